Context: an optimization exercise on an open-source flow, tuned for small area, a short achievable clock period and few clock cycles per item. The choices shown serve that exercise and are no tape-out recipe.
The RTL was checked by simulation tests, not by an equivalence proof against the original design.
The runs stand in the order in which they began. Some may have run side by side, so a run need not build on the results above it, and the first need not be the original design.
Not every run is shown, and edits may drop behaviour that the tests do not exercise.
The clock port is modelled as an ideal driver; clocking choices that lean on that would not hold on a real chip.
No activity file was given, so power comes from the tool's default toggle rates.

`flow/run.sh`:
```
#!/bin/bash
# synth_recipe.tcl (not shown) runs the flow's synth.tcl, then flattens the netlist and writes it again
# the make line also repeats each setting of config.mk as NAME=value (left out here)
make -C /OpenROAD-flow-scripts/flow DESIGN_CONFIG=/design/flow/config.mk WORK_HOME=/design/flow/orfs CLKGATE_MAP_FILE= SYNTH_SCRIPT=/design/flow/synth_recipe.tcl finish
```
`flow/config.mk`:
```
export PLATFORM = sky130hd
export DESIGN_NAME = permcore
export DESIGN_NICKNAME = permcore
export VERILOG_FILES = /design/flow/design.v
export SDC_FILE = /design/flow/constraint.sdc
export NUM_CORES = 8
export LEC_CHECK = 0
export CAP_MARGIN = 20
export CORE_MARGIN = 2
export CORE_UTILIZATION = 40
export SLEW_MARGIN = 20
```
`flow/constraint.sdc`:
```
create_clock -name core_clock -period 12.0 [get_ports {clk}]
set_input_delay 2.4000 -clock core_clock [delete_from_list [all_inputs] [get_ports {clk}]]
set_output_delay 2.4000 -clock core_clock [all_outputs]
set_load 0.01 [all_outputs]
```
`flow/design.v`:
```
module permcore (
    input  wire         clk,
    input  wire         rst,           
    input  wire         cmd_valid,
    output wire         cmd_ready,
    input  wire [162:0] cmd,
    output reg          rsp_valid,
    output reg  [1:0]   rsp_status,
    output reg  [63:0]  rsp_data
);
    localparam [1:0] PH_EMPTY = 2'd0, PH_SEEDED = 2'd1, PH_BUILT = 2'd2;
    localparam [1:0] ST_OK = 2'd0, ST_ILLEGAL = 2'd1, ST_PHASE = 2'd2;
    parameter  UPS  = 8;           
    localparam NSTG = 64 / UPS;   
    wire [2:0]  op    = cmd[2:0];
    wire [63:0] cmd_x = cmd[66:3];
    wire [31:0] cmd_a = cmd[98:67];
    wire [31:0] cmd_b = cmd[130:99];
    wire [31:0] cmd_c = cmd[162:131];
    function [63:0] rev64;
        input [63:0] x;
        integer i;
        begin
            for (i = 0; i < 64; i = i + 1) rev64[i] = x[63 - i];
        end
    endfunction
    function [63:0] rotl;
        input [63:0] x;
        input [5:0]  r;
        reg   [63:0] y;
        begin
            y = x;
            y = r[0] ? {y[62:0], y[63]}    : y;
            y = r[1] ? {y[61:0], y[63:62]} : y;
            y = r[2] ? {y[59:0], y[63:60]} : y;
            y = r[3] ? {y[55:0], y[63:56]} : y;
            y = r[4] ? {y[47:0], y[63:48]} : y;
            y = r[5] ? {y[31:0], y[63:32]} : y;
            rotl = y;
        end
    endfunction
    function [63:0] window;
        input [7:0] lo;
        input [7:0] hi;
        integer j;
        begin
            for (j = 0; j < 64; j = j + 1) window[j] = (j >= lo) && (j <= hi);
        end
    endfunction
    reg        rdy;
    reg [1:0]  phase;
    reg        building;
    reg [7:0]  bc;
    assign cmd_ready = rdy;
    wire acc = cmd_valid & rdy;
    wire ok_gload = (op == 3'd1) && (phase == PH_EMPTY);
    wire ok_gadv  = (op == 3'd2) && (phase == PH_SEEDED);
    wire ok_build = (op == 3'd3) && (phase == PH_SEEDED);
    wire is_mix   = (op == 3'd4) || (op == 3'd5);
    wire ok_mix   = is_mix && (phase == PH_BUILT);
    wire illegal  = (op == 3'd0) || (op == 3'd6) || (op == 3'd7);
    always @(posedge clk) begin
        if (rst) begin
            rdy      <= 1'b1;
            phase    <= PH_EMPTY;
            building <= 1'b0;
        end else begin
            if (acc && ok_gload) phase <= PH_SEEDED;
            if (acc && ok_build) begin
                phase    <= PH_BUILT;
                building <= 1'b1;
                rdy      <= 1'b0;
            end
            if (building) begin
                if (bc == 8'd127) rdy <= 1'b1;
                if (bc == 8'd128) building <= 1'b0;
            end
        end
    end
    always @(posedge clk)
        if (acc && ok_build) bc <= 8'd0;
        else if (building)   bc <= bc + 8'd1;
    reg [6:0]  ra, rb, rc;
    reg [63:0] state;
    reg        gz;                     
    reg [41:0] g_rot;
    reg [55:0] g_lo, g_hi;
    wire [5:0] A = ra[5:0], B = rb[5:0], Cs = rc[5:0];
    wire eA = ~ra[6], eB = ~rb[6], eC = ~rc[6];
    wire [7:0] A8 = {2'b0, A}, B8 = {2'b0, B}, C8 = {2'b0, Cs};
    wire [7:0] amb  = (A >= B) ? A8 - B8 : 8'd0;             
    wire [7:0] hi67 = (Cs >= B) ? 8'd63 : 8'd63 - B8 + C8;   
    wire       zz   = (ra == 7'd0) || (rb == 7'd0) || (rc == 7'd0);
    always @(posedge clk) begin
        gz <= zz;
        g_rot <= {A - B + Cs, Cs - B, A + Cs, Cs, A - B, 6'd0 - B, A};
        g_lo  <= {(zz | ~(eA & eB & eC)) ? 8'hff : C8 + amb,
                  (zz | ~(eB & eC))      ? 8'hff : C8,
                  (zz | ~(eA & eC))      ? 8'hff : A8 + C8,
                  (zz | ~eC)             ? 8'hff : C8,
                  (zz | ~(eA & eB))      ? 8'hff : amb,
                  (zz | ~eB)             ? 8'hff : 8'd0,
                  (zz | ~eA)             ? 8'hff : A8};
        g_hi  <= {hi67, hi67, 8'd63, 8'd63, 8'd63 - B8, 8'd63 - B8, 8'd63};
    end
    reg [63:0] g_out;
    integer t;
    always @(*) begin
        g_out = state & {64{~gz}};
        for (t = 0; t < 7; t = t + 1)
            g_out = g_out ^ (rotl(state, g_rot[6*t +: 6]) & window(g_lo[8*t +: 8], g_hi[8*t +: 8]));
    end
    reg [NSTG-1:0] p_val, p_act, p_dir, p_keep, p_an, p_ad;
    reg [2*NSTG-1:0] p_st;
    reg [64*NSTG-1:0] p_v;
    reg [NSTG-1:0] p_gadv;
    wire gstep = (p_val[0] & p_gadv[0]) | (building & ~bc[7]);
    always @(posedge clk) begin
        if (acc && ok_gload) begin
            state <= cmd_x;
            ra <= {|cmd_a[31:6], cmd_a[5:0]};
            rb <= {|cmd_b[31:6], cmd_b[5:0]};
            rc <= {|cmd_c[31:6], cmd_c[5:0]};
        end else if (gstep)
            state <= g_out;
    end
    reg [4095:0] tbl;        
    reg [63:0]   C, Cp;
    wire        b_load = building & bc[0] & ~bc[7];             
    wire        b_xor  = building & ~bc[0] & (bc != 8'd0);      
    wire [5:0]  bj     = bc[6:1];
    reg  [63:0] below, above;
    integer q;
    always @(*)
        for (q = 0; q < 64; q = q + 1) begin
            below[q] = (q < bj);
            above[q] = (q > bj);
        end
    always @(posedge clk) begin
        if (acc && ok_build) begin
            C  <= 64'd0;
            Cp <= 64'd0;
        end else if (b_load) begin
            C  <= C  ^ (~state & above);
            Cp <= Cp ^ (~state & below);
        end
        if (b_load)
            tbl <= {state, tbl[4095:64]};
        else if (b_xor)
            tbl[4095:4032] <= tbl[4095:4032] ^ state;
    end
    reg [64*NSTG-1:0] seg_out;
    reg [63:0] v, o;
    reg [UPS-1:0] s, sn, sd;
    reg x;
    integer g, i, j, b, kk, qq;
    always @(*) begin
        for (g = 0; g < NSTG; g = g + 1) begin
            v = p_v[64*g +: 64];
            for (i = 0; i < UPS; i = i + 1) begin
                kk = UPS*g + i;
                x = v[kk];
                for (j = 0; j < i; j = j + 1) begin
                    qq = UPS*g + j;
                    x = x ^ (s[j] & ((p_an[g] & tbl[64*qq + kk]) | (p_ad[g] & tbl[64*(63-qq) + 63 - kk])));
                end
                s[i]  = x;
                sn[i] = x & p_an[g];
                sd[i] = x & p_ad[g];
            end
            for (b = 0; b < 64; b = b + 1) begin
                o[b] = v[b];
                if (b >= UPS*g && b < UPS*(g+1))
                    o[b] = s[b - UPS*g];
                for (j = 0; j < UPS; j = j + 1) begin
                    qq = UPS*g + j;
                    if (!(b >= UPS*g && b < UPS*(g+1) && qq <= b))
                        o[b] = o[b] ^ ((sn[j] & tbl[64*qq + b]) | (sd[j] & tbl[64*(63-qq) + 63 - b]));
                end
            end
            seg_out[64*g +: 64] = o;
        end
    end
    wire [63:0] x_map   = cmd_x ^ C;
    wire [63:0] x_unmap = rev64(cmd_x ^ Cp);
    wire [63:0] last    = seg_out[64*(NSTG-1) +: 64];
    always @(posedge clk) begin
        if (rst) begin
            p_val     <= {NSTG{1'b0}};
            rsp_valid <= 1'b0;
        end else begin
            p_val     <= {p_val[NSTG-2:0], acc};
            rsp_valid <= p_val[NSTG-1];
        end
        p_st   <= {p_st[2*NSTG-3:0], illegal ? ST_ILLEGAL :
                   (ok_gload | ok_gadv | ok_build | ok_mix) ? ST_OK : ST_PHASE};
        p_act  <= {p_act[NSTG-2:0], ok_mix};
        p_dir  <= {p_dir[NSTG-2:0], op[0]};
        p_an   <= {p_an[NSTG-2:0], ok_mix & ~op[0]};
        p_ad   <= {p_ad[NSTG-2:0], ok_mix & op[0]};
        p_gadv <= {p_gadv[NSTG-2:0], ok_gadv};
        p_keep <= {p_keep[NSTG-2:0], ok_gadv};
        p_v[63:0] <= op[0] ? x_unmap : x_map;
        p_v[127:64] <= seg_out[63:0];
        p_v[191:128] <= p_gadv[1] ? state : seg_out[127:64];
        p_v[64*NSTG-1:192] <= seg_out[64*(NSTG-1)-1:128];
        rsp_status <= p_st[2*NSTG-1 -: 2];
        rsp_data   <= p_act[NSTG-1] ? (p_dir[NSTG-1] ? rev64(last) ^ C : last ^ Cp)
                    : (p_keep[NSTG-1] ? last : 64'd0);
    end
endmodule
```
==> results of run 1 <==
==> sequential cells by signal (all words and copies together), names as in the netlist, 13 cells and up <==
name / flops
state: 64
g_hi: 13
rsp_data: 64
tbl: 4095
C: 64
p_v: 512
g_lo: 45
g_rot: 42
Cp: 63
p_st: 16
==> layout make-up <==
class | instances | area, µm²
Multi-Input combinational cell | 16400 | 127000
Clock buffer | 792 | 15800
Inverter | 109 | 414
Tap cell | 9210 | 11500
Sequential cell | 5063 | 143000
Clock inverter | 264 | 2610
Antenna cell | 110 | 275
Fill cell | 62600 | 381000
Timing Repair Buffer | 826 | 7200
==> metrics by stage <==
stage / power [W] / setup WS, ns / utilization / instance area (µm²)
2_1_floorplan: 0.0244 / -49.68 / - / 277000
4_1_cts: 0.0443 / 5.40 / 0.447 / 308000
6_report: 0.0443 / 5.20 / 0.447 / 308000
5_1_grt: 0.0454 / 4.97 / 0.447 / 308000
3_3_place_gp: 0.0268 / 5.50 / 0.420 / 289000
3_5_place_dp: 0.0268 / 5.43 / 0.420 / 290000
==> synthesized netlist by cell type, drive strengths merged, types with 331 or more instances <==
| master | number | area [µm²] |
|---|---|---|
| dfxtp | 883 | 17700 |
| edfxtp | 4180 | 126000 |
| xor2 | 583 | 5110 |
| xnor2 | 4229 | 37100 |
| nand2 | 1411 | 5300 |
| mux4 | 686 | 15400 |
| a22o | 599 | 5250 |
| nor2 | 1754 | 6580 |
| o21ai | 924 | 4630 |
| mux2 | 331 | 3730 |
| clkbuf | 1607 | 6030 |
| a21oi | 638 | 3340 |
| a22oi | 3321 | 24900 |
| mux2i | 343 | 3430 |
==> cells by family (layout without fill, tap and decap cells) <==
| group | Yosys count | after routing | synth area share |
|---|---|---|---|
| AND/OR/NAND/NOR | 4026 | 4026 | 0.0614 |
| flip-flops | 5063 | 5063 | 0.517 |
| XOR/XNOR | 4815 | 4815 | 0.153 |
| adder cells (fa/ha/maj) | 39 | 39 | 0.00193 |
| multiplexers | 1360 | 1360 | 0.0817 |
| other | 0 | 110 | 0 |
| AO/OA/AOI/OAI | 6143 | 6143 | 0.157 |
| buffers and inverters | 2018 | 1991 | 0.0279 |
==> power breakdown <==
| part | internal [W] | switching [W] |
|---|---|---|
| Combinational | 0.00270 | 0.00430 |
| Sequential | 0.0192 | 0.000500 |
| Clock | 0.00988 | 0.00768 |
| Total | 0.0318 | 0.0125 |
==> final timing paths <==
path | startpoint | to | slack (ns)
hold / removal | p_st[13] | p_st[15] | 0.32
setup / recovery | p_an[7] | rsp_data[57] | 5.20
hold reg to reg | p_st[13] | p_st[15] | 0.32
setup reg to reg | p_an[7] | rsp_data[57] | 5.20
==> critical path, stage by stage, from the launching register on <==
cell and delay [ns]:
dfxtp_4 0.85, a22oi_2 0.20, or3_1 0.38, and2_1 0.22
o32ai_2 0.43, a2111oi_0 0.20, nor4_1 0.75, nor4_4 0.16
buf_12 0.22, o21ai_4 0.92, buf_4 0.63, a211oi_1 0.15
a211oi_1 0.31, xnor2_1 0.12, xnor2_1 0.47, xnor2_1 0.20
o221ai_1 0.17
==> layer usage <==
layer / part of all wire / up-vias
li1: - / 87100
met1: 0.41 / 108000
met2: 0.42 / 13800
met3: 0.12 / 2286
met4: 0.045 / 48
met5: 0.00090 / -
==> reports/results.txt, run 1 <==
WP data required - 12.91 ns
Root Buffer - clkbuf_16
endpoint class of the critical path - flip-flop
Worst VDD drop - 0.000163 V
Slew @ Worst Pin - 1.52 ns
post_cts resized - 0
Hold Buf Count CTS - 0
Slew Limit Fails - 8
f_max - 147 MHz
Ports - 234
Unique masters post-synth - 96
initial core utilization - 0.401
Die Wd - 836 µm
Arr. time, crit path - 7.71 ns
Inserted Clock Buffers - 568
FF-to-FF path depth - 16
Synth Warn # - 1
setup TNS - 0 ns
synthesized net count - 23700
most common cell after layout, fill and taps aside - xnor2_1
WS Path Type - flip-flop to flip-flop
Seq cells post-synth - 5063
die area - 0.699 mm²
Top FF cell, synth - edfxtp_1
Worst Hold Class - flip-flop to flip-flop
Finished Layout Cells - 32800
Final Hold Viols - 0
Max-slew headroom - -0.0193
MaxCap Viol Count - 1
layout cell share with drive strength beyond 1 - 0.118
Port Buf Inserts - 233
Placed Instances - 31600
vias in the first global route - 198000
area grow syn2layout - 11.4%
number of remaining DRC errors - 0
share of synthesized flip-flops with an asynchronous set or reset - 0
GR Util met2 - 0.428
first-pass GRT wire length - 1540000 µm
RSZ-0062 raised after global routing - false
CTS max path bufs - 4
Max FO, Critical Path - 66
post-route clock period utilization - 0.566
met1 Use GR - 0.426
CTS HTree Levels - 6
mapped cell area - 0.277 mm²
Nets - 23200
sequential-to-total area share from yosys stat - 0.517
commonest cells after routing, fill and taps aside - xnor2_1 (4198), edfxtp_1 (4180), a22oi_1 (3318)
setup bufs post-CTS - 0
Routed Antenna Nets - 6
Tmin final - 6.80 ns
core box area - 0.690 mm²
Reg clk slew, reported paths - 0.06 ns
GR Util met3 - 0.0871
hold depth - 0
CTS tree - done
WL per Instance - 33.4 µm
# rows - 305
DRT iter0 DRCs - 32000
routed wire length - 1100000 µm
Startpoint Class - flip-flop
Clock Skew - 0.0773 ns
grt ovf - 0
global placement routability congestion - 1.04
drt via density - 6.44
hold_ws - 0.325 ns
Power Dens Cells - 144 mW/mm²
clk sinks - 5063
dpl hpwl - 738000 µm
Final setup viols - 0
Lkg Pwr - 88.0 nW
EDFF count, synth - 4180
GR Util All Layers - 0.299
antenna violations before repair - 112
outcome - finished with violations
Mean Syn Cell Area - 11.8 µm²
cell count after synthesis - 23500
Most Crowded Layer GR - met2
Via Count - 211000
SO Viols - antenna rules, capacitance limit, slew limit
die height - 836 µm
largest net degree at the start of global routing - 207
Pre-antenna DRT Iters - 10
worst skew pair latency - 1.12 ns
Testbench counts, summed over its fixed seeds: cycles 3,160, items 2,048.
==> run 2: changes to the inputs <==
--- a/flow/design.v
+++ b/flow/design.v
@@ -11,6 +11,6 @@
     localparam [1:0] PH_EMPTY = 2'd0, PH_SEEDED = 2'd1, PH_BUILT = 2'd2;
     localparam [1:0] ST_OK = 2'd0, ST_ILLEGAL = 2'd1, ST_PHASE = 2'd2;
-    parameter  UPS  = 8;           
-    localparam NSTG = 64 / UPS;   
+    parameter  UPS  = 4;           
+    localparam NSTG = (64 + UPS - 1) / UPS;   
     wire [2:0]  op    = cmd[2:0];
     wire [63:0] cmd_x = cmd[66:3];
@@ -18,11 +18,4 @@
     wire [31:0] cmd_b = cmd[130:99];
     wire [31:0] cmd_c = cmd[162:131];
-    function [63:0] rev64;
-        input [63:0] x;
-        integer i;
-        begin
-            for (i = 0; i < 64; i = i + 1) rev64[i] = x[63 - i];
-        end
-    endfunction
     function [63:0] rotl;
         input [63:0] x;
@@ -154,14 +147,18 @@
     reg [UPS-1:0] s, sn, sd;
     reg x;
-    integer g, i, j, b, kk, qq;
+    integer g, i, j, b, kk, qq, lo;
     always @(*) begin
         for (g = 0; g < NSTG; g = g + 1) begin
+            lo = UPS*g;
             v = p_v[64*g +: 64];
-            for (i = 0; i < UPS; i = i + 1) begin
-                kk = UPS*g + i;
-                x = v[kk];
+            s = {UPS{1'b0}};
+            sn = {UPS{1'b0}};
+            sd = {UPS{1'b0}};
+            for (i = 0; i < UPS; i = i + 1) if (UPS*g + i < 64) begin
+                kk = lo + i;
+                x = p_dir[g] ? v[63-kk] : v[kk];
                 for (j = 0; j < i; j = j + 1) begin
-                    qq = UPS*g + j;
-                    x = x ^ (s[j] & ((p_an[g] & tbl[64*qq + kk]) | (p_ad[g] & tbl[64*(63-qq) + 63 - kk])));
+                    qq = lo + j;
+                    x = x ^ (s[j] & (p_dir[g] ? tbl[64*(63-qq) + 63 - kk] : tbl[64*qq + kk]));
                 end
                 s[i]  = x;
@@ -171,10 +168,8 @@
             for (b = 0; b < 64; b = b + 1) begin
                 o[b] = v[b];
-                if (b >= UPS*g && b < UPS*(g+1))
-                    o[b] = s[b - UPS*g];
-                for (j = 0; j < UPS; j = j + 1) begin
-                    qq = UPS*g + j;
-                    if (!(b >= UPS*g && b < UPS*(g+1) && qq <= b))
-                        o[b] = o[b] ^ ((sn[j] & tbl[64*qq + b]) | (sd[j] & tbl[64*(63-qq) + 63 - b]));
+                for (j = 0; j < UPS; j = j + 1) if (UPS*g + j < 64) begin
+                    qq = lo + j;
+                    o[b] = o[b] ^ ((sn[j] & (b != qq) & tbl[64*qq + b])
+                                 | (sd[j] & (b != 63 - qq) & tbl[64*(63-qq) + b]));
                 end
             end
@@ -182,7 +177,5 @@
         end
     end
-    wire [63:0] x_map   = cmd_x ^ C;
-    wire [63:0] x_unmap = rev64(cmd_x ^ Cp);
-    wire [63:0] last    = seg_out[64*(NSTG-1) +: 64];
+    wire [63:0] last = seg_out[64*(NSTG-1) +: 64];
     always @(posedge clk) begin
         if (rst) begin
@@ -201,10 +194,10 @@
         p_gadv <= {p_gadv[NSTG-2:0], ok_gadv};
         p_keep <= {p_keep[NSTG-2:0], ok_gadv};
-        p_v[63:0] <= op[0] ? x_unmap : x_map;
+        p_v[63:0] <= cmd_x ^ (op[0] ? Cp : C);
         p_v[127:64] <= seg_out[63:0];
         p_v[191:128] <= p_gadv[1] ? state : seg_out[127:64];
         p_v[64*NSTG-1:192] <= seg_out[64*(NSTG-1)-1:128];
         rsp_status <= p_st[2*NSTG-1 -: 2];
-        rsp_data   <= p_act[NSTG-1] ? (p_dir[NSTG-1] ? rev64(last) ^ C : last ^ Cp)
+        rsp_data   <= p_act[NSTG-1] ? last ^ (p_dir[NSTG-1] ? C : Cp)
                     : (p_keep[NSTG-1] ? last : 64'd0);
     end
==> flow/flow/run.sh (new file) <==
#!/bin/bash
# The standard layout, with timing repair aimed well below the clock period:
# repair_timing works until every path has SETUP_SLACK_MARGIN ns of slack.
set -euo pipefail
bash standard.sh SETUP_SLACK_MARGIN=8.0 finish > flow_standard.log 2>&1
==> flow/standard.sh (new file) <==
#!/bin/bash
# synth_recipe.tcl (not shown) runs the flow's synth.tcl, then flattens the netlist and writes it again
# the make line also repeats each setting of config.mk as NAME=value (left out here)
make -C /OpenROAD-flow-scripts/flow DESIGN_CONFIG=/design/flow/config.mk WORK_HOME=/design/flow/orfs CLKGATE_MAP_FILE= SYNTH_SCRIPT=/design/flow/synth_recipe.tcl "${@:-finish}"
--- a/flow/config.mk
+++ b/flow/config.mk
@@ -6,6 +6,6 @@
 export NUM_CORES = 8
 export LEC_CHECK = 0
-export CAP_MARGIN = 20
+export CAP_MARGIN = 30
 export CORE_MARGIN = 2
-export CORE_UTILIZATION = 40
-export SLEW_MARGIN = 20
+export CORE_UTILIZATION = 55
+export SLEW_MARGIN = 30
removed: flow/run.sh
==> run 2 against run 1 <==
The layout fails its checks (antenna rules); area after synthesis up 2.9%; non-clock buffer count up 197; critical path depth down 5; sequential power up 13%; routed wire length up 8.1%; worst setup slack better by 2.5 ns; clock power up 7%; global-route usage up 13 points; sequential cell count up 576; clock-buffer cell count up 51.
==> reports/results.txt, run 2 <==
most numerous cell on the critical path - mux4_2
Max FO, Critical Path - 21
WS Path Type - flip-flop to flip-flop
share of synthesized flip-flops with an asynchronous set or reset - 0
Nets - 22300
reg2reg start - state[6]
area grow syn2layout - 13.4%
area occupied by multi-input gates - 0.128 mm²
Unique masters post-synth - 90
Reg2Reg Setup Slack - 7.71 ns
Root Buffer - clkbuf_16
Port Buf Inserts - 233
WP data required - 12.84 ns
dpl hpwl - 794000 µm
slowest CP cell - mux4_2
commonest cells after routing, fill and taps aside - xnor2_1 (4227), edfxtp_1 (4180), a22oi_1 (4007)
die height - 724 µm
Via Count - 216000
Tmin final - 4.29 ns
max FFs per register - 4095
EDFF count, synth - 4180
sequential power share - 0.452
Top reg by flops - tbl
Area after DPL - 0.295 mm²
MaxCap Viol Count - 0
worst skew pair latency - 1.13 ns
Worst VDD drop - 0.000162 V
CTS HTree Levels - 6
die area - 0.524 mm²
synthesized net count - 22400
sw power - 0.0138 W
cell with the most instances after synthesis - xnor2_1
routed wire length - 1180000 µm
most common cell after layout, fill and taps aside - xnor2_1
Die Wd - 724 µm
Slew @ Worst Pin - 1.15 ns
Top FF cell, synth - edfxtp_1
Synth Warn # - 1
Reg clk slew, reported paths - 0.06 ns
initial core utilization - 0.552
Clock Skew - 0.0721 ns
worst slack, placed - 5.97 ns
CTS tree - done
core box area - 0.517 mm²
RSZ-0062 raised after global routing - true
Worst Min Path Start - p_st[13]
clk sinks - 5639
Critical Path, Cell by Cell - buf_6 > buf_12 > mux4_2 > mux4_2 > mux2i_2 > nand2_1 > o211ai_1 > xor2_1 > xnor2_1 > xnor2_2 > a21oi_1
outcome - finished with violations
P_int - 0.0355 W
Final Hold Viols - 0
Hold EP - p_st[15]
first-pass GRT wire length - 1600000 µm
Power Dens Cells - 152 mW/mm²
endpoint class of the critical path - flip-flop
antenna violations before repair - 129
combinational share of power - 0.164
vias in the first global route - 198000
hold depth - 0
f_max - 233 MHz
total power after layout - 0.0493 W
Finished Cell Area - 0.323 mm²
Synth top area share - 0.441
crit path from - state[6]
Critical R2R Capture - state[41]
Slew Limit Fails - 0
switching share of power - 0.279
Routed Antenna Nets - 5
Max stage delay on crit path - 0.60 ns
GR Util All Layers - 0.432
FF-to-FF path depth - 11
Ports - 234
Pre-antenna DRT Iters - 9
drt via density - 7.26
Area contributors post-synth - edfxtp_1 (44%), xnor2_1 (13%), a22oi_1 (11%)
Arr. time, crit path - 5.13 ns
Layout Utilization - 0.625
cell count after synthesis - 22200
clock share of power - 0.384
Mean Syn Cell Area - 12.8 µm²
Seq cells post-synth - 5639
synth cell count leaders - xnor2_1 (4377), edfxtp_1 (4180), a22oi_1 (4014)
WL per Instance - 39.9 µm
Inserted Clock Buffers - 596
Lkg Pwr - 97.6 nW
# rows - 264
grt ovf - 0
global placement routability congestion - 1.11
DRT iter0 DRCs - 38700
# fillers - 39600
Worst Hold Class - flip-flop to flip-flop
mapped cell area - 0.285 mm²
Register Area - 0.155 mm²
layout cell share with drive strength beyond 1 - 0.160
largest net degree at the start of global routing - 184
Max-slew headroom - 0.230
Final setup viols - 0
sequential-to-total area share from yosys stat - 0.543
Startpoint Class - flip-flop
cell accounting for the most synthesized area - edfxtp_1
Regs by FF count - tbl: 4095 flops, p_v: 1024 flops
number of remaining DRC errors - 0
post-route clock period utilization - 0.357
Final WS setup - 7.71 ns
SO Viols - antenna rules
CTS max path bufs - 4
[run 2: cell types whose count changed after synthesis, sizes merged, moves of 110 or more]
cell,delta
a21oi,-246
a22o,-493
a22oi,+694
clkbuf,-125
dfxtp,+576
mux2i,+371
nand2,-588
nor2,-1132
o211ai,+110
o21ai,-496
o22ai,+154
xnor2,+148
xnor3,+132
xor2,-395
[run 2: area by class of cell]
| class | instances | area share |
|---|---|---|
| timing repair inverter | 8 | 0.000170 |
| antenna | 177 | 0.00137 |
| timing repair buffer | 1023 | 0.0347 |
| multi-input combinational | 14700 | 0.395 |
| sequential | 5639 | 0.479 |
| tap | 6916 | 0.0268 |
| inverter | 99 | 0.00138 |
| clock buffer | 843 | 0.0522 |
| clock inverter | 267 | 0.00897 |
[run 2: per-layer routing]
layer  track usage  wire (µm)
met1         0.584     441000
met2         0.602     484000
met3         0.180     185000
met4         0.203      73400
met5       0.00550       1020
[run 2: power groups by stage]
stage          sequential (W)  combinational, W  clock (W)
6_report               0.0223           0.00808     0.0189
5_1_grt                0.0223           0.00823     0.0197
4_1_cts                0.0222           0.00757     0.0190
3_5_place_dp           0.0226           0.00721          0
3_3_place_gp           0.0226           0.00726          0
2_1_floorplan          0.0223           0.00480          0
[run 2: how the worst max path moves through the flow]
| stage | endpoint | slack [ns] | depth (start not counted) |
|---|---|---|---|
| floorplan | C[41] | -0.49 | 8 |
| global placement | state[46] | 5.94 | 8 |
| detailed placement | state[52] | 5.97 | 7 |
| CTS | state[63] | 7.85 | 10 |
| global route | state[0] | 7.83 | 10 |
| finish | state[41] | 7.71 | 11 |
[run 2: timing repair]
| item | 4_1_cts | 5_1_grt |
|---|---|---|
| pin swaps | 111 | 159 |
| setup endpoints to repair | 3918 | 1453 |
| hold buffers | 0 | 0 |
| gates cloned | 37 | 17 |
| endpoints found under the hold margin | 0 | 0 |
| resized for setup | 1129 | 422 |
| setup buffers | 127 | 82 |
[run 2: critical path: cells and delay by family, from the launching register on]
kind	cells	cell delay [ns]
muxes	3	1.57
xor gates and xnor gates	3	1.03
AOI/OAI and AO/OA	2	0.41
DFF	1	0.41
buffers and inverters	2	0.40
and+or+nand+nor	1	0.10
[run 2: cell families after synthesis]
family,after synthesis,share of synthesized area
compound gates,5796,0.146
xor+xnor,4700,0.151
fa+ha+maj,39,0.00187
buf+inv,1834,0.0254
flops,5639,0.543
mux,1702,0.0915
simple gates,2478,0.0411
[run 2: stage by stage]
| step | hold WS, ns | instances | setup TNS (ns) |
|---|---|---|---|
| 3_3_place_gp | 0.310 | 28100 | 0 |
| 2_1_floorplan | 0.310 | 22200 | -2.26 |
| 3_5_place_dp | 0.312 | 28200 | 0 |
| 6_report | 0.323 | 29700 | 0 |
| 5_1_grt | 0.325 | 29600 | 0 |
| 4_1_cts | 0.320 | 29400 | 0 |
Testbench counts for the RTL of run 2, summed over its fixed seeds: cycles 3,224, items 2,048.
==> run 3: changes to the inputs <==
==> flow/flow/run.sh (replaced) <==
#!/bin/bash
# The standard layout, with timing repair aimed well below the clock period
# (repair_timing works until every path has SETUP_SLACK_MARGIN ns of slack)
# and an extra antenna repair with a margin after global routing.
set -euo pipefail
export POST_GLOBAL_ROUTE_TCL="$PWD/flow/grt_post.tcl"
bash standard.sh SETUP_SLACK_MARGIN=8.0 finish > flow_standard.log 2>&1
==> flow/flow/grt_post.tcl (new file) <==
repair_antennas -iterations 5 -ratio_margin 30
check_placement -verbose
check_antennas
--- a/flow/config.mk
+++ b/flow/config.mk
@@ -8,4 +8,4 @@
 export CAP_MARGIN = 30
 export CORE_MARGIN = 2
-export CORE_UTILIZATION = 55
+export CORE_UTILIZATION = 45
 export SLEW_MARGIN = 30
==> run 3 against run 2 <==
Sequential share of layout area fell by 0.49 points; first-iteration DRC count fell by 10%; power rose by 0.79%; critical endpoint is now state[33]; clock power rose by 3%; still fails the layout checks on antenna rules; maximum frequency fell by 2.3%; area after synthesis did not move; highest routed layer unchanged; synthesized cell count did not move.
==> reports/results.txt, run 3 <==
Port Buf Inserts - 233
Worst VDD drop - 0.000169 V
Mean Syn Cell Area - 12.8 µm²
WS Path Type - flip-flop to flip-flop
Final setup viols - 0
DR WL met2 - 520000 µm
Max FO, Critical Path - 7
Routed Antenna Nets - 4
Tmin final - 4.39 ns
die height - 800 µm
routed wire length - 1190000 µm
setup bufs post-CTS - 127
Lkg Pwr - 98.1 nW
Nets - 22300
hold_ws - 0.315 ns
CTS tree - done
Highest Signal Layer - met5
antenna violations before repair - 122
met3 wire length - 136000 µm
outcome - finished with violations
Max-slew headroom - 0.243
Power Dens Cells - 152 mW/mm²
Inserted Clock Buffers - 614
grt ovf - 0
synthesized net count - 22400
first-pass GRT wire length - 1620000 µm
sequential-to-total area share from yosys stat - 0.543
global placement routability congestion - 1.04
Area contributors post-synth - edfxtp_1 (44%), xnor2_1 (13%), a22oi_1 (11%)
Reg clk slew, reported paths - 0.06 ns
reg2reg start - state[7]
initial core utilization - 0.451
Via Count - 211000
Finished Cell Area - 0.327 mm²
Synth Warn # - 1
Top reg by flops - tbl
die area - 0.640 mm²
Synth top area share - 0.441
Ports - 234
SO Viols - antenna rules
layout cell share with drive strength beyond 1 - 0.168
total power after layout - 0.0496 W
core box area - 0.632 mm²
dpl hpwl - 809000 µm
f_max - 228 MHz
Clock Skew - 0.110 ns
hold depth - 0
Slew @ Worst Pin - 1.13 ns
Regs by FF count - tbl: 4095 flops, p_v: 1024 flops
CTS max path bufs - 4
Hold Buf Count CTS - 0
cell accounting for the most synthesized area - edfxtp_1
post_cts resized - 1307
worst skew pair latency - 1.15 ns
Area after DPL - 0.297 mm²
GR Util All Layers - 0.356
CTS HTree Levels - 6
FF-to-FF path depth - 12
Worst Min Path Start - p_act[3]
largest net degree at the start of global routing - 179
most common cell after layout, fill and taps aside - xnor2_1
Top FF cell, synth - edfxtp_1
cell with the most instances after synthesis - xnor2_1
Final WS setup - 7.61 ns
Hold EP - p_act[4]
endpoint class of the critical path - flip-flop
area grow syn2layout - 14.6%
worst slack, placed - 5.77 ns
Layout Utilization - 0.517
commonest cells after routing, fill and taps aside - xnor2_1 (4226), edfxtp_1 (4180), a22oi_1 (4006)
Pre-antenna DRT Iters - 7
Reg2Reg Setup Slack - 7.61 ns
Worst Hold Class - flip-flop to flip-flop
WP data required - 12.80 ns
# rows - 292
drt via density - 6.77
WL per Instance - 38.1 µm
mapped cell area - 0.285 mm²
EDFF count, synth - 4180
Final Hold Viols - 0
synth cell count leaders - xnor2_1 (4377), edfxtp_1 (4180), a22oi_1 (4014)
Slew Limit Fails - 0
share of synthesized flip-flops with an asynchronous set or reset - 0
DRT iter0 DRCs - 34800
cell count after synthesis - 22200
post-route clock period utilization - 0.366
Unique masters post-synth - 90
vias in the first global route - 197000
Root Buffer - clkbuf_16
Seq cells post-synth - 5639
MaxCap Viol Count - 0
Arr. time, crit path - 5.19 ns
Startpoint Class - flip-flop
Met1 Wirelength - 467000 µm
max FFs per register - 4095
Die Wd - 800 µm
Critical R2R Capture - state[33]
clk sinks - 5639
number of remaining DRC errors - 0
==> run 3: changes by cell type in the layout (fill, tap and decap cells not counted), sizes merged, moves of 2 or more <==
cell    before  now
clkbuf     854  903
buf        835  858
and2       106  109
inv        119  113
and3        83   75
clkinv     200  196
bufbuf      13   11
diode      177  140
==> run 3: worst max-delay path, stage by stage, from the launching register on <==
cell      delay (ns)
edfxtp_1        0.55
buf_12          0.23
buf_16          0.18
buf_12          0.15
mux4_2          0.49
mux2_4          0.35
o22ai_4         0.19
nor2_2          0.06
o211ai_1        0.80
xnor2_1         0.17
xnor2_1         0.20
xnor2_2         0.52
a21oi_1         0.14
==> run 3: power by group <==
group          internal [W]  total (W)  switching, W
registers            0.0215     0.0223      0.000732
clock network        0.0109     0.0194       0.00844
logic               0.00336    0.00798       0.00462
total                0.0358     0.0496        0.0138
==> run 3: cell type report <==
cell class | count | area, µm²
inverter | 99 | 452
fill | 53300 | 305000
antenna | 140 | 350
sequential | 5639 | 155000
multi-input combinational | 14700 | 128000
timing repair buffer | 1047 | 11500
clock inverter | 261 | 2830
clock buffer | 888 | 17600
timing repair inverter | 3 | 25.0
tap | 8379 | 10500
==> run 3: routing by layer <==
layer	up-vias	global-route usage
met5	-	0.000675
met4	62	0.162
met3	2773	0.0881
met2	14800	0.532
met1	109000	0.489
li1	84900	-
==> run 3: worst max path at each step <==
| stage | start | to | depth (start not counted) |
|---|---|---|---|
| 2_1_floorplan | bc[0] | C[41] | 8 |
| 3_3_place_gp | cmd[1] | state[15] | 7 |
| 3_5_place_dp | cmd[1] | state[29] | 7 |
| 4_1_cts | state[36] | state[53] | 11 |
| 6_report | state[7] | state[33] | 12 |
==> run 3: logic make-up (layout without fill, tap and decap cells) <==
logic type | after synthesis | in the layout | synth area share
multiplexers | 1702 | 1702 | 0.0915
AO/OA/AOI/OAI | 5796 | 5796 | 0.146
other | 0 | 140 | 0
AND/OR/NAND/NOR | 2478 | 2493 | 0.0411
XOR/XNOR | 4700 | 4700 | 0.151
adder cells (fa/ha/maj) | 39 | 39 | 0.00187
flip-flops | 5639 | 5639 | 0.543
buffers and inverters | 1834 | 2298 | 0.0254
==> run 3: through the flow <==
stage	cells	setup TNS, ns
after floorplan	22200	-2.26
after global placement	29600	0
after detailed placement	29600	0
after CTS	30900	0
final	31200	0
==> run 4: changes to the inputs <==
--- a/flow/design.v
+++ b/flow/design.v
@@ -20,15 +20,24 @@
     function [63:0] rotl;
         input [63:0] x;
-        input [5:0]  r;
-        reg   [63:0] y;
+        input [11:0] sel;
+        reg   [63:0] y, z;
+        integer l, i;
         begin
             y = x;
-            y = r[0] ? {y[62:0], y[63]}    : y;
-            y = r[1] ? {y[61:0], y[63:62]} : y;
-            y = r[2] ? {y[59:0], y[63:60]} : y;
-            y = r[3] ? {y[55:0], y[63:56]} : y;
-            y = r[4] ? {y[47:0], y[63:48]} : y;
-            y = r[5] ? {y[31:0], y[63:32]} : y;
+            for (l = 0; l < 3; l = l + 1) begin
+                for (i = 0; i < 64; i = i + 1)
+                    z[i] = (y[i] & sel[4*l])
+                         | (y[(i + 64 - (1 << (2*l))) % 64] & sel[4*l + 1])
+                         | (y[(i + 64 - 2 * (1 << (2*l))) % 64] & sel[4*l + 2])
+                         | (y[(i + 64 - 3 * (1 << (2*l))) % 64] & sel[4*l + 3]);
+                y = z;
+            end
             rotl = y;
+        end
+    endfunction
+    function [11:0] onehot3;
+        input [5:0] r;
+        begin
+            onehot3 = {4'b0001 << r[5:4], 4'b0001 << r[3:2], 4'b0001 << r[1:0]};
         end
     endfunction
@@ -77,5 +86,5 @@
     reg [63:0] state;
     reg        gz;                     
-    reg [41:0] g_rot;
+    reg [83:0] g_rot;
     reg [55:0] g_lo, g_hi;
     wire [5:0] A = ra[5:0], B = rb[5:0], Cs = rc[5:0];
@@ -87,5 +96,6 @@
     always @(posedge clk) begin
         gz <= zz;
-        g_rot <= {A - B + Cs, Cs - B, A + Cs, Cs, A - B, 6'd0 - B, A};
+        g_rot <= {onehot3(A - B + Cs), onehot3(Cs - B), onehot3(A + Cs), onehot3(Cs),
+                  onehot3(A - B), onehot3(6'd0 - B), onehot3(A)};
         g_lo  <= {(zz | ~(eA & eB & eC)) ? 8'hff : C8 + amb,
                   (zz | ~(eB & eC))      ? 8'hff : C8,
@@ -102,11 +112,15 @@
         g_out = state & {64{~gz}};
         for (t = 0; t < 7; t = t + 1)
-            g_out = g_out ^ (rotl(state, g_rot[6*t +: 6]) & window(g_lo[8*t +: 8], g_hi[8*t +: 8]));
-    end
-    reg [NSTG-1:0] p_val, p_act, p_dir, p_keep, p_an, p_ad;
-    reg [2*NSTG-1:0] p_st;
+            g_out = g_out ^ (rotl(state, g_rot[12*t +: 12]) & window(g_lo[8*t +: 8], g_hi[8*t +: 8]));
+    end
+    reg [NSTG-1:0]    p_val, p_an, p_ad;
+    reg [2*NSTG-1:0]  p_st;
     reg [64*NSTG-1:0] p_v;
-    reg [NSTG-1:0] p_gadv;
-    wire gstep = (p_val[0] & p_gadv[0]) | (building & ~bc[7]);
+    reg [1:0]         q_val, q_gadv;
+    reg [3:0]         q_st;
+    wire       built = (phase == PH_BUILT);
+    wire [1:0] st_in = illegal ? ST_ILLEGAL :
+                       (ok_gload | ok_gadv | ok_build | ok_mix) ? ST_OK : ST_PHASE;
+    wire gstep = (q_val[0] & q_gadv[0]) | (building & ~bc[7]);
     always @(posedge clk) begin
         if (acc && ok_gload) begin
@@ -157,8 +171,8 @@
             for (i = 0; i < UPS; i = i + 1) if (UPS*g + i < 64) begin
                 kk = lo + i;
-                x = p_dir[g] ? v[63-kk] : v[kk];
+                x = p_ad[g] ? v[63-kk] : v[kk];
                 for (j = 0; j < i; j = j + 1) begin
                     qq = lo + j;
-                    x = x ^ (s[j] & (p_dir[g] ? tbl[64*(63-qq) + 63 - kk] : tbl[64*qq + kk]));
+                    x = x ^ (s[j] & (p_ad[g] ? tbl[64*(63-qq) + 63 - kk] : tbl[64*qq + kk]));
                 end
                 s[i]  = x;
@@ -181,24 +195,21 @@
         if (rst) begin
             p_val     <= {NSTG{1'b0}};
+            q_val     <= 2'b00;
             rsp_valid <= 1'b0;
         end else begin
-            p_val     <= {p_val[NSTG-2:0], acc};
-            rsp_valid <= p_val[NSTG-1];
-        end
-        p_st   <= {p_st[2*NSTG-3:0], illegal ? ST_ILLEGAL :
-                   (ok_gload | ok_gadv | ok_build | ok_mix) ? ST_OK : ST_PHASE};
-        p_act  <= {p_act[NSTG-2:0], ok_mix};
-        p_dir  <= {p_dir[NSTG-2:0], op[0]};
+            p_val     <= {p_val[NSTG-2:0], acc & built};
+            q_val     <= {q_val[0], acc & ~built};
+            rsp_valid <= p_val[NSTG-1] | q_val[1];
+        end
+        p_st   <= {p_st[2*NSTG-3:0], st_in};
         p_an   <= {p_an[NSTG-2:0], ok_mix & ~op[0]};
         p_ad   <= {p_ad[NSTG-2:0], ok_mix & op[0]};
-        p_gadv <= {p_gadv[NSTG-2:0], ok_gadv};
-        p_keep <= {p_keep[NSTG-2:0], ok_gadv};
+        q_st   <= {q_st[1:0], st_in};
+        q_gadv <= {q_gadv[0], ok_gadv};
         p_v[63:0] <= cmd_x ^ (op[0] ? Cp : C);
-        p_v[127:64] <= seg_out[63:0];
-        p_v[191:128] <= p_gadv[1] ? state : seg_out[127:64];
-        p_v[64*NSTG-1:192] <= seg_out[64*(NSTG-1)-1:128];
-        rsp_status <= p_st[2*NSTG-1 -: 2];
-        rsp_data   <= p_act[NSTG-1] ? last ^ (p_dir[NSTG-1] ? C : Cp)
-                    : (p_keep[NSTG-1] ? last : 64'd0);
+        p_v[64*NSTG-1:64] <= seg_out[64*(NSTG-1)-1:0];
+        rsp_status <= p_val[NSTG-1] ? p_st[2*NSTG-1 -: 2] : q_st[3:2];
+        rsp_data   <= ({64{p_val[NSTG-1] & (p_an[NSTG-1] | p_ad[NSTG-1])}} & (last ^ (p_ad[NSTG-1] ? C : Cp)))
+                    | ({64{q_val[1] & q_gadv[1]}} & state);
     end
 endmodule
==> flow/flow/run.sh (replaced) <==
#!/bin/bash
# The standard layout, with timing repair aimed well below the clock period
# (repair_timing works until every path has SETUP_SLACK_MARGIN ns of slack)
# and extra antenna repair after global and after detailed routing.
set -euo pipefail
export POST_GLOBAL_ROUTE_TCL="$PWD/flow/grt_post.tcl"
export POST_DETAIL_ROUTE_TCL="$PWD/flow/drt_post.tcl"
bash standard.sh SETUP_SLACK_MARGIN=7.9 MAX_REPAIR_ANTENNAS_ITER_DRT=1 finish > flow_standard.log 2>&1
==> flow/flow/drt_post.tcl (new file) <==
# After detailed routing and ORFS's own antenna loop: while antenna
# violations remain, add diodes (with a margin) and route again.
set my_iter 0
while { [check_antennas] && $my_iter < 8 } {
  repair_antennas -ratio_margin 30
  detailed_route {*}$::all_args
  incr my_iter
}
==> flow/flow/grt_post.tcl (replaced) <==
repair_antennas -iterations 5 -ratio_margin 50
check_placement -verbose
check_antennas
--- a/flow/config.mk
+++ b/flow/config.mk
@@ -8,4 +8,6 @@
 export CAP_MARGIN = 30
 export CORE_MARGIN = 2
-export CORE_UTILIZATION = 45
+export CORE_UTILIZATION = 55
+export CTS_CLUSTER_DIAMETER = 100
+export CTS_CLUSTER_SIZE = 24
 export SLEW_MARGIN = 30
==> run 4 against run 3 <==
Now clean on timing, DRC and antenna; via count increased by 6.5%; combinational power decreased by 6.4%; hold slack improved by 0.020 ns; area after synthesis decreased by 1.0%; die area decreased by 19%; worst setup slack improved by 0.019 ns; cell count decreased by 3.2%; critical endpoint is now state[36].
==> reports/results.txt, run 4 <==
endpoint class of the critical path - flip-flop
cell with the most instances after synthesis - xnor2_1
synthesized net count - 23900
max FFs per register - 4095
worst slack, placed - 6.12 ns
post-route clock period utilization - 0.364
cell accounting for the most synthesized area - edfxtp_1
dpl hpwl - 810000 µm
Worst Min Path Start - p_st[24]
Regs by FF count - tbl: 4095 flops, p_v: 1024 flops, g_rot: 84 flops
Mean Syn Cell Area - 11.9 µm²
layout cell share with drive strength beyond 1 - 0.0790
# fillers - 41000
Top FF cell, synth - edfxtp_1
Startpoint Class - flip-flop
Worst Hold Class - flip-flop to flip-flop
Reg clk slew, reported paths - 0.10 ns
sequential-to-total area share from yosys stat - 0.549
die area - 0.518 mm²
Finished Layout Cells - 30200
Top reg by flops - tbl
f_max - 229 MHz
global placement routability congestion - 1.07
area occupied by multi-input gates - 0.123 mm²
Reg2Reg Setup Slack - 7.63 ns
Placed Instances - 29300
mapped cell area - 0.282 mm²
Unique masters post-synth - 85
Final Hold Viols - 0
Nets - 23200
commonest cells after routing, fill and taps aside - xnor2_1 (4581), a22oi_1 (4567), edfxtp_1 (4180)
setup bufs post-CTS - 47
Port Buf Inserts - 233
FF-to-FF path depth - 11
share of synthesized flip-flops with an asynchronous set or reset - 0
Critical Path, Cell by Cell - buf_4 > buf_8 > a22o_1 > o21ai_0 > nand4_1 > a22oi_1 > a211oi_1 > xor2_1 > xnor2_1 > xnor2_1 > a21oi_1
WP data required - 12.77 ns
Register Area - 0.155 mm²
Power Dens Cells - 135 mW/mm²
Inserted Clock Buffers - 281
Critical R2R Capture - state[36]
Root Buffer - clkbuf_16
Arr. time, crit path - 5.14 ns
CTS tree - done
Final setup viols - 0
initial core utilization - 0.553
# rows - 262
Lkg Pwr - 86.2 nW
Tmin final - 4.37 ns
Ports - 234
Die Wd - 720 µm
first-pass GRT wire length - 1620000 µm
WL per Instance - 39.4 µm
die height - 720 µm
number of remaining DRC errors - 0
GR Util All Layers - 0.436
DRT iter0 DRCs - 47200
Pre-antenna DRT Iters - 14
Via Count - 225000
antenna violations before repair - 123
outcome - complete, no violations
CTS max path bufs - 4
Max-slew headroom - 0.192
clk sinks - 5637
hold_ws - 0.335 ns
Final WS setup - 7.63 ns
Worst VDD drop - 0.000129 V
hold depth - 0
drt via density - 7.45
reg2reg start - state[52]
Routed Antenna Nets - 0
Hold EP - p_st[26]
total power after layout - 0.0411 W
grt ovf - 0
synth cell count leaders - xnor2_1 (4740), a22oi_1 (4567), edfxtp_1 (4180)
Area contributors post-synth - edfxtp_1 (45%), xnor2_1 (15%), a22oi_1 (12%)
vias in the first global route - 202000
Max FO, Critical Path - 18
Max stage delay on crit path - 0.55 ns
Seq cells post-synth - 5637
Hold Buf Count CTS - 0
WS Path Type - flip-flop to flip-flop
post_cts resized - 740
EDFF count, synth - 4180
largest net degree at the start of global routing - 188
most numerous cell on the critical path - xnor2_1
setup TNS - 0 ns
area grow syn2layout - 8.15%
most common cell after layout, fill and taps aside - xnor2_1
routed wire length - 1190000 µm
MaxCap Viol Count - 0
core box area - 0.510 mm²
Clock Skew - 0.0618 ns
cell count after synthesis - 23700
Synth Warn # - 1
Synth top area share - 0.445
Slew Limit Fails - 0
worst skew pair latency - 1.03 ns
slowest CP cell - xnor2_1
Slew @ Worst Pin - 1.20 ns
CTS HTree Levels - 5
run 4: cell type report:
cell class | instances | share of cell area
timing repair inverter | 1 | 0.0000533
multi-input combinational | 16000 | 0.402
tap | 6732 | 0.0276
inverter | 83 | 0.00123
timing repair buffer | 934 | 0.0308
clock inverter | 39 | 0.00219
sequential | 5637 | 0.508
antenna | 260 | 0.00213
clock buffer | 471 | 0.0257
run 4: cells by family after synthesis:
logic type	Yosys count	synth area share
AO/OA/AOI/OAI	8864	0.223
XOR/XNOR	4958	0.155
adder cells (fa/ha/maj)	39	0.00189
buffers and inverters	2023	0.0291
flip-flops	5637	0.549
multiplexers	153	0.00545
AND/OR/NAND/NOR	2003	0.0368
run 4: metal layers:
metal,share of wire,GRT usage
met1,0.38,0.603
met2,0.40,0.580
met3,0.17,0.200
met4,0.054,0.194
met5,0.0025,0.0158
run 4: report_power, final:
| group | total, W | leakage [nW] | switching (W) | internal [W] |
|---|---|---|---|---|
| clock network | 0.0113 | 4.03 | 0.00665 | 0.00463 |
| registers | 0.0223 | 46.7 | 0.000823 | 0.0215 |
| logic | 0.00747 | 35.5 | 0.00457 | 0.00289 |
run 4: metrics by stage:
step,utilization,instance area [µm²]
floorplan,-,282000
global placement,0.570,290000
detailed placement,0.571,291000
CTS,0.593,302000
finish,0.598,305000
run 4: worst max path at each step:
stage	slack, ns	cells after the start	to	start
floorplan	-0.54	8	C[21]	bc[7]
finish	7.63	11	state[36]	state[52]
CTS	7.82	10	p_v[467]	p_ad[6]
detailed placement	6.12	7	state[61]	cmd[1]
global placement	6.08	7	state[61]	cmd[1]
run 4: worst max-delay path: cells and delay by family (launching register included):
kind                      cells  cell delay, ns
buffers and inverters         2            0.78
DFF                           1            0.36
xor gates and xnor gates      3            1.41
AOI/OAI and AO/OA             5            1.20
and+or+nand+nor               1            0.30
Testbench counts for the RTL of run 4, summed over its fixed seeds: cycles 3,224, items 2,048.
==> run 5: changes to the inputs <==
==> flow/flow/run.sh (replaced) <==
#!/bin/bash
# The standard layout, with timing repair aimed well below the clock period
# (repair_timing works until every path has SETUP_SLACK_MARGIN ns of slack),
# long nets buffered after CTS, and extra antenna repair after global and
# after detailed routing.
set -euo pipefail
export POST_CTS_TCL="$PWD/flow/cts_post.tcl"
export POST_GLOBAL_ROUTE_TCL="$PWD/flow/grt_post.tcl"
export POST_DETAIL_ROUTE_TCL="$PWD/flow/drt_post.tcl"
bash standard.sh SETUP_SLACK_MARGIN=7.9 MAX_REPAIR_ANTENNAS_ITER_DRT=1 finish > flow_standard.log 2>&1
==> flow/flow/cts_post.tcl (new file) <==
# After clock tree synthesis: buffer every net longer than 400 um, so that
# no routed wire is long enough to break the antenna rules, then legalize.
estimate_parasitics -placement
repair_design -max_wire_length 400 -slew_margin 30 -cap_margin 30
detailed_placement
check_placement -verbose
==> run 5 against run 4 <==
Register-to-register slack gained 0.02 ns; critical path depth shrank 3; clock skew grew 0.0059 ns; routed wire length grew 0.45%; sequential share of layout area shrank 0.89 points; largest power group unchanged; highest routed layer unchanged; sequential power is essentially flat; largest cell class unchanged.
==> reports/results.txt, run 5 <==
outcome - complete, no violations
# rows - 262
Layout Utilization - 0.609
Die Wd - 720 µm
Synth Warn # - 1
WS Path Type - flip-flop to flip-flop
Worst VDD drop - 0.000129 V
Lkg Pwr - 88.7 nW
Regs by FF count - tbl: 4095 flops, p_v: 1024 flops, g_rot: 84 flops
Reg clk slew, reported paths - 0.10 ns
vias in the first global route - 204000
f_max - 230 MHz
number of remaining DRC errors - 0
Max-slew headroom - 0.0788
initial core utilization - 0.553
Final setup viols - 0
Arr. time, crit path - 5.04 ns
Nets - 23400
Finished Layout Cells - 30400
Hold EP - p_st[24]
clk sinks - 5637
sequential-to-total area share from yosys stat - 0.549
Startpoint Class - flip-flop
WL per Instance - 39.3 µm
area grow syn2layout - 10.1%
DRT iter0 DRCs - 47800
Pre-antenna DRT Iters - 14
Slew @ Worst Pin - 1.37 ns
endpoint class of the critical path - flip-flop
dpl hpwl - 810000 µm
MaxCap Viol Count - 0
Synth top area share - 0.445
worst skew pair latency - 1.03 ns
Worst Min Path Start - p_st[22]
share of synthesized flip-flops with an asynchronous set or reset - 0
die area - 0.518 mm²
Max FO, Critical Path - 12
core box area - 0.510 mm²
synth cell count leaders - xnor2_1 (4740), a22oi_1 (4567), edfxtp_1 (4180)
Via Count - 226000
reg2reg start - rb[1]
Routed Antenna Nets - 0
# fillers - 40400
Slew Limit Fails - 0
Top reg by flops - tbl
layout cell share with drive strength beyond 1 - 0.0908
Port Buf Inserts - 233
Area contributors post-synth - edfxtp_1 (45%), xnor2_1 (15%), a22oi_1 (12%)
routed wire length - 1190000 µm
Power Dens Cells - 133 mW/mm²
Unique masters post-synth - 85
Reg2Reg Setup Slack - 7.66 ns
Placed Instances - 29300
area occupied by multi-input gates - 0.123 mm²
Clock Skew - 0.0677 ns
largest net degree at the start of global routing - 188
antenna violations before repair - 113
synthesized net count - 23900
hold depth - 0
post-route clock period utilization - 0.362
Worst Hold Class - flip-flop to flip-flop
cell with the most instances after synthesis - xnor2_1
Mean Syn Cell Area - 11.9 µm²
cell accounting for the most synthesized area - edfxtp_1
cell count after synthesis - 23700
most common cell after layout, fill and taps aside - xnor2_1
FF-to-FF path depth - 8
Critical R2R Capture - g_lo[16]
drt via density - 7.44
mapped cell area - 0.282 mm²
Register Area - 0.155 mm²
commonest cells after routing, fill and taps aside - xnor2_1 (4567), a22oi_1 (4562), edfxtp_1 (4180)
EDFF count, synth - 4180
global placement routability congestion - 1.07
CTS tree - done
max FFs per register - 4095
Final Hold Viols - 0
first-pass GRT wire length - 1630000 µm
Seq cells post-synth - 5637
Ports - 234
Tmin final - 4.34 ns
Top FF cell, synth - edfxtp_1
die height - 720 µm
grt ovf - 0
WP data required - 12.70 ns
GR Util All Layers - 0.438
## run 5: how the worst max path moves through the flow
| stage | from | end | slack, ns | cells past startpoint |
|---|---|---|---|---|
| 2_1_floorplan | bc[7] | C[21] | -0.54 | 8 |
| 3_3_place_gp | cmd[1] | state[61] | 6.08 | 7 |
| 3_5_place_dp | cmd[1] | state[61] | 6.12 | 7 |
| 6_report | rb[1] | g_lo[16] | 7.66 | 8 |
## run 5: worst max-delay path, stage by stage (launching register included)
cell	delay [ns]
edfxtp_1	0.50
clkinvlp_4	0.25
buf_4	0.23
ha_1	0.28
nand3_1	0.33
nand3_2	0.54
or2_2	0.67
nor2_2	0.61
o21ai_0	0.59
## run 5: logic make-up after synthesis
family | synth area share
compound gates | 0.223
xor+xnor | 0.155
fa+ha+maj | 0.00189
buf+inv | 0.0291
flops | 0.549
mux | 0.00545
simple gates | 0.0368
## run 5: per-layer routing
metal / vias up / global-route usage / wire length [µm]
met5: - / 0.0168 / 2040
met4: 118 / 0.192 / 64500
met3: 3037 / 0.193 / 202000
met2: 19000 / 0.585 / 472000
met1: 114000 / 0.609 / 454000
li1: 90300 / - / -
## run 5: layout make-up
cell class,count,area share
Antenna cell,180,0.00145
Clock buffer,471,0.0253
Clock inverter,39,0.00216
Inverter,83,0.00121
Multi-Input combinational cell,16000,0.396
Sequential cell,5637,0.499
Tap cell,6732,0.0271
Timing Repair Buffer,1196,0.0472
Timing Repair inverter,1,0.0000524
## run 5: where the power goes
part           leakage [nW]  total, W  switching [W]  internal (W)
logic                  38.0   0.00755        0.00461       0.00295
registers              46.7    0.0223       0.000817        0.0215
clock network          4.03    0.0113        0.00666       0.00463
## run 5: per-stage QoR
| stage | TNS [ns] | setup slack (ns) | hold slack (ns) | instance area (µm²) | power [W] |
|---|---|---|---|---|---|
| finish | 0 | 7.66 | 0.328 | 310000 | 0.0412 |
| global placement | 0 | 6.08 | 0.310 | 290000 | 0.0296 |
| detailed placement | 0 | 6.12 | 0.312 | 291000 | 0.0296 |
| floorplan | -1.32 | -0.536 | 0.310 | 282000 | 0.0269 |
==> run 6: changes to the inputs <==
--- a/flow/design.v
+++ b/flow/design.v
@@ -134,5 +134,7 @@
     reg [4095:0] tbl;        
     reg [63:0]   C, Cp;
-    wire        b_load = building & bc[0] & ~bc[7];             
+    reg         b_load;
+    always @(posedge clk)
+        b_load <= ~rst & building & ~bc[0] & (bc < 8'd127);
     wire        b_xor  = building & ~bc[0] & (bc != 8'd0);      
     wire [5:0]  bj     = bc[6:1];
==> flow/flow/run.sh (replaced) <==
#!/bin/bash
# The standard layout, with timing repair aimed well below the clock period
# (repair_timing works until every path has SETUP_SLACK_MARGIN ns of slack)
# and extra antenna repair after global and after detailed routing.
set -euo pipefail
export POST_GLOBAL_ROUTE_TCL="$PWD/flow/grt_post.tcl"
export POST_DETAIL_ROUTE_TCL="$PWD/flow/drt_post.tcl"
bash standard.sh SETUP_SLACK_MARGIN=7.7 MAX_REPAIR_ANTENNAS_ITER_DRT=1 finish > flow_standard.log 2>&1
removed: flow/flow/cts_post.tcl
==> run 6 against run 5 <==
Sequential cell count grew 1; synthesized cell count is essentially flat; global-route usage grew 1.1 points; die area shrank 0.15%; register-to-register slack lost 0.22 ns; utilization shrank 1.1 points; sequential share of layout area grew 0.99 points; maximum frequency shrank 4.8%; power grew 0.70%; worst setup slack lost 0.22 ns; non-clock buffer count shrank 277; clock-buffer cell count grew 3.
==> reports/results.txt, run 6 <==
Worst Hold Class - flip-flop to flip-flop
CTS max path bufs - 4
worst skew pair latency - 1.03 ns
core box area - 0.509 mm²
Max FO, Critical Path - 22
cell count after synthesis - 23700
reg2reg start - state[60]
MaxCap Viol Count - 0
Final setup viols - 0
Critical R2R Capture - state[36]
drt via density - 7.33
setup bufs post-CTS - 17
endpoint class of the critical path - flip-flop
Seq cells post-synth - 5638
global placement routability congestion - 1.13
Arr. time, crit path - 5.33 ns
Mean Syn Cell Area - 11.9 µm²
vias in the first global route - 205000
sequential-to-total area share from yosys stat - 0.549
max FFs per register - 4095
routed wire length - 1220000 µm
post_cts resized - 405
CTS tree - done
CTS HTree Levels - 5
cell accounting for the most synthesized area - edfxtp_1
Slew Limit Fails - 0
Lkg Pwr - 88.6 nW
cell with the most instances after synthesis - xnor2_1
Worst VDD drop - 0.000128 V
Routed Antenna Nets - 0
largest net degree at the start of global routing - 184
Pre-antenna DRT Iters - 12
Ports - 234
layout cell share with drive strength beyond 1 - 0.0685
Placed Instances - 29300
Port Buf Inserts - 233
outcome - complete, no violations
Tmin final - 4.56 ns
Area contributors post-synth - edfxtp_1 (45%), xnor2_1 (15%), a22oi_1 (12%)
Root Buffer - clkbuf_16
antenna violations before repair - 119
Clock Skew - 0.0710 ns
die area - 0.518 mm²
Hold Buf Count CTS - 0
post-route clock period utilization - 0.380
Power Dens Cells - 136 mW/mm²
WP data required - 12.76 ns
Finished Cell Area - 0.305 mm²
Unique masters post-synth - 83
commonest cells after routing, fill and taps aside - a22oi_1 (4678), xnor2_1 (4659), edfxtp_1 (4180)
# fillers - 41300
Startpoint Class - flip-flop
GR Util All Layers - 0.449
initial core utilization - 0.553
clk sinks - 5638
Synth top area share - 0.446
Worst Min Path Start - p_st[17]
share of synthesized flip-flops with an asynchronous set or reset - 0
synth cell count leaders - xnor2_1 (4707), a22oi_1 (4678), edfxtp_1 (4180)
WS Path Type - flip-flop to flip-flop
Final Hold Viols - 0
FF-to-FF path depth - 9
Regs by FF count - tbl: 4095 flops, p_v: 1024 flops, g_rot: 84 flops
Slew @ Worst Pin - 1.22 ns
# rows - 262
area grow syn2layout - 8.16%
Nets - 23100
grt ovf - 0
most common cell after layout, fill and taps aside - a22oi_1
WL per Instance - 39.5 µm
Reg clk slew, reported paths - 0.09 ns
number of remaining DRC errors - 0
Hold EP - p_st[19]
Top reg by flops - tbl
Via Count - 226000
hold depth - 0
first-pass GRT wire length - 1650000 µm
mapped cell area - 0.282 mm²
die height - 719 µm
Max-slew headroom - 0.178
setup TNS - 0 ns
Finished Layout Cells - 30800
EDFF count, synth - 4180
Synth Warn # - 1
Die Wd - 719 µm
Top FF cell, synth - edfxtp_1
f_max - 219 MHz
Reg2Reg Setup Slack - 7.44 ns
synthesized net count - 23900
Area after DPL - 0.291 mm²
DRT iter0 DRCs - 46700
Inserted Clock Buffers - 290
dpl hpwl - 809000 µm
run 6: layer usage:
layer  GRT usage  vias up  routed length [µm]
li1            -    90300                   -
met1       0.592   113000              450000
met2       0.601    18900              486000
met3       0.208     3449              197000
met4       0.260       72               82900
met5     0.00832        -                1240
run 6: worst max-delay path by stage:
| stage | start | slack [ns] | cells after the start | to |
|---|---|---|---|---|
| floorplan | b_load | -18.39 | 5 | tbl[4032] |
| global placement | cmd[0] | 5.69 | 6 | state[35] |
| detailed placement | cmd[0] | 5.69 | 6 | state[35] |
| CTS | rsp_data[4] | 7.47 | 1 | rsp_data[4] |
| finish | state[60] | 7.44 | 9 | state[36] |
run 6: layout make-up:
class | instances | area, µm² | share of cell area
tap | 6732 | 8420 | 0.0277
antenna | 971 | 2430 | 0.00798
multi-input combinational | 16000 | 121000 | 0.397
sequential | 5638 | 155000 | 0.509
timing repair buffer | 919 | 8420 | 0.0277
inverter | 87 | 334 | 0.00110
clock inverter | 54 | 1030 | 0.00339
clock buffer | 474 | 7980 | 0.0262
run 6: cells by family after synthesis:
kind of cell | after synthesis | share of synthesized area
buf+inv | 2073 | 0.0296
compound gates | 8823 | 0.221
fa+ha+maj | 39 | 0.00189
mux | 155 | 0.00554
flops | 5638 | 0.549
xor+xnor | 4944 | 0.156
simple gates | 1990 | 0.0369
run 6: power breakdown:
| group | switching [W] | internal, W | total, W |
|---|---|---|---|
| clock network | 0.00686 | 0.00482 | 0.0117 |
| registers | 0.000818 | 0.0215 | 0.0223 |
| logic | 0.00450 | 0.00296 | 0.00746 |
| total | 0.0122 | 0.0293 | 0.0414 |
run 6: worst max-delay path, stage by stage (launching register included):
cell      delay (ns)
edfxtp_1        0.38
buf_4           0.65
a22o_1          0.32
o21ai_0         0.09
and4_1          0.30
nand2b_1        0.16
a311oi_1        0.93
xnor2_1         0.63
xnor3_1         0.50
mux2_2          0.26
run 6: through the flow:
stage / hold slack [ns] / worst slack [ns] / power (W) / util
final: 0.319 / 7.44 / 0.0414 / 0.598
after detailed placement: 0.312 / 5.69 / 0.0296 / 0.571
after CTS: 0.322 / 7.47 / 0.0410 / 0.590
after global placement: 0.310 / 5.69 / 0.0297 / 0.570
after floorplan: 0.310 / -18.39 / 0.0271 / -
Testbench counts for the RTL of run 6, summed over its fixed seeds: cycles 3,224, items 2,048.
==> run 7: changes to the inputs <==
--- a/flow/design.v
+++ b/flow/design.v
@@ -85,4 +85,6 @@
     reg [6:0]  ra, rb, rc;
     reg [63:0] state;
+    reg [63:0] state_r;
+    wire [63:0] state2 = state_r;
     reg        gz;                     
     reg [83:0] g_rot;
@@ -107,10 +109,18 @@
         g_hi  <= {hi67, hi67, 8'd63, 8'd63, 8'd63 - B8, 8'd63 - B8, 8'd63};
     end
-    reg [63:0] g_out;
+    reg [63:0] g_out, g_out_r;
+    reg [447:0] g_term;
     integer t;
     always @(*) begin
+        for (t = 0; t < 7; t = t + 1)
+            g_term[64*t +: 64] = rotl(t < 3 ? state : state2, g_rot[12*t +: 12])
+                               & window(g_lo[8*t +: 8], g_hi[8*t +: 8]);
         g_out = state & {64{~gz}};
         for (t = 0; t < 7; t = t + 1)
-            g_out = g_out ^ (rotl(state, g_rot[12*t +: 12]) & window(g_lo[8*t +: 8], g_hi[8*t +: 8]));
+            g_out = g_out ^ g_term[64*t +: 64];
+        g_out_r = g_term[64*6 +: 64];
+        for (t = 5; t >= 0; t = t - 1)
+            g_out_r = g_out_r ^ g_term[64*t +: 64];
+        g_out_r = g_out_r ^ (state2 & {64{~gz}});
     end
     reg [NSTG-1:0]    p_val, p_an, p_ad;
@@ -126,9 +136,12 @@
         if (acc && ok_gload) begin
             state <= cmd_x;
+            state_r <= cmd_x;
             ra <= {|cmd_a[31:6], cmd_a[5:0]};
             rb <= {|cmd_b[31:6], cmd_b[5:0]};
             rc <= {|cmd_c[31:6], cmd_c[5:0]};
-        end else if (gstep)
+        end else if (gstep) begin
             state <= g_out;
+            state_r <= g_out_r;
+        end
     end
     reg [4095:0] tbl;        
@@ -151,11 +164,11 @@
             Cp <= 64'd0;
         end else if (b_load) begin
-            C  <= C  ^ (~state & above);
-            Cp <= Cp ^ (~state & below);
+            C  <= C  ^ (~state2 & above);
+            Cp <= Cp ^ (~state2 & below);
         end
         if (b_load)
-            tbl <= {state, tbl[4095:64]};
+            tbl <= {state2, tbl[4095:64]};
         else if (b_xor)
-            tbl[4095:4032] <= tbl[4095:4032] ^ state;
+            tbl[4095:4032] <= tbl[4095:4032] ^ state2;
     end
     reg [64*NSTG-1:0] seg_out;
@@ -213,5 +226,5 @@
         rsp_status <= p_val[NSTG-1] ? p_st[2*NSTG-1 -: 2] : q_st[3:2];
         rsp_data   <= ({64{p_val[NSTG-1] & (p_an[NSTG-1] | p_ad[NSTG-1])}} & (last ^ (p_ad[NSTG-1] ? C : Cp)))
-                    | ({64{q_val[1] & q_gadv[1]}} & state);
+                    | ({64{q_val[1] & q_gadv[1]}} & state2);
     end
 endmodule
==> run 7 against run 6 <==
Still clean on timing, DRC and antenna; worst setup slack lost 0.048 ns; cell count grew 2.6%; global-route usage grew 2.0 points; final area grew 2.6%; combinational power grew 8.0%; sequential cell count grew 64; area after synthesis grew 2.1%; non-clock buffer count grew 184; routed wire length grew 6.8%; utilization grew 0.20 points; critical path type unchanged; critical endpoint is now state_r[33]; largest cell class unchanged.
==> reports/results.txt, run 7 <==
synthesized net count - 24200
switching share of power - 0.297
routed wire length - 1300000 µm
slowest CP cell - o41ai_2
Synth Warn # - 1
adder-cell share of the synthesized area - 0.00185
Regs by FF count - tbl: 4095 flops, p_v: 1024 flops, g_rot: 84 flops
EDFF count, synth - 4244
Nets - 23700
layout cell share with drive strength beyond 1 - 0.0785
sw power - 0.0126 W
worst skew pair latency - 1.07 ns
Seq cells post-synth - 5702
CTS tree - done
P_int - 0.0297 W
GR Util All Layers - 0.469
xor and xnor area share after synthesis - 0.157
share of synthesized flip-flops with an asynchronous set or reset - 0
core box area - 0.521 mm²
Hold Buf Count CTS - 0
DRT iter0 DRCs - 50600
WL per Instance - 41.1 µm
Inserted Clock Buffers - 289
largest net degree at the start of global routing - 190
cell with the most instances after synthesis - xnor2_1
setup bufs post-CTS - 60
Worst Hold Class - flip-flop to flip-flop
GR Util met2 - 0.608
WP data required - 12.75 ns
Arr. time, crit path - 5.36 ns
Port Buf Inserts - 233
largest family of logic cells by synthesized area - compound AO/OA/AOI/OAI gates
Pre-antenna DRT Iters - 22
CTS max path bufs - 4
post-synthesis simple-gate area fraction - 0.0383
compound-cell area share of the yosys netlist - 0.223
Via Count - 235000
clock share of power - 0.276
area grow syn2layout - 8.68%
antenna violations before repair - 171
initial core utilization - 0.552
GR Util met3 - 0.243
Power Dens Cells - 135 mW/mm²
Worst VDD drop - 0.000154 V
post-route clock period utilization - 0.384
synth cell count leaders - xnor2_1 (4721), a22oi_1 (4544), edfxtp_1 (4244)
vias in the first global route - 209000
die height - 727 µm
cell accounting for the most synthesized area - edfxtp_1
Final setup viols - 0
Area contributors post-synth - edfxtp_1 (44%), xnor2_1 (14%), a22oi_1 (12%)
number of remaining DRC errors - 0
Lkg Pwr - 91.3 nW
dpl hpwl - 892000 µm
Critical Path, Cell by Cell - buf_4 > buf_4 > a22o_1 > o21ai_0 > a41oi_1 > o41ai_2 > xor2_1 > o21ai_0 > xnor3_1 > xnor2_1 > a21oi_1
Unique masters post-synth - 91
met1 Use GR - 0.628
post_cts resized - 465
Clock Skew - 0.0737 ns
global placement routability congestion - 1.13
# rows - 265
drt via density - 7.43
Die Wd - 727 µm
Slew Limit Fails - 0
Most Crowded Layer GR - met1
Ports - 234
clk sinks - 5702
endpoint class of the critical path - flip-flop
Tmin final - 4.61 ns
Routed Antenna Nets - 0
Startpoint Class - flip-flop
sequential-to-total area share from yosys stat - 0.545
WS Path Type - flip-flop to flip-flop
f_max - 217 MHz
CTS HTree Levels - 5
max FFs per register - 4095
Max FO, Critical Path - 13
cell count after synthesis - 24000
WP buf/inv - 2
sequential power share - 0.533
Max-slew headroom - 0.122
Mean Syn Cell Area - 12.0 µm²
combinational share of power - 0.191
Reg clk slew, reported paths - 0.10 ns
Final Hold Viols - 0
Largest delay share family, worst path - compound AO/OA/AOI/OAI gates
commonest cells after routing, fill and taps aside - xnor2_1 (4665), a22oi_1 (4544), edfxtp_1 (4244)
Synth top area share - 0.443
mapped cell area - 0.287 mm²
Max stage delay on crit path - 0.77 ns
most common cell after layout, fill and taps aside - xnor2_1
die area - 0.529 mm²
first-pass GRT wire length - 1740000 µm
Top FF cell, synth - edfxtp_1
Layout Utilization - 0.600
setup TNS - 0 ns
MaxCap Viol Count - 0
outcome - complete, no violations
grt ovf - 0
Root Buffer - clkbuf_16
mux contribution to synthesized area - 0.00565
Slew @ Worst Pin - 1.31 ns
Top reg by flops - tbl
run 7: changes by cell type after synthesis, sizes merged, moves of 40 or more:
cell / previous run / this run
nor2: 373 / 481
o41ai: 17 / 81
a41oi: 66 / 355
xnor3: 39 / 103
xor2: 198 / 147
edfxtp: 4180 / 4244
and2: 70 / 136
nand2b: 49 / 89
a22oi: 4678 / 4544
clkbuf: 1423 / 1228
buf: 563 / 658
a21oi: 361 / 320
run 7: power by group through the flow:
stage | Combinational (W) | Sequential, W | Clock (W)
final | 0.00806 | 0.0225 | 0.0117
after CTS | 0.00759 | 0.0225 | 0.0117
after detailed placement | 0.00744 | 0.0230 | 0
after global placement | 0.00744 | 0.0230 | 0
after floorplan | 0.00499 | 0.0226 | 0
run 7: per-stage QoR:
step                setup WS (ns)  instance area [µm²]  total power (W)  hold slack (ns)  std cells
floorplan                  -16.70               288000           0.0276            0.310      24000
global placement             5.74               297000           0.0304            0.311      30000
detailed placement           6.05               298000           0.0304            0.312      30000
CTS                          7.52               309000           0.0417            0.331      30600
finish                       7.39               312000           0.0423            0.322      31600
run 7: routing by layer:
metal | wire, µm | part of all wire
met5 | 3360 | 0.0026
met4 | 83200 | 0.064
met2 | 500000 | 0.38
met3 | 233000 | 0.18
met1 | 480000 | 0.37
run 7: cells by family (layout without fill, tap and decap cells):
group           Yosys count  after routing
compound gates         8988           8989
flops                  5702           5702
xor+xnor               4975           4975
simple gates           2137           2151
buf+inv                1992           1730
mux                     160            160
fa+ha+maj                39             39
other cells               0            952
run 7: layout make-up:
type | count | area [µm²]
Sequential cell | 5702 | 157000
Tap cell | 6942 | 8690
Timing Repair Buffer | 1103 | 10000
Clock inverter | 45 | 782
Clock buffer | 476 | 8100
Inverter | 106 | 439
Multi-Input combinational cell | 16300 | 125000
Fill cell | 42200 | 208000
Antenna cell | 952 | 2380
run 7: final timing paths:
path | from | to | slack (ns) | depth (start not counted)
hold / removal | p_st[26] | p_st[28] | 0.32 | 0
setup reg to reg | state_r[62] | state_r[33] | 7.39 | 11
hold reg to reg | p_st[26] | p_st[28] | 0.32 | 0
setup / recovery | state_r[62] | state_r[33] | 7.39 | 11
Testbench counts for the RTL of run 7, summed over its fixed seeds: cycles 3,224, items 2,048.
==> run 8: changes to the inputs <==
--- a/flow/design.v
+++ b/flow/design.v
@@ -85,6 +85,4 @@
     reg [6:0]  ra, rb, rc;
     reg [63:0] state;
-    reg [63:0] state_r;
-    wire [63:0] state2 = state_r;
     reg        gz;                     
     reg [83:0] g_rot;
@@ -109,18 +107,10 @@
         g_hi  <= {hi67, hi67, 8'd63, 8'd63, 8'd63 - B8, 8'd63 - B8, 8'd63};
     end
-    reg [63:0] g_out, g_out_r;
-    reg [447:0] g_term;
+    reg [63:0] g_out;
     integer t;
     always @(*) begin
-        for (t = 0; t < 7; t = t + 1)
-            g_term[64*t +: 64] = rotl(t < 3 ? state : state2, g_rot[12*t +: 12])
-                               & window(g_lo[8*t +: 8], g_hi[8*t +: 8]);
         g_out = state & {64{~gz}};
         for (t = 0; t < 7; t = t + 1)
-            g_out = g_out ^ g_term[64*t +: 64];
-        g_out_r = g_term[64*6 +: 64];
-        for (t = 5; t >= 0; t = t - 1)
-            g_out_r = g_out_r ^ g_term[64*t +: 64];
-        g_out_r = g_out_r ^ (state2 & {64{~gz}});
+            g_out = g_out ^ (rotl(state, g_rot[12*t +: 12]) & window(g_lo[8*t +: 8], g_hi[8*t +: 8]));
     end
     reg [NSTG-1:0]    p_val, p_an, p_ad;
@@ -136,12 +126,9 @@
         if (acc && ok_gload) begin
             state <= cmd_x;
-            state_r <= cmd_x;
             ra <= {|cmd_a[31:6], cmd_a[5:0]};
             rb <= {|cmd_b[31:6], cmd_b[5:0]};
             rc <= {|cmd_c[31:6], cmd_c[5:0]};
-        end else if (gstep) begin
+        end else if (gstep)
             state <= g_out;
-            state_r <= g_out_r;
-        end
     end
     reg [4095:0] tbl;        
@@ -164,11 +151,11 @@
             Cp <= 64'd0;
         end else if (b_load) begin
-            C  <= C  ^ (~state2 & above);
-            Cp <= Cp ^ (~state2 & below);
+            C  <= C  ^ (~state & above);
+            Cp <= Cp ^ (~state & below);
         end
         if (b_load)
-            tbl <= {state2, tbl[4095:64]};
+            tbl <= {state, tbl[4095:64]};
         else if (b_xor)
-            tbl[4095:4032] <= tbl[4095:4032] ^ state2;
+            tbl[4095:4032] <= tbl[4095:4032] ^ state;
     end
     reg [64*NSTG-1:0] seg_out;
@@ -226,5 +213,5 @@
         rsp_status <= p_val[NSTG-1] ? p_st[2*NSTG-1 -: 2] : q_st[3:2];
         rsp_data   <= ({64{p_val[NSTG-1] & (p_an[NSTG-1] | p_ad[NSTG-1])}} & (last ^ (p_ad[NSTG-1] ? C : Cp)))
-                    | ({64{q_val[1] & q_gadv[1]}} & state2);
+                    | ({64{q_val[1] & q_gadv[1]}} & state);
     end
 endmodule
--- a/flow/flow/run.sh
+++ b/flow/flow/run.sh
@@ -6,3 +6,3 @@
 export POST_GLOBAL_ROUTE_TCL="$PWD/flow/grt_post.tcl"
 export POST_DETAIL_ROUTE_TCL="$PWD/flow/drt_post.tcl"
-bash standard.sh SETUP_SLACK_MARGIN=7.7 MAX_REPAIR_ANTENNAS_ITER_DRT=1 finish > flow_standard.log 2>&1
+bash standard.sh SETUP_SLACK_MARGIN=8.1 MAX_REPAIR_ANTENNAS_ITER_DRT=1 finish > flow_standard.log 2>&1
==> run 8 against run 7 <==
Power is 1.7% lower; register-to-register slack better by 0.44 ns; largest cell class unchanged; critical path depth decreased by 10.
==> reports/results.txt, run 8 <==
CTS tree - done
EDFF count, synth - 4180
Synth Warn # - 1
Seq cells post-synth - 5638
Mean Syn Cell Area - 11.9 µm²
reg2reg start - state[57]
initial core utilization - 0.553
Area contributors post-synth - edfxtp_1 (45%), xnor2_1 (15%), a22oi_1 (12%)
Final Hold Viols - 0
core box area - 0.509 mm²
Clock Skew - 0.0742 ns
Power Dens Cells - 136 mW/mm²
Nets - 23200
largest net degree at the start of global routing - 184
Reg2Reg Setup Slack - 7.83 ns
Reg clk slew, reported paths - 0.10 ns
Synth top area share - 0.446
vias in the first global route - 205000
CTS max path bufs - 4
switching share of power - 0.295
Hold EP - p_st[19]
Worst Min Path Start - p_st[17]
post-route clock period utilization - 0.351
die height - 719 µm
Finished Layout Cells - 30300
cell accounting for the most synthesized area - edfxtp_1
setup bufs post-CTS - 69
endpoint class of the critical path - primary output
Port Buf Inserts - 233
cell count after synthesis - 23700
Highest Signal Layer - met5
hold_ws - 0.320 ns
worst skew pair latency - 1.04 ns
number of remaining DRC errors - 0
mapped cell area - 0.282 mm²
Slew Limit Fails - 0
Final WS setup - 7.78 ns
DR WL met2 - 486000 µm
GR Util All Layers - 0.451
share of synthesized flip-flops with an asynchronous set or reset - 0
WP data required - 9.60 ns
Lkg Pwr - 89.7 nW
combinational share of power - 0.183
most common cell after layout, fill and taps aside - a22oi_1
max FFs per register - 4095
Tmin final - 4.22 ns
Top FF cell, synth - edfxtp_1
sequential-to-total area share from yosys stat - 0.549
Arr. time, crit path - 1.82 ns
slowest CP cell - dfxtp_4
first-pass GRT wire length - 1660000 µm
Root Buffer - clkbuf_16
sequential power share - 0.536
Max-slew headroom - 0.167
Startpoint Class - flip-flop
synth cell count leaders - xnor2_1 (4707), a22oi_1 (4678), edfxtp_1 (4180)
Top reg by flops - tbl
Met1 Wirelength - 451000 µm
area grow syn2layout - 8.67%
drt via density - 7.45
Placed Instances - 29300
Max stage delay on crit path - 0.61 ns
WS Path Type - flip-flop to primary output
Regs by FF count - tbl: 4095 flops, p_v: 1024 flops, g_rot: 84 flops
commonest cells after routing, fill and taps aside - a22oi_1 (4678), xnor2_1 (4622), edfxtp_1 (4180)
die area - 0.518 mm²
worst slack, placed - 5.69 ns
CTS HTree Levels - 5
grt ovf - 0
WL per Instance - 40.5 µm
Largest delay share family, worst path - flip-flops
outcome - complete, no violations
global placement routability congestion - 1.13
DRT iter0 DRCs - 46500
antenna violations before repair - 80
Die Wd - 719 µm
synthesized net count - 23900
cell with the most instances after synthesis - xnor2_1
f_max - 237 MHz
sw power - 0.0123 W
MaxCap Viol Count - 0
Pre-antenna DRT Iters - 12
Worst VDD drop - 0.000128 V
WP buf/inv - 1
Critical Path, Cell by Cell - buf_6
Inserted Clock Buffers - 290
layout cell share with drive strength beyond 1 - 0.0789
Critical R2R Capture - state[20]
Via Count - 226000
Slew @ Worst Pin - 1.23 ns
Ports - 234
Max FO, Critical Path - 1
Unique masters post-synth - 83
routed wire length - 1230000 µm
FF-to-FF path depth - 12
Hold Buf Count CTS - 0
Worst Hold Class - flip-flop to flip-flop
# rows - 262
met3 wire length - 201000 µm
clk sinks - 5638
Routed Antenna Nets - 0
post_cts resized - 810
Final setup viols - 0
hold depth - 0
clock share of power - 0.281
dpl hpwl - 809000 µm
P_int - 0.0293 W
setup TNS - 0 ns
[run 8: changes by cell type in the layout (fill, tap and decap cells not counted), moves of 88 or more]
cell     delta
a22oi_1   +134
a41oi_1   -288
buf_4     -210
buf_6      +88
diode_2   -561
o21ai_0   +126
o21ai_1   -124
[run 8: worst max path at each step]
stage	to	startpoint	cells past startpoint
after floorplan	tbl[4032]	b_load	5
after CTS	rsp_data[4]	rsp_data[4]	1
final	rsp_data[58]	rsp_data[58]	1
after detailed placement	state[35]	cmd[0]	6
after global placement	state[35]	cmd[0]	6
[run 8: kinds of logic (layout without fill, tap and decap cells)]
family / after synthesis / after routing / share of synthesized area
buffers and inverters: 2073 / 1611 / 0.0296
adders and majority gates: 39 / 39 / 0.00189
other: 0 / 391 / 0
AOI/OAI and AO/OA: 8823 / 8829 / 0.221
and+or+nand+nor: 1990 / 2009 / 0.0369
muxes: 155 / 155 / 0.00554
xor gates and xnor gates: 4944 / 4944 / 0.156
DFF: 5638 / 5638 / 0.549
[run 8: final cells by class]
type | instances | area [µm²]
Antenna cell | 391 | 978
Clock buffer | 474 | 7980
Clock inverter | 54 | 1030
Fill cell | 41000 | 203000
Inverter | 87 | 344
Multi-Input combinational cell | 16000 | 122000
Sequential cell | 5638 | 155000
Tap cell | 6732 | 8420
Timing Repair Buffer | 996 | 10400
[run 8: power by group through the flow]
stage	Clock, W	Sequential, W	Combinational [W]
finish	0.0117	0.0223	0.00760
CTS	0.0117	0.0223	0.00714
detailed placement	0	0.0227	0.00694
floorplan	0	0.0223	0.00477
global placement	0	0.0227	0.00694
[run 8: per-stage QoR]
step | cell area (µm²) | utilization | power [W]
2_1_floorplan | 282000 | - | 0.0271
3_3_place_gp | 290000 | 0.570 | 0.0297
3_5_place_dp | 291000 | 0.571 | 0.0296
4_1_cts | 302000 | 0.594 | 0.0411
6_report | 306000 | 0.601 | 0.0416
[run 8: routing by layer]
layer | up-vias | GRT usage
met3 | 3685 | 0.208
met4 | 86 | 0.265
met1 | 113000 | 0.596
met2 | 19300 | 0.602
li1 | 89900 | -
met5 | - | 0.0125
Testbench counts for the RTL of run 8, summed over its fixed seeds: cycles 3,224, items 2,048.

[what the ideal ports hide]
No port has a modelled driver above. Below, the same layouts with a new extraction and two added sets of constraints. Step 1 assumes that a clkbuf_16 drives the clock port and a buf_2 every other input. Step 2 times the ports against the registers' clock, not the clock port: input delays grow and output delays shrink by t, the midpoint of the rising clock arrivals with the driver on. Slacks: ideal / step 1 / step 2; pairs: ideal / step 1.
run | shift t [ns] | setup slack, ns | clock arrival spread, ns | worst data-port slew with drivers (ns)
run 1 | 1.245 | 5.204 / 5.204 / 5.204 | 0.094 / 0.094 | 0.23
run 2 | 1.244 | 7.711 / 7.711 / 6.825 | 0.082 / 0.081 | 0.06
run 3 | 1.225 | 7.612 / 7.612 / 6.807 | 0.116 / 0.116 | 0.13
run 4 | 1.137 | 7.631 / 7.631 / 6.941 | 0.066 / 0.066 | 0.07
run 5 | 1.153 | 7.656 / 7.656 / 6.905 | 0.068 / 0.069 | 0.07
run 6 | 1.139 | 7.437 / 7.437 / 6.724 | 0.087 / 0.087 | 0.12
run 7 | 1.168 | 7.389 / 7.389 / 6.517 | 0.074 / 0.074 | 0.17
run 8 | 1.140 | 7.782 / 7.647 / 7.017 | 0.090 / 0.090 | 0.12
For run 2, which loses most, drivers alone change the setup slack by 0.000 ns; drivers and shift together by -0.886 ns.
